What follows belongs to an exercise in optimizing a design on an open flow for small area, a short achievable clock period and few clock cycles; a production flow would make more cautious choices.
RTL that was checked went through simulation tests only; none was proved equivalent to the original.
Order is by start time. A run may have started before the one above it ended, and the first run may already hold edits.
The series may have gaps, and a smaller design here may also do less where the tests do not look.
No functional check of the RTL was part of runs 3 to 5.
Power and IR drop assume default switching activity. The clock port is modelled as an ideal driver; clocking choices that lean on that would not hold on a real chip.

$ cat flow/config.mk
export PLATFORM = sky130hd
export DESIGN_NAME = pix_decoder
export DESIGN_NICKNAME = pix_decoder
export VERILOG_FILES = /design/flow/design.v
export SDC_FILE = /design/flow/constraint.sdc
export NUM_CORES = 4
export LEC_CHECK = 0
export CAP_MARGIN = 20
export CORE_MARGIN = 2
export CORE_UTILIZATION = 40
export SLEW_MARGIN = 20
$ cat flow/constraint.sdc
create_clock -name core_clock -period 10.0 [get_ports {clk}]
set_input_delay 2.0000 -clock core_clock [delete_from_list [all_inputs] [get_ports {clk}]]
set_output_delay 2.0000 -clock core_clock [all_outputs]
set_load 0.01 [all_outputs]
$ cat flow/design.v
module pix_decoder #(
    parameter W = 8,
    parameter H = 8
) (
    input  wire        clk,
    input  wire        rst,
    input  wire        start,
    input  wire [8:0]  plen,
    input  wire [15:0] ilen,
    output wire        busy,
    input  wire        pal_valid,
    input  wire [23:0] pal_data,
    output wire        pal_ready,
    input  wire        in_valid,
    input  wire [7:0]  in_data,
    output wire        in_ready,
    output wire        pix_valid,
    output wire [23:0] pix_data,
    input  wire        pix_ready,
    output reg         done,
    output reg         err,
    output reg  [7:0]  errcode,
    output reg  [3:0]  bpp,
    output reg  [8:0]  skipcnt,
    output reg  [19:0] trailbits
);
    localparam NMAX = W * H;
    localparam IW   = (NMAX > 1) ? $clog2(NMAX) : 1;    
    localparam CW   = $clog2(NMAX + 1);                   
    localparam [7:0] ERR_EMPTY_PALETTE = 8'h33;
    localparam [7:0] ERR_BAD_OPERAND   = 8'h42;
    localparam [1:0] S_IDLE = 2'd0, S_PAL = 2'd1, S_DEC = 2'd2;
    reg [1:0]    state;
    reg [CW-1:0] plen_r;
    reg [15:0]   ilen_r;
    reg [3:0]    b;              
    reg [23:0]   pal [0:NMAX-1];
    reg [CW-1:0] pal_cnt;        
    reg [15:0]   bytes_left;     
    reg [15:0]   acc;            
    reg [4:0]    nacc;           
    reg [CW-1:0] pix_cnt;        
    reg [CW-1:0] ndec;           
    reg [8:0]    skip;
    function [3:0] bits_per_pixel;
        input [8:0] n;
        integer k;
        begin
            bits_per_pixel = 4'd1;
            for (k = 1; k <= 8; k = k + 1)
                if (n > (1 << (k - 1)))
                    bits_per_pixel = k[3:0];
        end
    endfunction
    wire         grid_full  = (pix_cnt == NMAX);
    wire         have_win   = (nacc >= b);
    wire         stream_end = (bytes_left == 16'd0);
    wire [7:0]   win        = acc[7:0] & ((8'd1 << b) - 8'd1);
    wire         in_pal     = (win < plen_r);
    assign pix_valid = (state == S_DEC) && !grid_full && (have_win || stream_end);
    assign pix_data  = (have_win && in_pal) ? pal[win[IW-1:0]] : 24'h000000;
    assign in_ready  = (state == S_DEC) && !stream_end && (grid_full || !have_win);
    assign pal_ready = (state == S_PAL);
    assign busy      = (state != S_IDLE);
    wire [19:0] total_bits = {ilen_r, 3'b000};
    always @(posedge clk) begin
        if (rst) begin
            state     <= S_IDLE;
            done      <= 1'b0;
        end else begin
            case (state)
                S_IDLE: begin
                    if (start) begin
                        done <= 1'b0;
                        if (plen > NMAX) begin
                            done    <= 1'b1;
                            err     <= 1'b1;
                            errcode <= ERR_BAD_OPERAND;
                        end else if (plen == 9'd0) begin
                            done    <= 1'b1;
                            err     <= 1'b1;
                            errcode <= ERR_EMPTY_PALETTE;
                        end else begin
                            err        <= 1'b0;
                            errcode    <= 8'h00;
                            plen_r     <= plen[CW-1:0];
                            ilen_r     <= ilen;
                            b          <= bits_per_pixel(plen);
                            pal_cnt    <= {CW{1'b0}};
                            bytes_left <= ilen;
                            acc        <= 16'd0;
                            nacc       <= 5'd0;
                            pix_cnt    <= {CW{1'b0}};
                            ndec       <= {CW{1'b0}};
                            skip       <= 9'd0;
                            state      <= S_PAL;
                        end
                    end
                end
                S_PAL: begin
                    if (pal_valid) begin
                        pal[pal_cnt[IW-1:0]] <= pal_data;
                        pal_cnt <= pal_cnt + 1'b1;
                        if (pal_cnt == plen_r - 1'b1)
                            state <= S_DEC;
                    end
                end
                S_DEC: begin
                    if (pix_valid && pix_ready) begin
                        pix_cnt <= pix_cnt + 1'b1;
                        if (have_win) begin
                            acc  <= acc >> b;
                            nacc <= nacc - b;
                            ndec <= ndec + 1'b1;
                            if (!in_pal)
                                skip <= skip + 1'b1;
                        end
                    end else if (in_valid && in_ready) begin
                        bytes_left <= bytes_left - 1'b1;
                        if (!grid_full) begin
                            acc  <= acc | ({8'd0, in_data} << nacc);
                            nacc <= nacc + 5'd8;
                        end
                    end
                    if (grid_full && stream_end) begin
                        state     <= S_IDLE;
                        done      <= 1'b1;
                        bpp       <= b;
                        skipcnt   <= skip;
                        trailbits <= total_bits - ndec * b;
                    end
                end
                default: state <= S_IDLE;
            endcase
        end
    end
endmodule
$ cat flow/run.sh
#!/bin/bash
# synth_recipe.tcl (not shown) runs the flow's synth.tcl, then flattens the netlist and writes it again
# the make line also repeats each setting of config.mk as NAME=value (left out here)
make -C /OpenROAD-flow-scripts/flow DESIGN_CONFIG=/design/flow/config.mk WORK_HOME=/design/flow/orfs CLKGATE_MAP_FILE= SYNTH_SCRIPT=/design/flow/synth_recipe.tcl finish
==> results of run 1 <==
==> report_power, final <==
group	internal [W]	switching, W	total (W)
registers	0.00770	0.00000730	0.00771
logic	0.0000919	0.000228	0.000320
clock network	0.00355	0.00268	0.00623
total	0.0113	0.00292	0.0143
==> final timing paths <==
path,startpoint,to,slack [ns],cells past startpoint
worst max-delay path,b[1],pix_data[16],1.55,14
worst min-delay path,skip[8],skipcnt[8],0.49,0
worst max register to register,b[3],trailbits[16],5.47,14
worst min register to register,skip[8],skipcnt[8],0.49,0
==> flip-flops by register name, summed over array words and instances (netlist names), 9 cells and up <==
register and flops:
skipcnt 9, skip 9, trailbits 20, pal 1536, ilen_r 16, acc 16, bytes_left 16
==> placed cells by master, fill, tap and decap left out, types with 28 or more instances in the layout <==
cell type / Yosys / routed
edfxtp_1: 1667 / 1667
o21ai_0: 45 / 45
nand3_1: 33 / 28
ha_1: 37 / 37
nor3_1: 31 / 29
nor2_2: 0 / 62
mux4_2: 389 / 389
nand2_1: 81 / 81
o32ai_1: 95 / 95
buf_4: 28 / 117
clkdlybuf4s50_1: 0 / 106
clkinv_1: 2 / 42
o22ai_1: 122 / 122
xnor2_1: 35 / 35
or4_1: 51 / 51
inv_1: 69 / 68
clkbuf_16: 0 / 170
nor2_1: 153 / 91
a21oi_1: 56 / 55
clkbuf_1: 108 / 33
==> worst reg2reg max path, delay by kind of cell (launching register included) <==
kind / cells / cell delay [ns]
DFF: 1 / 0.34
AOI/OAI and AO/OA: 5 / 1.40
adders and majority gates: 4 / 1.75
xor gates and xnor gates: 1 / 0.16
buffers and inverters: 3 / 0.48
and+or+nand+nor: 1 / 0.13
==> area by class of cell <==
cell class / count / area, sq um
antenna: 1 / 2.50
clock buffer: 205 / 4410
clock inverter: 100 / 1050
fill: 13900 / 88800
inverter: 72 / 270
multi-input combinational: 1370 / 15500
sequential: 1670 / 50100
tap: 2189 / 2740
timing repair buffer: 253 / 2210
==> routing by layer <==
layer  up-vias  part of all wire [%]  global-route usage, %
met3       308                   7.5                   4.54
met1     17900                    39                   26.0
met4         6                   4.6                   8.70
li1      14300                     -                      -
met2      1430                    49                   33.2
met5         -                 0.023                      0
==> through the flow <==
stage / power (W) / std cells / hold slack, ns / setup WS [ns]
detailed placement: 0.00818 / 5554 / 0.465 / 2.52
floorplan: 0.00797 / 3314 / 0.421 / 3.73
CTS: 0.0144 / 5859 / 0.478 / 1.67
finish: 0.0143 / 5860 / 0.486 / 1.55
global placement: 0.00817 / 5553 / 0.457 / 2.60
global route: 0.0146 / 5860 / 0.513 / 1.33
==> kinds of logic (layout without fill, tap and decap cells) <==
group,after synthesis,in the layout
AO/OA/AOI/OAI,383,383
XOR/XNOR,57,57
adder cells (fa/ha/maj),55,55
buffers and inverters,274,630
flip-flops,1670,1670
multiplexers,418,418
other,1,4
AND/OR/NAND/NOR,454,454
==> results.cfg, run 1 <==
[run]
drv_cap = 0

[power_and_ir_drop]
leakage_nw = 23.7
power_density_nw_per_um2 = 187
ir_drop_v = 0.000186

[setup_path]
required_ns = 8.00
critPathMaxFanout = 49
crit_chain = buf_4, clkinv_1, nand3_1, ha_1, nor2b_1, o211ai_1, nand3_2, buf_4, nand2b_2, buf_4, o22ai_1, or4_1, o22ai_1, clkdlybuf4s50_1
critPathArrivalTime_ns = 6.45
cpMostUsedCell = buf_4
worstSetupStartpointType = flop
critical_path_class = reg -> out
slowest_stage = or4_1
cp-end-kind = output port
path_delay_family = buffers and inverters
worst-path-buf-inv = 5
slowest_delay_ns = 0.69

[placed_design]
hpwl_microns = 102000
port_buffers = 130
place_area_sq_um = 70900
gp_congestion = 0.895

[logic_synthesis]
synth_top_area_share_pct = 75.1
synth_simple_gate_area_share_pct = 3.42
synthTopCellsByCount = 1,667 x edfxtp_1, 389 x mux4_2, 153 x nor2_1, 122 x o22ai_1, 108 x clkbuf_1
yosys_warnings = 1
yosysMostFrequentCell = edfxtp_1
syn-cell-area_sq_um = 66700
ys.flop_type = edfxtp_1
ys_top_cells_by_area = edfxtp_1 75%, mux4_2 13%, o32ai_1 1.2%
synth_cell_types = 68
syn_inst = 3312
synth_compound_area_share_pct = 3.93
synth_mux_area_share_pct = 13.6
synth_edf_count = 1667
synth.largest_area_cell = edfxtp_1
ys_seq_area_share_pct = 75.2
synthAdderAreaFrac_pct = 1.24
ys_async_sr_fraction_pct = 0
avgSynthCellArea_sq_um = 20.1
synthXorXnorAreaFrac_pct = 0.749
synth_comb_area_leader = multiplexers
synth-seq-cells = 1670

[layout]
utilization_pct = 46.2
finalInstanceArea_sq_um = 76300
drive_above_1_share_pct = 23.7
areaGrowthSynthToFinish_pct = 14.5
fin_nets = 3653

[timing]
hold_violations = 0
rsz0062_at_grt = false
final_max_slew_viol_count = 0
worst_slew_pin_slew_ns = 1.09
finalSetupViolCount = 0
finalCriticalPeriod_ns = 8.45
slew_headroom_pct = 27.1
fin_crit_sh_pct = 84.5
fmax_mhz = 118
skew_ns = 0.0492
fin_setup_tns_ns = 0

[clock_tree]
cts_tree = built
cts_resized = 0
clockRootBuffer = clkbuf_16
cts.reportedPaths.clkPinSlew_ns = 0.06
cts_sinks = 1670
post_cts_buffers = 0
postCtsHoldBufs = 0
cts_buffer_depth = 3
clock_latency_ns = 0.81
htree_levels = 4
cts_buffers = 168

[floorplanning]
dieArea_sq_um = 170000
row_count = 149
initial_core_util_pct = 40.4
die_y_microns = 412
dieWidth_microns = 412
pin_count = 134
coreArea_sq_um = 165000

[worst_hold_path]
worstHoldPathType = reg -> reg

[grt]
grt_util_all_layers_pct = 20.3
antenna_found_initial = 13
grt-ovfl-total = 0
first_global_vias = 33200
grt_max_degree = 159
grt_pass1_wl_microns = 246000

[route]
drt_wl_total_microns = 173000
drt_pass1_iterations = 5
routed_via_density = 5.78
ant_nets = 0
initialDrtViolationCount = 3846
wire_per_inst_microns = 29.5
route.vias.total = 33900
drc = 0

[status]
status = complete, no violations
Testbench counts, summed over its fixed seeds: cycles 44,514.
==> run 2: changes to the inputs <==
==> flow/design.v (replaced) <==
module pix_decoder #(
    parameter W = 8,
    parameter H = 8
) (
    input  wire        clk,
    input  wire        rst,
    input  wire        start,
    input  wire [8:0]  plen,
    input  wire [15:0] ilen,
    output reg         busy,
    input  wire        pal_valid,
    input  wire [23:0] pal_data,
    output reg         pal_ready,
    input  wire        in_valid,
    input  wire [7:0]  in_data,
    output reg         in_ready,
    output reg         pix_valid,
    output reg  [23:0] pix_data,
    input  wire        pix_ready,
    output reg         done,
    output wire        err,
    output wire [7:0]  errcode,
    output wire [3:0]  bpp,
    output wire [8:0]  skipcnt,
    output reg  [19:0] trailbits
);
    localparam NMAX = W * H;
    localparam IW   = (NMAX > 1) ? $clog2(NMAX) : 1;    
    localparam CW   = $clog2(NMAX + 1);                   
    function [3:0] bits_per_pixel;
        input [8:0] n;
        integer k;
        begin
            bits_per_pixel = 4'd1;
            for (k = 1; k <= 8; k = k + 1)
                if (n > (1 << (k - 1)))
                    bits_per_pixel = k[3:0];
        end
    endfunction
    reg          err_r;           
    reg          e_empty;         
    reg          e_bad;           
    reg  [2:0]   b;               
    reg  [CW-1:0] skip;
    reg  [CW-1:0] plen_r;
    reg  [CW-1:0] pal_cnt;        
    reg  [IW-1:0] r;              
    reg  [15:0]  bytes_left;      
    reg  [CW-1:0] nissued;        
    assign err       = err_r;
    assign errcode   = {1'b0, e_bad, e_empty, e_empty, 2'b00, err_r, e_empty};
    assign bpp       = {1'b0, b};
    assign skipcnt   = {{(9-CW){1'b0}}, skip};
    reg  [23:0]  pal_d_r;
    reg          take_r;
    reg  [24*NMAX-1:0] ring;
    reg  [7:0]   bb0, bb1, bb2;
    reg  [1:0]   bcnt;
    reg  [2:0]   p;               
    reg          v1;
    reg          blk1;
    reg  [IW-1:0] sel1;
    wire accept    = start && !busy;
    wire plen_bad  = (plen > NMAX);
    wire plen_zero = (plen == 9'd0);
    wire plen_ok   = !plen_bad && !plen_zero;
    wire take_pal  = pal_valid && pal_ready;
    wire take_byte = in_valid && in_ready;
    wire all_issued = (nissued == NMAX);
    wire stream_end = (bytes_left == 16'd0);
    wire [3:0] pb      = {1'b0, p} + {1'b0, b};
    wire       have_win = (bcnt[1]) || (bcnt == 2'd1 && pb <= 4'd8);
    wire [15:0] w16    = {bb1, bb0} >> p;
    wire [5:0] wmask   = (6'd1 << b) - 6'd1;
    wire [5:0] v       = w16[5:0] & wmask;
    wire       v_in    = ({1'b0, v} < plen_r);
    wire       v_have  = ({1'b0, v} < pal_cnt);
    wire adv1      = !pix_valid || pix_ready;
    wire slot_free = !v1 || adv1;
    wire issue     = busy && !all_issued && slot_free &&
                     (have_win ? (!v_in || v_have) : stream_end);
    wire consume   = issue && have_win;
    wire pop       = consume && pb[3];
    wire push      = take_byte && !all_issued;
    wire [1:0] cnt_ap = bcnt - {1'b0, pop};
    reg  [23:0] ring_rd;
    integer k;
    always @(*) begin
        ring_rd = 24'h000000;
        for (k = 0; k < NMAX; k = k + 1)
            ring_rd = ring_rd | (ring[24*k +: 24] & {24{!blk1 && sel1 == k}});
    end
    wire [CW-1:0] pal_cnt_n  = pal_cnt + {{(CW-1){1'b0}}, take_pal};
    wire [15:0]   bytes_n    = bytes_left - {15'd0, take_byte};
    wire [CW-1:0] nissued_n  = nissued + {{(CW-1){1'b0}}, issue};
    wire [1:0]    bcnt_n     = cnt_ap + {1'b0, push};
    wire [IW-1:0] r_n        = r + 1'b1;
    wire pix_fin = all_issued && !v1 && adv1;
    wire fin     = busy && pix_fin && (pal_cnt_n == plen_r) && (bytes_n == 16'd0);
    always @(posedge clk) begin
        pal_d_r <= pal_data;
        ring    <= {ring[24*(NMAX-1)-1:0], take_r ? pal_d_r : ring[24*NMAX-1 -: 24]};
    end
    always @(posedge clk) begin
        if (rst) begin
            busy      <= 1'b0;
            done      <= 1'b0;
            pal_ready <= 1'b0;
            in_ready  <= 1'b0;
            take_r    <= 1'b0;
            v1        <= 1'b0;
            pix_valid <= 1'b0;
        end else if (accept) begin
            done      <= !plen_ok;
            busy      <= plen_ok;
            err_r     <= !plen_ok;
            e_empty   <= plen_zero;
            e_bad     <= plen_bad;
            pal_ready <= plen_ok;
            in_ready  <= plen_ok && (ilen != 16'd0);
            take_r    <= 1'b0;
            if (plen_ok) begin
                b          <= bits_per_pixel(plen);
                plen_r     <= plen[CW-1:0];
                pal_cnt    <= {CW{1'b0}};
                r          <= {IW{1'b1}};
                bytes_left <= ilen;
                trailbits  <= {ilen, 3'b000};
                skip       <= {CW{1'b0}};
                nissued    <= {CW{1'b0}};
                bcnt       <= 2'd0;
                p          <= 3'd0;
            end
        end else begin
            take_r  <= take_pal;
            r       <= r_n;
            pal_cnt <= pal_cnt_n;
            bytes_left <= bytes_n;
            nissued <= nissued_n;
            bcnt    <= bcnt_n;
            if (fin) begin
                busy <= 1'b0;
                done <= 1'b1;
            end
            pal_ready <= busy && !fin && (pal_cnt_n < plen_r) && (r_n == pal_cnt_n[IW-1:0] - 1'b1);
            in_ready  <= busy && !fin && (bytes_n != 16'd0) && (all_issued || issue && nissued_n == NMAX || bcnt_n != 2'd3);
            if (consume) begin
                p         <= pb[2:0];
                trailbits <= trailbits - {17'd0, b};
                if (!v_in)
                    skip <= skip + 1'b1;
            end
            if (push && cnt_ap == 2'd0) bb0 <= in_data;
            else if (pop)               bb0 <= bb1;
            if (push && cnt_ap == 2'd1) bb1 <= in_data;
            else if (pop)               bb1 <= bb2;
            if (push && cnt_ap == 2'd2) bb2 <= in_data;
            if (issue) begin
                v1   <= 1'b1;
                blk1 <= !have_win || !v_in;
                sel1 <= r - v;
            end else begin
                if (adv1) v1 <= 1'b0;
                sel1 <= sel1 + 1'b1;
            end
            if (adv1) begin
                pix_valid <= v1;
                if (v1)
                    pix_data <= ring_rd;
            end
        end
    end
endmodule
==> run 2 against run 1 <==
Still clean on timing, DRC and antenna. Via count is 2.0% lower. Worst setup slack improved by 2.7 ns. Synthesized cell count increased by 13%. Register-to-register slack got worse by 1.2 ns. Global-route usage grew 6.0 points. Count of clock-buffer cells in the layout is 34 higher. First-iteration DRC count is 25% higher. Critical path depth is 4 higher. Die area shrank 27%. Flip-flop and latch count is 33 higher. Cell area decreased by 24%. Area after synthesis shrank 27%. Highest routed layer is now met4.
==> results.cfg, run 2 <==
[run]
drv_cap = 0

[logic_synthesis]
ys_async_sr_fraction_pct = 0
synthXorXnorAreaFrac_pct = 1.16
synth_simple_gate_area_share_pct = 7.80
avgSynthCellArea_sq_um = 13.0
synth_cell_types = 74
synthTopCellsByCount = 1,567 x dfxtp_1, 763 x a22oi_1, 247 x nand2_1, 149 x nor2_1, 136 x edfxtp_1
synth_comb_area_leader = compound AO/OA/AOI/OAI gates
synthAdderAreaFrac_pct = 1.25
ys_seq_area_share_pct = 72.8
yosysMostFrequentCell = dfxtp_1
synth-seq-cells = 1703
synth_edf_count = 136
synth_top_area_share_pct = 64.4
ys.flop_type = dfxtp_1
synth_compound_area_share_pct = 13.5
syn-cell-area_sq_um = 48700
yosys_warnings = 1
ys_top_cells_by_area = dfxtp_1 64%, a22oi_1 12%, edfxtp_1 8.4%
syn_inst = 3757
synth_mux_area_share_pct = 1.49
synth.largest_area_cell = dfxtp_1

[timing]
hold_violations = 0
final_max_slew_viol_count = 0
rsz0062_at_grt = false
finalSetupViolCount = 0
fin_setup_tns_ns = 0
slew_headroom_pct = 28.5
holdWs_ns = 0.333
fmax_mhz = 173
fin_crit_sh_pct = 57.7
skew_ns = 0.0289
worst_slew_pin_slew_ns = 1.07
finalCriticalPeriod_ns = 5.77

[layout]
drive_above_1_share_pct = 11.6
layout_common_cells = 1,566 x dfxtp_1, 763 x a22oi_1, 247 x nand2_1
mostFrequentLayoutCell = dfxtp_1
fin_nets = 4061
largest_reg_flops = 1536
fill_cells = 10700
utilization_pct = 47.7
areaGrowthSynthToFinish_pct = 18.6
finalInstanceArea_sq_um = 57800

[clock_tree]
clockRootBuffer = clkbuf_16
cts_resized = 0
post_cts_buffers = 0
htree_levels = 4
postCtsHoldBufs = 0
clock_latency_ns = 0.77
cts_buffer_depth = 3
cts_sinks = 1703
cts_tree = built
cts_buffers = 161
cts.reportedPaths.clkPinSlew_ns = 0.07

[route]
ant_nets = 0
drc = 0
drt_pass1_iterations = 8
drt_wl_total_microns = 169000
route.vias.total = 33200
initialDrtViolationCount = 4809
wire_per_inst_microns = 29.6
routed_via_density = 5.80

[placed_design]
place_area_sq_um = 52300
port_buffers = 127
gp_congestion = 0.884
hpwl_microns = 101000

[setup_path]
slowest_stage = nor4_2
worstSetupStartpointType = flop
cp-end-kind = flop
slowest_delay_ns = 0.81
critPathMaxFanout = 9
required_ns = 10.39
critical_path_class = reg -> reg
critPathArrivalTime_ns = 6.16
r2r_cells = 18
crit_chain = or3_1, ha_1, nor3_1, a21oi_1, o21ai_0, nand2_1, inv_1, ha_1, nand4b_1, nor2_1, o311ai_0, o2111ai_1, o21ai_0, inv_1, ha_1, nor4_2, inv_1, a21oi_1

[floorplanning]
pin_count = 134
die_y_microns = 353
initial_core_util_pct = 40.2
coreArea_sq_um = 121000
dieWidth_microns = 353
row_count = 128
dieArea_sq_um = 125000

[grt]
grt-ovfl-total = 0
first_global_vias = 32700
grt_util_all_layers_pct = 26.3
antenna_found_initial = 4
grt_max_degree = 48
grt_pass1_wl_microns = 236000

[worst_hold_path]
min_path_cells = 0
worstHoldPathType = reg -> reg

[power_and_ir_drop]
fin_total_pwr_w = 0.0134
power_density_nw_per_um2 = 232
leakage_nw = 22.0
ir_drop_v = 0.000168

[status]
status = complete, no violations
## run 2: worst paths after layout
check	slack (ns)	startpoint	to
max	4.23	b[1]	bb1[0]
min	0.33	ring[1225]	ring[1249]
max reg2reg	4.23	b[1]	bb1[0]
min reg2reg	0.33	ring[1225]	ring[1249]
## run 2: per-stage QoR
step | worst slack (ns) | instances
3_5_place_dp | 4.24 | 5413
5_1_grt | 3.82 | 5713
6_report | 4.23 | 5714
3_3_place_gp | 4.32 | 5413
2_1_floorplan | 4.69 | 3762
4_1_cts | 4.24 | 5713
## run 2: metal layers
metal  track usage (%)  vias to the layer above  part of all wire, %
li1                  -                    14200                    -
met1              36.2                    16400                   42
met2              40.5                     2143                   44
met3              4.96                      435                  9.8
met4              11.0                        0                  4.1
met5                 0                        -                    0
## run 2: critical path: cells and delay by family, from the launching register on
| family | cells | cell delay [ns] |
|---|---|---|
| AO/OA/AOI/OAI | 6 | 1.94 |
| AND/OR/NAND/NOR | 6 | 1.75 |
| adder cells (fa/ha/maj) | 3 | 0.87 |
| flip-flops | 1 | 0.52 |
| buffers and inverters | 3 | 0.31 |
## run 2: cell families (layout without fill, tap and decap cells)
family                     after synthesis  in the layout
AOI/OAI and AO/OA                      890            890
xor gates and xnor gates                63             63
adders and majority gates               47             47
buffers and inverters                  226            552
DFF                                   1703           1703
muxes                                   62             62
other                                    1              7
and+or+nand+nor                        765            765
## run 2: layout make-up
| class | instances | area [sq um] | area share (%) |
|---|---|---|---|
| diodes | 1 | 2.50 | 0.00433 |
| clock buffers | 239 | 4850 | 8.39 |
| clock inverters | 61 | 647 | 1.12 |
| inverters | 52 | 195 | 0.338 |
| multi-input cells | 1833 | 12800 | 22.1 |
| flip-flops and latches | 1703 | 35500 | 61.4 |
| well taps | 1625 | 2030 | 3.52 |
| repair buffers | 200 | 1820 | 3.15 |
## run 2: where the power goes
part | switching [W] | internal [W]
Combinational | 0.000127 | 0.0000784
Clock | 0.00267 | 0.00359
Sequential | 0.0000324 | 0.00690
Total | 0.00283 | 0.0106
Testbench counts for the RTL of run 2, summed over its fixed seeds: cycles 32,020.
==> run 3: changes to the inputs <==
--- a/flow/design.v
+++ b/flow/design.v
@@ -52,6 +52,4 @@
     assign bpp       = {1'b0, b};
     assign skipcnt   = {{(9-CW){1'b0}}, skip};
-    reg  [23:0]  pal_d_r;
-    reg          take_r;
     reg  [24*NMAX-1:0] ring;
     reg  [7:0]   bb0, bb1, bb2;
@@ -60,5 +58,6 @@
     reg          v1;
     reg          blk1;
-    reg  [IW-1:0] sel1;
+    reg  [IW-1:0] sel1;           
+    reg  [IW-1:0] idx1;           
     wire accept    = start && !busy;
     wire plen_bad  = (plen > NMAX);
@@ -75,9 +74,10 @@
     wire [5:0] v       = w16[5:0] & wmask;
     wire       v_in    = ({1'b0, v} < plen_r);
-    wire       v_have  = ({1'b0, v} < pal_cnt);
     wire adv1      = !pix_valid || pix_ready;
-    wire slot_free = !v1 || adv1;
-    wire issue     = busy && !all_issued && slot_free &&
-                     (have_win ? (!v_in || v_have) : stream_end);
+    wire byp       = !blk1 && ({1'b0, idx1} == pal_cnt) && take_pal;
+    wire ready1    = blk1 || ({1'b0, idx1} < pal_cnt) || byp;
+    wire load1     = v1 && ready1 && adv1;
+    wire slot_free = !v1 || load1;
+    wire issue     = busy && !all_issued && slot_free && (have_win || stream_end);
     wire consume   = issue && have_win;
     wire pop       = consume && pb[3];
@@ -97,8 +97,8 @@
     wire [IW-1:0] r_n        = r + 1'b1;
     wire pix_fin = all_issued && !v1 && adv1;
-    wire fin     = busy && pix_fin && (pal_cnt_n == plen_r) && (bytes_n == 16'd0);
+    wire pal_fin = (pal_cnt == plen_r) || (take_pal && (pal_cnt + 1'b1 == plen_r));
+    wire fin     = busy && pix_fin && pal_fin && (bytes_n == 16'd0);
     always @(posedge clk) begin
-        pal_d_r <= pal_data;
-        ring    <= {ring[24*(NMAX-1)-1:0], take_r ? pal_d_r : ring[24*NMAX-1 -: 24]};
+        ring <= {ring[24*(NMAX-1)-1:0], take_pal ? pal_data : ring[24*NMAX-1 -: 24]};
     end
     always @(posedge clk) begin
@@ -108,5 +108,4 @@
             pal_ready <= 1'b0;
             in_ready  <= 1'b0;
-            take_r    <= 1'b0;
             v1        <= 1'b0;
             pix_valid <= 1'b0;
@@ -119,10 +118,9 @@
             pal_ready <= plen_ok;
             in_ready  <= plen_ok && (ilen != 16'd0);
-            take_r    <= 1'b0;
             if (plen_ok) begin
                 b          <= bits_per_pixel(plen);
                 plen_r     <= plen[CW-1:0];
                 pal_cnt    <= {CW{1'b0}};
-                r          <= {IW{1'b1}};
+                r          <= {IW{1'b0}};
                 bytes_left <= ilen;
                 trailbits  <= {ilen, 3'b000};
@@ -133,5 +131,4 @@
             end
         end else begin
-            take_r  <= take_pal;
             r       <= r_n;
             pal_cnt <= pal_cnt_n;
@@ -143,5 +140,6 @@
                 done <= 1'b1;
             end
-            pal_ready <= busy && !fin && (pal_cnt_n < plen_r) && (r_n == pal_cnt_n[IW-1:0] - 1'b1);
+            pal_ready <= busy && !fin && (take_pal ? (pal_cnt + 1'b1 < plen_r)
+                                                   : (pal_cnt < plen_r && r_n == pal_cnt[IW-1:0]));
             in_ready  <= busy && !fin && (bytes_n != 16'd0) && (all_issued || issue && nissued_n == NMAX || bcnt_n != 2'd3);
             if (consume) begin
@@ -160,13 +158,13 @@
                 blk1 <= !have_win || !v_in;
                 sel1 <= r - v;
+                idx1 <= v;
             end else begin
-                if (adv1) v1 <= 1'b0;
+                if (load1) v1 <= 1'b0;
                 sel1 <= sel1 + 1'b1;
             end
-            if (adv1) begin
-                pix_valid <= v1;
-                if (v1)
-                    pix_data <= ring_rd;
-            end
+            if (adv1)
+                pix_valid <= load1;
+            if (load1)
+                pix_data <= byp ? pal_data : ring_rd;
         end
     end
--- a/flow/config.mk
+++ b/flow/config.mk
@@ -6,6 +6,10 @@
 export NUM_CORES = 4
 export LEC_CHECK = 0
+export ABC_CLOCK_PERIOD_IN_PS = 2500
 export CAP_MARGIN = 20
 export CORE_MARGIN = 2
 export CORE_UTILIZATION = 40
+export CTS_BUF_LIST = sky130_fd_sc_hd__clkbuf_8
+export CTS_CLUSTER_SIZE = 30
+export SETUP_SLACK_MARGIN = 5
 export SLEW_MARGIN = 20
==> run 3 against run 2 <==
Via count up 11%. Sequential power down 0.6%. Clock skew up 0.053 ns. Die area up 2.8%. Count of clock-buffer cells in the layout rose by 67. Total power is 4.5% lower. Critical path depth shrank 6. Critical path type is now in -> reg. Critical endpoint is now bb1[3]. Clock power is about 10% lower. Sequential share of layout area fell by 1.5 points. Global-route usage is 2.1 points higher. Wire length up 9.9%.
==> results.cfg, run 3 <==
[status]
status = complete, no violations

[clock_tree]
clock_latency_ns = 0.98
cts_sinks = 1684
cts_buffer_depth = 3
clockRootBuffer = clkbuf_8
cts.reportedPaths.clkPinSlew_ns = 0.07
cts_buffers = 238
postCtsHoldBufs = 0
htree_levels = 4
cts_tree = built
cts_resized = 0
post_cts_buffers = 0

[worst_hold_path]
worstHoldPathType = reg -> reg
hp-start = ring[1318]
holdPathEnd = ring[1342]
min_path_cells = 0

[grt]
grt_pass1_wl_microns = 258000
grt-ovfl-total = 0
antenna_found_initial = 11
grt_max_degree = 137
first_global_vias = 35700
grt_util_all_layers_pct = 28.3

[placed_design]
gp_congestion = 0.881
hpwl_microns = 110000
dp.cells = 5640
port_buffers = 127

[route]
initialDrtViolationCount = 5389
drc = 0
ant_nets = 0
drt_pass1_iterations = 8
routed_via_density = 6.03
route.vias.total = 36800
wire_per_inst_microns = 30.4
drt_wl_total_microns = 186000

[logic_synthesis]
syn-cell-area_sq_um = 50100
synth_edf_count = 142
synth_top_area_share_pct = 61.6
synth.largest_area_cell = dfxtp_1
synth-seq-cells = 1684
ys_async_sr_fraction_pct = 0
yosysMostFrequentCell = dfxtp_1
yosys_warnings = 1
synthTopCellsByCount = 1,542 x dfxtp_1, 459 x a22oi_1, 415 x nand3_1, 197 x nand4_1, 160 x and3_1
ys_seq_area_share_pct = 70.1
avgSynthCellArea_sq_um = 12.5
syn_inst = 4015
ys.flop_type = dfxtp_1
ys_top_cells_by_area = dfxtp_1 62%, edfxtp_1 8.5%, a22oi_1 6.9%
synth_cell_types = 73

[setup_path]
critPathArrivalTime_ns = 5.27
required_ns = 10.55
r2r_slack_ns = 5.76
worstSetupStartpointType = input port
reg2reg_from = p[0]
critPathMaxFanout = 9
cp-end-kind = flop
critical_path_class = in -> reg
rr_endpoint = bb1[3]
r2r_cells = 13

[timing]
finalCriticalPeriod_ns = 4.72
fin_setup_tns_ns = 0
worst_slew_pin_slew_ns = 1.34
hold_violations = 0
skew_ns = 0.0819
final_max_slew_viol_count = 0
fin_crit_sh_pct = 47.2
rsz0062_at_grt = false
fmax_mhz = 212
slew_headroom_pct = 10.6
finalSetupViolCount = 0

[floorplanning]
die_y_microns = 358
dieArea_sq_um = 128000
dieWidth_microns = 358
pin_count = 134
coreArea_sq_um = 124000
initial_core_util_pct = 40.4
row_count = 129

[layout]
layout_common_cells = 1,542 x dfxtp_1, 459 x a22oi_1, 415 x nand3_1
fin_nets = 4363
drive_above_1_share_pct = 14.0
largest_reg_flops = 1536
mostFrequentLayoutCell = dfxtp_1
areaGrowthSynthToFinish_pct = 17.2
fill_cells = 11000
fin_cells = 6099

[power_and_ir_drop]
power_density_nw_per_um2 = 218
ir_drop_v = 0.000152
leakage_nw = 22.7

[run]
drv_cap = 0
run 3: power by group:
part | switching (W) | total (W) | leakage [nW] | internal (W)
Sequential | 0.0000400 | 0.00689 | 13.7 | 0.00685
Combinational | 0.000197 | 0.000284 | 6.04 | 0.0000870
Clock | 0.00272 | 0.00562 | 2.91 | 0.00291
run 3: kinds of logic after synthesis:
logic type | share of synthesized area [%]
compound gates | 10.1
xor+xnor | 1.10
fa+ha+maj | 1.39
buf+inv | 2.57
flops | 70.1
mux | 1.48
other cells | 0.00749
simple gates | 13.2
run 3: per-layer routing:
| layer | share of wire, % | vias to the layer above | global-route usage (%) | wire [microns] |
|---|---|---|---|---|
| li1 | - | 15500 | - | - |
| met1 | 40 | 18200 | 38.3 | 74900 |
| met2 | 43 | 2618 | 42.3 | 79600 |
| met3 | 12 | 499 | 7.58 | 22800 |
| met4 | 4.4 | 6 | 13.0 | 8250 |
| met5 | 0.020 | - | 0 | 37 |
run 3: final cells by class:
| type | count | area (sq um) | share of cell area (%) |
|---|---|---|---|
| tap | 1637 | 2050 | 3.49 |
| sequential | 1684 | 35100 | 59.9 |
| inverter | 43 | 161 | 0.275 |
| antenna | 14 | 35.0 | 0.0597 |
| timing repair buffer | 225 | 2110 | 3.60 |
| clock buffer | 306 | 4210 | 7.18 |
| multi-input combinational | 2054 | 14100 | 24.0 |
| clock inverter | 136 | 895 | 1.52 |
run 3: worst max-delay path: stages:
cell	delay, ns
clkdlybuf4s50_1	0.46
nand2_1	0.18
or3_2	0.52
o2111ai_1	0.15
nand2_1	0.11
or3_1	0.39
inv_1	0.09
ha_1	0.15
xor2_1	0.12
nor3b_2	0.57
inv_1	0.12
a21oi_2	0.40
run 3: how the worst max path moves through the flow:
stage | start | endpoint | slack, ns
5_1_grt | pal_valid | bb1[3] | 5.04
3_3_place_gp | pal_valid | bb1[5] | 4.23
2_1_floorplan | pal_valid | bb1[0] | 5.13
4_1_cts | pal_valid | bb1[3] | 5.10
3_5_place_dp | pal_valid | bb1[5] | 4.12
6_report | pal_valid | bb1[3] | 5.28
run 3: metrics by stage:
stage / worst slack (ns) / hold slack, ns / total power [W] / util, % / area [sq um]
2_1_floorplan: 5.13 / 0.323 / 0.00716 / - / 50100
3_3_place_gp: 4.23 / 0.326 / 0.00731 / 43.1 / 53400
3_5_place_dp: 4.12 / 0.330 / 0.00731 / 43.1 / 53500
4_1_cts: 5.10 / 0.293 / 0.0128 / 47.3 / 58600
5_1_grt: 5.04 / 0.293 / 0.0131 / 47.3 / 58700
6_report: 5.28 / 0.298 / 0.0128 / 47.3 / 58700
==> run 4: changes to the inputs <==
==> flow/design.v (replaced) <==
module pix_decoder #(
    parameter W = 8,
    parameter H = 8
) (
    input  wire        clk,
    input  wire        rst,
    input  wire        start,
    input  wire [8:0]  plen,
    input  wire [15:0] ilen,
    output reg         busy,
    input  wire        pal_valid,
    input  wire [23:0] pal_data,
    output reg         pal_ready,
    input  wire        in_valid,
    input  wire [7:0]  in_data,
    output reg         in_ready,
    output reg         pix_valid,
    output reg  [23:0] pix_data,
    input  wire        pix_ready,
    output reg         done,
    output wire        err,
    output wire [7:0]  errcode,
    output wire [3:0]  bpp,
    output wire [8:0]  skipcnt,
    output reg  [19:0] trailbits
);
    localparam NMAX = W * H;
    localparam IW   = (NMAX > 1) ? $clog2(NMAX) : 1;    
    localparam CW   = $clog2(NMAX + 1);                   
    function [3:0] bits_per_pixel;
        input [8:0] n;
        integer k;
        begin
            bits_per_pixel = 4'd1;
            for (k = 1; k <= 8; k = k + 1)
                if (n > (1 << (k - 1)))
                    bits_per_pixel = k[3:0];
        end
    endfunction
    reg           err_r;          
    reg           e_empty;        
    reg           e_bad;          
    reg  [2:0]    b;              
    reg  [CW-1:0] skip;
    reg  [CW-1:0] plen_r;
    reg  [CW-1:0] pal_cnt;        
    reg  [IW-1:0] r;              
    reg  [15:0]   bytes_left;     
    reg           bz;             
    reg           b1;             
    assign err       = err_r;
    assign errcode   = {1'b0, e_bad, e_empty, e_empty, 2'b00, err_r, e_empty};
    assign bpp       = {1'b0, b};
    assign skipcnt   = {{(9-CW){1'b0}}, skip};
    reg  [24*NMAX-1:0] ring;
    reg  [7:0]    bb0, bb1, bb2;
    reg  [1:0]    f;              
    reg  [2:0]    p;              
    reg           hw;             
    reg           wcross;          
    reg  [CW-1:0] ndec;           
    reg           dec_done;       
    reg           qv0, qv1;
    reg  [IW-1:0] qi0, qi1;       
    reg           qb0, qb1;       
    reg  [IW-1:0] selh;           
    wire accept    = start && !busy;
    wire plen_bad  = (plen > NMAX);
    wire plen_zero = (plen == 9'd0);
    wire plen_ok   = !plen_bad && !plen_zero;
    wire take_pal  = pal_valid && pal_ready;
    wire take_byte = in_valid && in_ready;
    wire [15:0] w16   = {bb1, bb0} >> p;
    wire [5:0]  wmask = (6'd1 << b) - 6'd1;
    wire [5:0]  v     = w16[5:0] & wmask;
    wire        v_in  = ({1'b0, v} < plen_r);
    wire produce = busy && !dec_done && !qv1 && (hw || bz);
    wire consume = produce && hw;
    wire pop     = consume && wcross;
    wire push    = take_byte && !dec_done;
    wire nblk    = !hw || !v_in;
    wire [3:0] s_now = {1'b0, p} + {1'b0, b};         
    wire [2:0] p_adv = s_now[2:0];                    
    wire [3:0] s_adv = {1'b0, p_adv} + {1'b0, b};     
    wire [1:0] f_ap  = f - {1'b0, pop};
    wire [1:0] f_n   = f_ap + {1'b0, push};
    wire [3:0] s_n   = consume ? s_adv : s_now;
    wire       hw_n  = f_n[1] || (f_n == 2'd1 && s_n <= 4'd8);
    wire adv_out = !pix_valid || pix_ready;
    wire byp     = !qb0 && ({1'b0, qi0} == pal_cnt) && take_pal;
    wire ready_h = qb0 || ({1'b0, qi0} < pal_cnt) || byp;
    wire deq     = qv0 && ready_h && adv_out;
    reg  [23:0] ring_rd;
    integer k;
    always @(*) begin
        ring_rd = 24'h000000;
        for (k = 0; k < NMAX; k = k + 1)
            ring_rd = ring_rd | (ring[24*k +: 24] & {24{!qb0 && selh == k}});
    end
    wire pix_fin  = dec_done && !qv0 && !qv1 && adv_out;
    wire pal_fin  = (pal_cnt == plen_r) || (take_pal && (pal_cnt + 1'b1 == plen_r));
    wire byte_fin = bz || (b1 && take_byte);
    wire fin      = busy && pix_fin && pal_fin && byte_fin;
    always @(posedge clk)
        ring <= {ring[24*(NMAX-1)-1:0], take_pal ? pal_data : ring[24*NMAX-1 -: 24]};
    always @(posedge clk) begin
        if (rst) begin
            busy      <= 1'b0;
            done      <= 1'b0;
            pal_ready <= 1'b0;
            in_ready  <= 1'b0;
            qv0       <= 1'b0;
            qv1       <= 1'b0;
            pix_valid <= 1'b0;
        end else if (accept) begin
            done      <= !plen_ok;
            busy      <= plen_ok;
            err_r     <= !plen_ok;
            e_empty   <= plen_zero;
            e_bad     <= plen_bad;
            pal_ready <= plen_ok;
            in_ready  <= plen_ok && (ilen != 16'd0);
            begin
                b          <= bits_per_pixel(plen);
                plen_r     <= plen[CW-1:0];
                pal_cnt    <= {CW{1'b0}};
                r          <= {IW{1'b0}};
                bytes_left <= ilen;
                bz         <= (ilen == 16'd0);
                b1         <= (ilen == 16'd1);
                trailbits  <= {ilen, 3'b000};
                skip       <= {CW{1'b0}};
                ndec       <= {CW{1'b0}};
                dec_done   <= 1'b0;
                f          <= 2'd0;
                p          <= 3'd0;
                hw         <= 1'b0;
                wcross      <= 1'b0;
            end
        end else begin
            r <= r + 1'b1;
            if (fin) begin
                busy <= 1'b0;
                done <= 1'b1;
            end
            if (take_pal)
                pal_cnt <= pal_cnt + 1'b1;
            pal_ready <= busy && !fin && (take_pal ? (pal_cnt + 1'b1 < plen_r)
                                                   : (pal_cnt < plen_r && r + 1'b1 == pal_cnt[IW-1:0]));
            if (take_byte) begin
                bytes_left <= bytes_left - 1'b1;
                bz         <= b1;
                b1         <= (bytes_left == 16'd2);
            end
            in_ready <= busy && !fin && !byte_fin &&
                        (dec_done || (produce && ndec == NMAX - 1) || f_n != 2'd3);
            f <= f_n;
            if (push && f_ap == 2'd0) bb0 <= in_data;
            else if (pop)             bb0 <= bb1;
            if (push && f_ap == 2'd1) bb1 <= in_data;
            else if (pop)             bb1 <= bb2;
            if (push && f_ap == 2'd2) bb2 <= in_data;
            hw    <= hw_n;
            wcross <= s_n[3];
            if (produce) begin
                ndec <= ndec + 1'b1;
                if (ndec == NMAX - 1)
                    dec_done <= 1'b1;
            end
            if (consume) begin
                p         <= p_adv;
                trailbits <= trailbits - {17'd0, b};
                if (!v_in)
                    skip <= skip + 1'b1;
            end
            qv1 <= (qv1 || produce && qv0) && !deq;
            qv0 <= qv1 || (qv0 && !deq) || produce;
            if (produce) begin
                qi1 <= v;
                qb1 <= nblk;
            end
            if (deq || !qv0) begin
                if (qv1) begin
                    qi0  <= qi1;
                    qb0  <= qb1;
                    selh <= r - qi1;
                end else begin
                    qi0  <= v;
                    qb0  <= nblk;
                    selh <= r - v;
                end
            end else begin
                selh <= selh + 1'b1;
            end
            if (adv_out)
                pix_valid <= deq;
            if (deq)
                pix_data <= byp ? pal_data : ring_rd;
        end
    end
endmodule
==> flow/flow/run.sh (new file) <==
#!/bin/bash
# Layout flow: the standard flow (standard.sh, ORFS on the design's
# SDC and clock period), with timing repair asked to leave more setup slack
# than the 10 ns clock needs, so that the layout reaches a shorter period.
# Each tool's full output goes to standard.log and the ORFS logs.
export SETUP_SLACK_MARGIN=6.7
bash standard.sh > standard.log 2>&1
==> flow/standard.sh (new file) <==
#!/bin/bash
# synth_recipe.tcl (not shown) runs the flow's synth.tcl, then flattens the netlist and writes it again
# the make line also repeats each setting of config.mk as NAME=value (left out here)
make -C /OpenROAD-flow-scripts/flow DESIGN_CONFIG=/design/flow/config.mk WORK_HOME=/design/flow/orfs CLKGATE_MAP_FILE= SYNTH_SCRIPT=/design/flow/synth_recipe.tcl "${@:-finish}"
--- a/flow/config.mk
+++ b/flow/config.mk
@@ -10,6 +10,3 @@
 export CORE_MARGIN = 2
 export CORE_UTILIZATION = 40
-export CTS_BUF_LIST = sky130_fd_sc_hd__clkbuf_8
-export CTS_CLUSTER_SIZE = 30
-export SETUP_SLACK_MARGIN = 5
 export SLEW_MARGIN = 20
removed: flow/run.sh
==> run 4 against run 3 <==
Synthesized cell count down 5.0%. Largest cell class unchanged. Still clean. Critical endpoint is now pix_data[9]. Clock power increased by 16%. Sequential power barely moved. Fmax grew 33%. Utilization is 1.8 points higher. Clock skew shrank 0.043 ns. Cell count is 2.9% lower. Wire length rose by 3.5%. Largest power group unchanged. Via count down 1.8%. Non-clock buffer count rose by 145. Die area decreased by 0.69%.
==> results.cfg, run 4 <==
[timing]
worst_slew_pin_slew_ns = 1.29
rsz0062_at_grt = true
fin_crit_sh_pct = 35.4
finalSetupViolCount = 0
fin_setup_tns_ns = 0
slew_headroom_pct = 14.1
finalCriticalPeriod_ns = 3.54
fmax_mhz = 282
hold_violations = 0
final_max_slew_viol_count = 0
skew_ns = 0.0390

[setup_path]
crit_chain = buf_6
cp_num_cells = 1
worst-path-buf-inv = 1
slowest_stage = edfxtp_1
critPathMaxFanout = 1
worstSetupStartpointType = flop
slowest_delay_ns = 0.56
cp-end-kind = output port
critical_path_class = reg -> out
r2r_cells = 9
critPathArrivalTime_ns = 1.54
required_ns = 8.00
path_delay_family = flip-flops

[logic_synthesis]
synth_top_area_share_pct = 62.1
synth-seq-cells = 1697
synth_simple_gate_area_share_pct = 8.54
yosys_warnings = 1
ys_seq_area_share_pct = 71.4
yosysMostFrequentCell = dfxtp_1
synth.largest_area_cell = dfxtp_1
synthXorXnorAreaFrac_pct = 1.13
synth_cell_types = 73
ys.flop_type = dfxtp_1
synth_comb_area_leader = compound AO/OA/AOI/OAI gates
synth_edf_count = 154
synth_compound_area_share_pct = 13.1
synthTopCellsByCount = 1,543 x dfxtp_1, 546 x a22oi_1, 158 x nor2_1, 154 x edfxtp_1, 142 x nand2_1
avgSynthCellArea_sq_um = 13.0
synth_mux_area_share_pct = 1.94
syn-cell-area_sq_um = 49700
synthAdderAreaFrac_pct = 1.47
ys_async_sr_fraction_pct = 0
syn_inst = 3814
ys_top_cells_by_area = dfxtp_1 62%, edfxtp_1 9.3%, a22oi_1 8.2%

[power_and_ir_drop]
ir_drop_v = 0.000210
power_density_nw_per_um2 = 230
leakage_nw = 23.3

[placed_design]
port_buffers = 127
gp_congestion = 0.926
hpwl_microns = 113000

[run]
drv_cap = 0

[layout]
largest_reg_flops = 1536
layout_common_cells = 1,538 x dfxtp_1, 545 x a22oi_1, 185 x buf_4
fin_nets = 4270
utilization_pct = 49.2
areaGrowthSynthToFinish_pct = 22.1
drive_above_1_share_pct = 18.7
mostFrequentLayoutCell = dfxtp_1

[route]
wire_per_inst_microns = 32.4
initialDrtViolationCount = 5764
ant_nets = 0
drt_wl_total_microns = 192000
drc = 0
routed_via_density = 6.09
drt_pass1_iterations = 6
route.vias.total = 36100

[clock_tree]
htree_levels = 4
cts_tree = built
clock_latency_ns = 0.80
clockRootBuffer = clkbuf_16
cts_buffers = 160
cts_buffer_depth = 3
cts.reportedPaths.clkPinSlew_ns = 0.06
postCtsHoldBufs = 0
cts_sinks = 1697

[grt]
antenna_found_initial = 8
grt_max_degree = 63
grt_pass1_wl_microns = 264000
grt_util_all_layers_pct = 29.3
grt-ovfl-total = 0
first_global_vias = 35200

[floorplanning]
pin_count = 134
dieWidth_microns = 357
initial_core_util_pct = 40.3
coreArea_sq_um = 123000
row_count = 129
dieArea_sq_um = 127000
die_y_microns = 357

[worst_hold_path]
worstHoldPathType = reg -> reg
min_path_cells = 0

[status]
status = complete, no violations
## run 4: cell types whose count changed after synthesis, moves of 63 or more
cell / change
nand2_1: +112
nand4_1: -91
a22oi_1: +87
and3_1: -63
clkbuf_1: -63
nand3_1: -334
## run 4: repair_timing
item	CTS	global route
setup endpoints to repair	289	161
gates resized for setup	368	113
setup buffers	113	42
gates cloned	3	1
pin swaps	23	18
## run 4: through the flow
step	hold WS (ns)	instances	total power, W	worst slack (ns)	cell area, sq um
global route	0.328	5921	0.0142	6.43	60700
detailed placement	0.327	5467	0.00749	4.94	53300
finish	0.326	5925	0.0139	6.46	60700
floorplan	0.323	3819	0.00728	6.33	49900
CTS	0.323	5878	0.0139	6.47	59900
global placement	0.327	5467	0.00749	5.02	53300
## run 4: worst paths after layout
path | from | slack (ns) | end
max reg2reg | selh[0] | 6.61 | pix_data[19]
min reg2reg | ring[1483] | 0.33 | ring[1507]
min | ring[1483] | 0.33 | ring[1507]
max | pix_data[9] | 6.46 | pix_data[9]
## run 4: cell families (layout without fill, tap and decap cells)
logic type / after synthesis / after routing
compound gates: 868 / 869
xor+xnor: 64 / 64
fa+ha+maj: 56 / 56
buf+inv: 246 / 708
flops: 1697 / 1697
mux: 78 / 78
other cells: 1 / 10
simple gates: 804 / 806
## run 4: area by class of cell
class | count | area [sq um]
fill | 10700 | 62800
antenna | 4 | 10.0
clock inverter | 66 | 1100
clock buffer | 229 | 4630
tap | 1637 | 2050
timing repair buffer | 370 | 3240
sequential | 1697 | 35500
inverter | 43 | 179
multi-input combinational | 1879 | 14000
## run 4: report_power, final
part,internal [W],switching [W]
sequential,0.00689,0.0000279
combinational,0.000175,0.000339
clock,0.00377,0.00274
## run 4: routing by layer
metal / wire [microns] / track usage [%] / vias to the layer above
met5: 33 / 0 / -
met4: 11700 / 16.4 / 6
met3: 23200 / 7.63 / 688
met2: 81900 / 43.5 / 2635
met1: 75200 / 38.9 / 17900
li1: - / - / 14800
==> run 5: changes to the inputs <==
==> flow/flow/run.sh (replaced) <==
#!/bin/bash
# Layout flow: the standard flow (standard.sh, ORFS on the design's
# SDC and clock period), with timing repair asked to leave more setup slack
# than the 10 ns clock needs, so that the layout reaches a shorter period;
# plain buffers on the ports and no dummy clock-tree loads.
# Each tool's full output goes to standard.log and the ORFS logs.
export SETUP_SLACK_MARGIN=6.7
export BUFFER_PORTS_ARGS="-buffer_cell sky130_fd_sc_hd__buf_2"
export CTS_ARGS="-sink_clustering_enable -repair_clock_nets -dont_use_dummy_load"
bash standard.sh > standard.log 2>&1
==> run 5 against run 4 <==
Still clean. Worst hold slack worse by 0.065 ns. Critical path depth did not move. Clock power fell by about 20%. Non-clock buffer count shrank 7. First-iteration DRC count down 9.6%.
==> results.cfg, run 5 <==
[status]
status = complete, no violations

[power_and_ir_drop]
power_density_nw_per_um2 = 214
power_frac_seq_pct = 55.1
clkPwrFrac_pct = 41.2
fin_total_pwr_w = 0.0126
ir_drop_v = 0.000183
power_frac_comb_pct = 3.7
switching_share_pct = 21.7
leakage_nw = 22.5
p_int_w = 0.00984
switchingPower_w = 0.00273

[route]
initialDrtViolationCount = 5210
drt_wl_total_microns = 190000
routed_via_density = 6.10
drc = 0
wire_per_inst_microns = 32.8
drt_pass1_iterations = 9
ant_nets = 0
route.vias.total = 35300

[setup_path]
critical_path_class = reg -> out
slowest_stage = edfxtp_1
critPathMaxFanout = 1
path_delay_family = flip-flops
slowest_delay_ns = 0.55
worst-path-buf-inv = 1
cp-end-kind = output port
critPathArrivalTime_ns = 1.53
worstSetupStartpointType = flop
required_ns = 8.00
crit_chain = buf_6

[timing]
fin_crit_sh_pct = 35.3
hold_violations = 0
finalCriticalPeriod_ns = 3.53
slew_headroom_pct = 15.3
finalSetupViolCount = 0
worst_slew_pin_slew_ns = 1.26
fin_setup_tns_ns = 0
final_max_slew_viol_count = 0
skew_ns = 0.0894
rsz0062_at_grt = true
fmax_mhz = 284

[layout]
fin_nets = 4263
layout_common_cells = 1,540 x dfxtp_1, 542 x a22oi_1, 176 x buf_4
largest_reg_flops = 1536
areaGrowthSynthToFinish_pct = 17.9
fill_cells = 10900
drive_above_1_share_pct = 18.1
finalInstanceArea_sq_um = 58700
mostFrequentLayoutCell = dfxtp_1

[clock_tree]
cts_tree = built
htree_levels = 4
cts_buffer_depth = 3
postCtsHoldBufs = 0
cts_buffers = 160
clock_latency_ns = 0.81
cts.reportedPaths.clkPinSlew_ns = 0.06
clockRootBuffer = clkbuf_16
cts_sinks = 1697

[logic_synthesis]
yosysMostFrequentCell = dfxtp_1
syn-cell-area_sq_um = 49700
ys.flop_type = dfxtp_1
synth_edf_count = 154
synthTopCellsByCount = 1,543 x dfxtp_1, 546 x a22oi_1, 158 x nor2_1, 154 x edfxtp_1, 142 x nand2_1
synth_top_area_share_pct = 62.1
synth-seq-cells = 1697
syn_inst = 3814
avgSynthCellArea_sq_um = 13.0
synth_cell_types = 73
ys_top_cells_by_area = dfxtp_1 62%, edfxtp_1 9.3%, a22oi_1 8.2%
synth.largest_area_cell = dfxtp_1
yosys_warnings = 1
ys_seq_area_share_pct = 71.4
ys_async_sr_fraction_pct = 0

[floorplanning]
coreArea_sq_um = 123000
pin_count = 134
dieArea_sq_um = 127000
row_count = 129
dieWidth_microns = 357
initial_core_util_pct = 40.3
die_y_microns = 357

[placed_design]
hpwl_microns = 114000
gp_congestion = 0.918
port_buffers = 127
place_area_sq_um = 52600

[grt]
grt_util_all_layers_pct = 29.2
antenna_found_initial = 6
grt_pass1_wl_microns = 261000
grt-ovfl-total = 0
grt_max_degree = 78
first_global_vias = 34700

[worst_hold_path]
worstHoldPathType = reg -> reg

[run]
drv_cap = 0
## run 5: cell counts after synthesis
Identical to the previous run, type by type.
## run 5: metal layers
layer / up-vias / GRT usage [%] / wire length (microns)
met4: 4 / 16.9 / 11500
li1: 14700 / - / -
met3: 646 / 7.99 / 22500
met2: 2469 / 43.4 / 81000
met5: - / 0 / 17
met1: 17500 / 38.1 / 74700
## run 5: what timing repair did
action                     4_1_cts  5_1_grt
setup endpoints to repair      211      139
hold endpoints to repair         0        0
pin swaps                       26       16
gates cloned                     3        1
setup buffers                  115       38
gates resized for setup         95       92
## run 5: final timing paths
| path | start | to | slack [ns] | cells after the start |
|---|---|---|---|---|
| min | ring[548] | ring[572] | 0.26 | 0 |
| max | pix_data[9] | pix_data[9] | 6.47 | 1 |
| max reg2reg | qb0 | pix_data[1] | 6.69 | 9 |
| min reg2reg | ring[548] | ring[572] | 0.26 | 0 |
## run 5: logic make-up after synthesis
family / count (synthesis) / synth area share [%]
buffers and inverters: 246 / 2.40
adders and majority gates: 56 / 1.47
other: 1 / 0.00754
xor gates and xnor gates: 64 / 1.13
muxes: 78 / 1.94
DFF: 1697 / 71.4
AOI/OAI and AO/OA: 868 / 13.1
and+or+nand+nor: 804 / 8.54
## run 5: stage by stage
stage | hold slack, ns | util, % | std cells | setup slack (ns)
4_1_cts | 0.257 | 46.9 | 5740 | 6.45
3_3_place_gp | 0.326 | 42.6 | 5461 | 5.37
2_1_floorplan | 0.323 | - | 3819 | 6.33
6_report | 0.261 | 47.5 | 5782 | 6.47
5_1_grt | 0.264 | 47.5 | 5779 | 6.47
3_5_place_dp | 0.328 | 42.6 | 5462 | 5.42
## run 5: power groups by stage
| stage | clock, W | combinational [W] | sequential [W] |
|---|---|---|---|
| finish | 0.00517 | 0.000469 | 0.00692 |
| global route | 0.00545 | 0.000484 | 0.00692 |
| floorplan | 0 | 0.000208 | 0.00707 |
| detailed placement | 0 | 0.000384 | 0.00708 |
| CTS | 0.00518 | 0.000438 | 0.00692 |
| global placement | 0 | 0.000380 | 0.00708 |
## run 5: layout make-up
class                           instances  area [sq um]  area share (%)
Antenna cell                            3          7.51          0.0128
Clock buffer                          160          4000            6.83
Inverter                               43           165           0.282
Multi-Input combinational cell       1879         13900            23.8
Sequential cell                      1697         35500            60.6
Tap cell                             1637          2050            3.49
Timing Repair Buffer                  363          2980            5.07
==> run 6: changes to the inputs <==
--- a/flow/design.v
+++ b/flow/design.v
@@ -91,10 +91,12 @@
     wire ready_h = qb0 || ({1'b0, qi0} < pal_cnt) || byp;
     wire deq     = qv0 && ready_h && adv_out;
+    wire [23:0] ring_in = take_pal ? pal_data : ring[24*NMAX-1 -: 24];
     reg  [23:0] ring_rd;
     integer k;
     always @(*) begin
         ring_rd = 24'h000000;
-        for (k = 0; k < NMAX; k = k + 1)
+        for (k = 0; k < NMAX - 1; k = k + 1)
             ring_rd = ring_rd | (ring[24*k +: 24] & {24{!qb0 && selh == k}});
+        ring_rd = ring_rd | (ring_in & {24{!qb0 && selh == NMAX - 1}});
     end
     wire pix_fin  = dec_done && !qv0 && !qv1 && adv_out;
@@ -103,5 +105,5 @@
     wire fin      = busy && pix_fin && pal_fin && byte_fin;
     always @(posedge clk)
-        ring <= {ring[24*(NMAX-1)-1:0], take_pal ? pal_data : ring[24*NMAX-1 -: 24]};
+        ring <= {ring[24*(NMAX-1)-1:0], ring_in};
     always @(posedge clk) begin
         if (rst) begin
@@ -196,5 +198,5 @@
                 pix_valid <= deq;
             if (deq)
-                pix_data <= byp ? pal_data : ring_rd;
+                pix_data <= ring_rd;
         end
     end
==> run 6 against run 5 <==
Cell count decreased by 2.8%. Wire length decreased by 10%. Cell area decreased by 3.6%. Count of clock-buffer cells in the layout decreased by 5. Register-to-register slack improved by 0.03 ns. Fmax increased by 0.59%. First-iteration DRC count decreased by 23%. Utilization decreased by 0.91 points. Still clean.
==> results.cfg, run 6 <==
[logic_synthesis]
synth.largest_area_cell = dfxtp_1
yosysMostFrequentCell = dfxtp_1
ys_async_sr_fraction_pct = 0
avgSynthCellArea_sq_um = 13.1
syn-cell-area_sq_um = 48800
ys_top_cells_by_area = dfxtp_1 63%, a22oi_1 11%, edfxtp_1 9.5%
synth_edf_count = 154
synth-seq-cells = 1697
yosys_warnings = 1
ys.flop_type = dfxtp_1
synth_cell_types = 61
synthTopCellsByCount = 1,543 x dfxtp_1, 738 x a22oi_1, 222 x nand2_1, 154 x edfxtp_1, 148 x nor2_1
synth_top_area_share_pct = 63.3
ys_seq_area_share_pct = 72.8
syn_inst = 3730

[setup_path]
worstSetupStartpointType = flop
critPathArrivalTime_ns = 1.51
worst-path-buf-inv = 1
critical_path_class = reg -> out
critPathMaxFanout = 1
slowest_delay_ns = 0.54
crit_chain = buf_2
slowest_stage = edfxtp_1
path_delay_family = flip-flops
cp-end-kind = output port
required_ns = 8.00

[placed_design]
hpwl_microns = 97000
gp_congestion = 0.859
port_buffers = 127
dpl_worst_slack_ns = 5.46
dp.cells = 5386

[grt]
grt_max_degree = 60
grt_pass1_wl_microns = 237000
gr-usage-met2_pct = 40.9
antenna_found_initial = 8
grt-ovfl-total = 0
first_global_vias = 32700
grt_util_all_layers_pct = 26.4
grt_busiest_layer = met2
met1_usage_pct = 35.4
met3_usage_pct = 5.80

[route]
drt_pass1_iterations = 7
initialDrtViolationCount = 3995
drc = 0
route.vias.total = 33000
ant_nets = 0
drt_wl_total_microns = 170000
wire_per_inst_microns = 30.2
routed_via_density = 5.88

[clock_tree]
clock_latency_ns = 0.77
htree_levels = 4
clockRootBuffer = clkbuf_16
cts.reportedPaths.clkPinSlew_ns = 0.07
cts_buffer_depth = 3
cts_tree = built
postCtsHoldBufs = 0
cts_buffers = 155
cts_sinks = 1697

[timing]
holdWs_ns = 0.289
worst_slew_pin_slew_ns = 1.04
fmax_mhz = 285
finalCriticalPeriod_ns = 3.51
slew_headroom_pct = 30.7
finalSetupViolCount = 0
fin_crit_sh_pct = 35.1
setup_ws_ns = 6.49
skew_ns = 0.0976
fin_setup_tns_ns = 0
hold_violations = 0
final_max_slew_viol_count = 0
rsz0062_at_grt = true

[power_and_ir_drop]
switching_share_pct = 20.8
leakage_nw = 21.6
power_density_nw_per_um2 = 217
p_int_w = 0.00973
switchingPower_w = 0.00255
clkPwrFrac_pct = 40.8
power_frac_comb_pct = 2.8
power_frac_seq_pct = 56.4
ir_drop_v = 0.000184

[layout]
layout_common_cells = 1,539 x dfxtp_1, 738 x a22oi_1, 220 x nand2_1
fill_cells = 11000
utilization_pct = 46.6
fin_nets = 4114
drive_above_1_share_pct = 15.1
largest_reg_flops = 1536
mostFrequentLayoutCell = dfxtp_1
fin_cells = 5620
areaGrowthSynthToFinish_pct = 15.9

[floorplanning]
row_count = 128
pin_count = 134
coreArea_sq_um = 121000
dieArea_sq_um = 125000
dieWidth_microns = 353
initial_core_util_pct = 40.2
die_y_microns = 353

[worst_hold_path]
worstHoldPathType = reg -> reg

[status]
status = complete, no violations

[run]
drv_cap = 0
run 6: power by group through the flow:
stage               Combinational [W]  Clock, W  Sequential (W)
finish                       0.000344   0.00501         0.00693
global route                 0.000367   0.00531         0.00693
CTS                          0.000316   0.00504         0.00693
detailed placement           0.000289         0         0.00709
global placement             0.000286         0         0.00708
floorplan                    0.000171         0         0.00707
run 6: worst paths after layout:
check / startpoint / slack (ns) / cells past startpoint / to
min: ring[683] / 0.29 / 0 / ring[707]
min reg2reg: ring[683] / 0.29 / 0 / ring[707]
max reg2reg: selh[1] / 6.72 / 9 / pix_data[12]
max: pix_data[2] / 6.49 / 1 / pix_data[2]
run 6: cells by family (layout without fill, tap and decap cells):
| family | Yosys count | after routing | share of synthesized area (%) |
|---|---|---|---|
| adders and majority gates | 56 | 56 | 1.50 |
| other | 1 | 8 | 0.00769 |
| AOI/OAI and AO/OA | 869 | 870 | 13.1 |
| xor gates and xnor gates | 65 | 65 | 1.17 |
| buffers and inverters | 217 | 473 | 1.95 |
| and+or+nand+nor | 760 | 761 | 7.80 |
| DFF | 1697 | 1697 | 72.8 |
| muxes | 65 | 65 | 1.70 |
run 6: final cells by class:
cell class	count	area, sq um	area share (%)
tap	1625	2030	3.59
inverter	44	174	0.307
multi-input combinational	1823	13100	23.1
antenna	2	5.00	0.00885
timing repair buffer	274	1870	3.31
sequential	1697	35500	62.8
clock buffer	155	3880	6.86
run 6: repair_timing:
item | 4_1_cts | 5_1_grt
gates resized for setup | 26 | 20
cloned | 2 | 0
setup buffers | 38 | 37
endpoints found under the setup margin | 182 | 126
pin swaps | 5 | 6
run 6: worst register-to-register path: cells and delay by family, from the launching register on:
family                   cells  cell delay, ns
AO/OA/AOI/OAI                1            0.23
adder cells (fa/ha/maj)      1            0.41
buffers and inverters        2            0.64
flip-flops                   1            0.43
AND/OR/NAND/NOR              5            1.43
run 6: metal layers:
layer / vias to the layer above / wire length, microns
li1: 14200 / -
met3: 468 / 16800
met1: 16400 / 69000
met4: 8 / 8350
met5: - / 49
met2: 1996 / 75700
run 6: stage by stage:
step / area [sq um] / power [W]
3_3_place_gp: 51900 / 0.00737
4_1_cts: 56200 / 0.0123
2_1_floorplan: 49000 / 0.00724
5_1_grt: 56600 / 0.0126
6_report: 56600 / 0.0123
3_5_place_dp: 51900 / 0.00737
Testbench counts for the RTL of run 6, summed over its fixed seeds: cycles 31,409.
==> run 7: changes to the inputs <==
--- a/flow/flow/run.sh
+++ b/flow/flow/run.sh
@@ -7,4 +7,4 @@
 export SETUP_SLACK_MARGIN=6.7
 export BUFFER_PORTS_ARGS="-buffer_cell sky130_fd_sc_hd__buf_2"
-export CTS_ARGS="-sink_clustering_enable -repair_clock_nets -dont_use_dummy_load"
+export CTS_ARGS="-sink_clustering_enable -repair_clock_nets -dont_use_dummy_load -sink_clustering_size 30 -sink_clustering_max_diameter 100"
 bash standard.sh > standard.log 2>&1
==> run 7 against run 6 <==
Clock skew fell by 0.0099 ns. Flip-flop and latch count unchanged. Largest cell class unchanged. Cell area is 4.1% lower. Synthesized cell count stayed put. Largest power group unchanged. Via count decreased by 2.1%.
==> results.cfg, run 7 <==
[status]
status = complete, no violations

[logic_synthesis]
avgSynthCellArea_sq_um = 13.1
synth_edf_count = 154
ys_seq_area_share_pct = 72.8
ys_async_sr_fraction_pct = 0
yosys_warnings = 1
syn-cell-area_sq_um = 48800
synth.largest_area_cell = dfxtp_1
syn_inst = 3730
synth_top_area_share_pct = 63.3
synth-seq-cells = 1697
yosysMostFrequentCell = dfxtp_1
ys.flop_type = dfxtp_1
synthTopCellsByCount = 1,543 x dfxtp_1, 738 x a22oi_1, 222 x nand2_1, 154 x edfxtp_1, 148 x nor2_1
synth_cell_types = 61
ys_top_cells_by_area = dfxtp_1 63%, a22oi_1 11%, edfxtp_1 9.5%

[timing]
holdWs_ns = 0.307
fin_setup_tns_ns = 0
final_max_slew_viol_count = 0
finalCriticalPeriod_ns = 3.43
hold_violations = 0
fmax_mhz = 292
slew_headroom_pct = 31.5
worst_slew_pin_slew_ns = 1.03
skew_ns = 0.0876
rsz0062_at_grt = true
fin_crit_sh_pct = 34.3
finalSetupViolCount = 0

[route]
routed_via_density = 5.86
initialDrtViolationCount = 4442
drt_pass1_iterations = 7
drt_wl_total_microns = 169000
route.vias.total = 32300
wire_per_inst_microns = 30.6
drc = 0
ant_nets = 0

[clock_tree]
cts_buffer_depth = 3
htree_levels = 3
clock_latency_ns = 0.68
cts_buffers = 67
clockRootBuffer = clkbuf_16
cts.reportedPaths.clkPinSlew_ns = 0.11
cts_tree = built
cts_sinks = 1697

[setup_path]
path_delay_family = flip-flops
required_ns = 8.00
slowest_delay_ns = 0.55
worst-path-buf-inv = 1
slowest_stage = edfxtp_1
cp-end-kind = output port
crit_chain = buf_2
critical_path_class = reg -> out
worstSetupStartpointType = flop
critPathArrivalTime_ns = 1.43
critPathMaxFanout = 1

[layout]
fin_cells = 5518
largest_reg_flops = 1536
fin_nets = 4012
mostFrequentLayoutCell = dfxtp_1
drive_above_1_share_pct = 12.8
areaGrowthSynthToFinish_pct = 11.1
fill_cells = 11200
layout_common_cells = 1,539 x dfxtp_1, 738 x a22oi_1, 220 x nand2_1

[placed_design]
hpwl_microns = 97000
dp.cells = 5386
port_buffers = 127
gp_congestion = 0.859

[floorplanning]
row_count = 128
pin_count = 134
initial_core_util_pct = 40.2
coreArea_sq_um = 121000
die_y_microns = 353
dieWidth_microns = 353
dieArea_sq_um = 125000

[power_and_ir_drop]
ir_drop_v = 0.000159
fin_total_pwr_w = 0.0105
leakage_nw = 20.5
power_density_nw_per_um2 = 193

[grt]
antenna_found_initial = 10
first_global_vias = 31500
grt-ovfl-total = 0
grt_max_degree = 60
grt_util_all_layers_pct = 26.0
grt_pass1_wl_microns = 233000

[run]
drv_cap = 0

[worst_hold_path]
worstHoldPathType = reg -> reg
==> run 7: cell counts after synthesis <==
No cell type changed its count.
==> run 7: timing repair <==
| action | CTS | global route |
|---|---|---|
| pin swaps | 3 | 8 |
| cloned | 3 | 1 |
| hold buffers | 0 | 0 |
| gates resized for setup | 20 | 17 |
| setup buffers | 27 | 32 |
| setup endpoints to repair | 189 | 102 |
| hold endpoints to repair | 0 | 0 |
==> run 7: metrics by stage <==
stage	util [%]	worst slack, ns	instance area [sq um]
finish	44.7	6.57	54200
global route	44.7	6.51	54200
CTS	44.4	6.49	53900
detailed placement	42.7	5.46	51900
global placement	42.7	5.49	51900
floorplan	-	6.51	49000
==> run 7: power breakdown <==
group	switching [W]	internal, W
Sequential	0.0000336	0.00689
Clock	0.00200	0.00122
Combinational	0.000215	0.000113
==> run 7: path summary, 6_finish.rpt <==
check | start | end | slack, ns | cells after the start
min | ring[1098] | ring[1122] | 0.31 | 0
max reg2reg | selh[2] | pix_data[18] | 6.73 | 8
min reg2reg | ring[1098] | ring[1122] | 0.31 | 0
max | pix_data[2] | pix_data[2] | 6.57 | 1
==> run 7: cell type report <==
class / count / area (sq um) / share of cell area (%)
antenna: 2 / 5.00 / 0.00923
tap: 1625 / 2030 / 3.75
sequential: 1697 / 35500 / 65.5
multi-input combinational: 1824 / 13100 / 24.1
timing repair buffer: 259 / 1750 / 3.22
clock buffer: 67 / 1680 / 3.09
inverter: 44 / 174 / 0.321
==> run 7: logic make-up after synthesis <==
group / Yosys count / synth area share (%)
flops: 1697 / 72.8
other cells: 1 / 0.00769
compound gates: 869 / 13.1
mux: 65 / 1.70
buf+inv: 217 / 1.95
fa+ha+maj: 56 / 1.50
simple gates: 760 / 7.80
xor+xnor: 65 / 1.17
==> run 7: metal layers <==
layer,track usage [%],wire length (microns)
met1,35.2,68600
met3,5.05,16300
met5,0,165
met2,41.1,76100
met4,10.2,7380
==> run 8: changes to the inputs <==
--- a/flow/config.mk
+++ b/flow/config.mk
@@ -9,4 +9,4 @@
 export CAP_MARGIN = 20
 export CORE_MARGIN = 2
-export CORE_UTILIZATION = 40
+export CORE_UTILIZATION = 75
 export SLEW_MARGIN = 20
==> run 8 against run 7 <==
Largest cell class unchanged. Die area is 46% lower. Worst setup slack better by 0.0021 ns. Register-to-register slack worse by 0.09 ns. Global-route usage is 22 points higher. Count of clock-buffer cells in the layout is 1 lower. Critical path depth is 2 higher. Utilization is 38 points higher. Area after synthesis stayed put. Still clean on timing, DRC and antenna. First-iteration DRC count is 24% higher. Via count is 7.7% higher. Wire length is 2.9% lower. Cell area is 1.4% lower.
==> results.cfg, run 8 <==
[status]
status = complete, no violations

[clock_tree]
htree_levels = 3
clock_latency_ns = 0.65
cts_buffers = 66
clockRootBuffer = clkbuf_16
cts.reportedPaths.clkPinSlew_ns = 0.11
cts_sinks = 1697
postCtsHoldBufs = 0
cts_buffer_depth = 3
cts_tree = built

[setup_path]
required_ns = 8.00
slowest_delay_ns = 0.43
crit_chain = buf_6, buf_6, buf_6
rr_endpoint = pix_data[20]
worstSetupStartpointType = flop
critPathArrivalTime_ns = 1.42
crit_path_start = b[1]
cp-endpoint = bpp[1]
cp-end-kind = output port
r2r_slack_ns = 6.64
reg2reg_from = selh[1]
critical_path_class = reg -> out
cpMostUsedCell = buf_6
critPathMaxFanout = 2
slowest_stage = edfxtp_1
r2r_cells = 9

[timing]
fin_setup_tns_ns = 0
skew_ns = 0.0503
slew_headroom_pct = 17.9
finalSetupViolCount = 0
fmax_mhz = 292
final_max_slew_viol_count = 0
rsz0062_at_grt = true
fin_crit_sh_pct = 34.2
finalCriticalPeriod_ns = 3.42
holdWs_ns = 0.308
hold_violations = 0
worst_slew_pin_slew_ns = 1.22

[logic_synthesis]
synth_cell_types = 61
ys_async_sr_fraction_pct = 0
yosys_warnings = 1
syn-cell-area_sq_um = 48800
avgSynthCellArea_sq_um = 13.1
syn_inst = 3730
ys_top_cells_by_area = dfxtp_1 63%, a22oi_1 11%, edfxtp_1 9.5%
synthTopCellsByCount = 1,543 x dfxtp_1, 738 x a22oi_1, 222 x nand2_1, 154 x edfxtp_1, 148 x nor2_1
synth.largest_area_cell = dfxtp_1
ys.flop_type = dfxtp_1
synth_top_area_share_pct = 63.3
synth_edf_count = 154
yosysMostFrequentCell = dfxtp_1
ys_seq_area_share_pct = 72.8
synth-seq-cells = 1697

[route]
drt_wl_total_microns = 164000
ant_nets = 0
initialDrtViolationCount = 5502
route.vias.total = 34800
wire_per_inst_microns = 34.4
routed_via_density = 7.31
drt_pass1_iterations = 7
drc = 0

[layout]
largest_reg_flops = 1536
mostFrequentLayoutCell = dfxtp_1
areaGrowthSynthToFinish_pct = 9.63
fin_cells = 4765
finalInstanceArea_sq_um = 53500
fill_cells = 3415
drive_above_1_share_pct = 13.5
layout_common_cells = 1,539 x dfxtp_1, 738 x a22oi_1, 220 x nand2_1
fin_nets = 4027
utilization_pct = 83.1

[power_and_ir_drop]
leakage_nw = 20.5
power_density_nw_per_um2 = 195
ir_drop_v = 0.000154

[placed_design]
port_buffers = 127
dp.cells = 4615
place_area_sq_um = 50900
hpwl_microns = 95800
gp_congestion = 0.969

[worst_hold_path]
worstHoldPathType = reg -> reg

[floorplanning]
dieWidth_microns = 259
coreArea_sq_um = 64300
initial_core_util_pct = 75.8
pin_count = 134
row_count = 93
die_y_microns = 259
dieArea_sq_um = 67100

[grt]
grt_util_all_layers_pct = 47.7
grt_pass1_wl_microns = 229000
grt_max_degree = 53
first_global_vias = 34100
antenna_found_initial = 6
grt-ovfl-total = 0

[run]
drv_cap = 0
==> run 8: cell counts after synthesis <==
Identical to the previous run, type by type.
==> run 8: metal layers <==
layer	GRT usage, %	routed length (microns)
met2	71.2	70800
met1	60.0	55300
met3	14.7	23900
met4	32.7	13800
met5	0	42
==> run 8: timing repair <==
item                                    4_1_cts  5_1_grt
cloned                                        3        0
resized for setup                            25       44
endpoints found under the setup margin      187       84
setup buffers                                44       33
hold endpoints to repair                      0        0
pin swaps                                     5        9
==> run 8: cell type report <==
type                       instances  area (sq um)  share of cell area (%)
sequential                      1697         35500                    66.4
multi-input combinational       1824         13200                    24.6
timing repair buffer             275          1900                    3.55
clock buffer                      66          1650                    3.09
tap                              855          1070                    2.00
inverter                          44           181                   0.339
antenna                            4          10.0                  0.0187
==> run 8: how the worst min path moves through the flow <==
stage	to	cells after the start	start	slack, ns
after floorplan	ring[1095]	0	ring[1071]	0.32
after global placement	ring[351]	0	ring[327]	0.33
after detailed placement	ring[352]	0	ring[328]	0.33
after CTS	ring[368]	0	ring[344]	0.31
after global routing	ring[1376]	0	ring[1352]	0.32
final	ring[1376]	0	ring[1352]	0.31
==> run 8: cell families (layout without fill, tap and decap cells) <==
family	after synthesis	in the layout	share of synthesized area [%]
AO/OA/AOI/OAI	869	870	13.1
multiplexers	65	65	1.70
XOR/XNOR	65	65	1.17
other	1	10	0.00769
adder cells (fa/ha/maj)	56	56	1.50
AND/OR/NAND/NOR	760	762	7.80
buffers and inverters	217	385	1.95
flip-flops	1697	1697	72.8
==> run 8: power breakdown <==
| part | leakage (nW) | internal, W | switching, W | total (W) |
|---|---|---|---|---|
| clock | 0.813 | 0.00120 | 0.00196 | 0.00316 |
| sequential | 13.8 | 0.00689 | 0.0000317 | 0.00692 |
| combinational | 5.90 | 0.000124 | 0.000229 | 0.000352 |
==> run 8: worst max-delay path, delay by kind of cell, from the launching register on <==
family	cells	cell delay [ns]
flip-flops	1	0.43
buffers and inverters	3	0.37
==> run 8: through the flow <==
| stage | power [W] | worst slack (ns) |
|---|---|---|
| finish | 0.0104 | 6.58 |
| global route | 0.0106 | 6.54 |
| CTS | 0.0103 | 6.60 |
| detailed placement | 0.00737 | 5.37 |
| global placement | 0.00736 | 5.43 |
| floorplan | 0.00724 | 6.51 |
==> run 9: changes to the inputs <==
--- a/flow/config.mk
+++ b/flow/config.mk
@@ -9,4 +9,4 @@
 export CAP_MARGIN = 20
 export CORE_MARGIN = 2
-export CORE_UTILIZATION = 75
+export CORE_UTILIZATION = 65
 export SLEW_MARGIN = 20
==> run 9 against run 8 <==
Still clean on timing, DRC and antenna. Via count decreased by 3.5%. Non-clock buffer count decreased by 17. Cell area decreased by 0.23%. Sequential power about the same. Critical endpoint is now pix_data[16].
==> results.cfg, run 9 <==
[status]
status = complete, no violations

[route]
drt_pass1_iterations = 6
ant_nets = 0
routed_via_density = 6.91
initialDrtViolationCount = 4871
wire_per_inst_microns = 33.6
route.vias.total = 33600
drc = 0
drt_wl_total_microns = 164000

[setup_path]
reg2reg_from = selh[3]
critPathArrivalTime_ns = 1.41
slowest_stage = edfxtp_1
crit_chain = buf_2
r2r_slack_ns = 6.71
rr_endpoint = pix_data[21]
required_ns = 8.00
path_delay_family = flip-flops
worst-path-buf-inv = 1
critPathMaxFanout = 1
slowest_delay_ns = 0.54
worstSetupStartpointType = flop
critical_path_class = reg -> out
r2r_cells = 8
cp-end-kind = output port

[clock_tree]
cts_buffer_depth = 3
cts.reportedPaths.clkPinSlew_ns = 0.11
cts_tree = built
clockRootBuffer = clkbuf_16
cts_sinks = 1697
htree_levels = 3
clock_latency_ns = 0.67
cts_buffers = 66
postCtsHoldBufs = 0

[timing]
rsz0062_at_grt = true
fmax_mhz = 293
final_max_slew_viol_count = 0
worst_slew_pin_slew_ns = 0.940
skew_ns = 0.0681
fin_setup_tns_ns = 0
slew_headroom_pct = 37.2
hold_violations = 0
finalSetupViolCount = 0
finalCriticalPeriod_ns = 3.41
fin_crit_sh_pct = 34.1
holdWs_ns = 0.293

[run]
drv_cap = 0

[floorplanning]
row_count = 100
initial_core_util_pct = 65.7
coreArea_sq_um = 74300
pin_count = 134
die_y_microns = 278
dieWidth_microns = 278
dieArea_sq_um = 77300

[logic_synthesis]
yosys_warnings = 1
synth_top_area_share_pct = 63.3
synth_edf_count = 154
ys_async_sr_fraction_pct = 0
ys.flop_type = dfxtp_1
synth-seq-cells = 1697
synth_cell_types = 61
syn-cell-area_sq_um = 48800
ys_top_cells_by_area = dfxtp_1 63%, a22oi_1 11%, edfxtp_1 9.5%
syn_inst = 3730
synthTopCellsByCount = 1,543 x dfxtp_1, 738 x a22oi_1, 222 x nand2_1, 154 x edfxtp_1, 148 x nor2_1
synth.largest_area_cell = dfxtp_1
yosysMostFrequentCell = dfxtp_1
avgSynthCellArea_sq_um = 13.1
ys_seq_area_share_pct = 72.8

[worst_hold_path]
hp-start = ring[103]
min_path_cells = 0
holdPathEnd = ring[127]
worstHoldPathType = reg -> reg

[power_and_ir_drop]
ir_drop_v = 0.000146
fin_total_pwr_w = 0.0104
clkPwrFrac_pct = 30.3
power_frac_comb_pct = 3.2
switching_share_pct = 21.2
power_frac_seq_pct = 66.5
p_int_w = 0.00821
leakage_nw = 20.4
power_density_nw_per_um2 = 195
switchingPower_w = 0.00220

[placed_design]
gp_congestion = 0.930
port_buffers = 127
hpwl_microns = 95200

[layout]
fin_nets = 4010
mostFrequentLayoutCell = dfxtp_1
layout_common_cells = 1,540 x dfxtp_1, 738 x a22oi_1, 221 x nand2_1
areaGrowthSynthToFinish_pct = 9.37
largest_reg_flops = 1536
drive_above_1_share_pct = 12.9
fill_cells = 5153

[grt]
grt-ovfl-total = 0
grt_util_all_layers_pct = 41.2
met1_usage_pct = 53.5
grt_max_degree = 68
antenna_found_initial = 5
grt_busiest_layer = met2
grt_pass1_wl_microns = 228000
met3_usage_pct = 10.4
first_global_vias = 32900
gr-usage-met2_pct = 62.9
run 9: cell counts after synthesis:
No cell type changed its count.
run 9: cell type report:
| type | instances | area (sq um) | area share (%) |
|---|---|---|---|
| diodes | 3 | 7.51 | 0.0141 |
| clock buffers | 66 | 1650 | 3.09 |
| well taps | 969 | 1210 | 2.27 |
| inverters | 44 | 171 | 0.321 |
| multi-input cells | 1824 | 13100 | 24.6 |
| repair buffers | 258 | 1700 | 3.18 |
| flip-flops and latches | 1697 | 35500 | 66.6 |
run 9: worst max path at each step:
| stage | from | end | cells after the start |
|---|---|---|---|
| after floorplan | start | skip[0] | 5 |
| after global placement | start | skip[4] | 6 |
| after detailed placement | start | skip[6] | 6 |
| after CTS | pix_data[16] | pix_data[16] | 1 |
| after global routing | b[1] | bpp[1] | 2 |
| final | pix_data[16] | pix_data[16] | 1 |
run 9: power groups by stage:
stage	clock network [W]	registers (W)	logic, W
2_1_floorplan	0	0.00707	0.000171
3_3_place_gp	0	0.00708	0.000278
3_5_place_dp	0	0.00709	0.000287
4_1_cts	0.00312	0.00693	0.000306
5_1_grt	0.00335	0.00693	0.000351
6_report	0.00315	0.00693	0.000335
run 9: per-layer routing:
metal  wire [microns]  up-vias
met5               30        -
met1            60500    16500
met4            11100        6
met3            20000      641
li1                 -    13900
met2            71900     2508
run 9: cell families after synthesis:
logic type      after synthesis  synth area share (%)
other cells                   1               0.00769
simple gates                760                  7.80
xor+xnor                     65                  1.17
fa+ha+maj                    56                  1.50
compound gates              869                  13.1
flops                      1697                  72.8
mux                          65                  1.70
buf+inv                     217                  1.95
run 9: repair_timing:
item                                    4_1_cts  5_1_grt
endpoints found under the setup margin      148      118
setup buffers                                30       29
gates cloned                                  2        1
gates resized for setup                      13       29
pin swaps                                     4        7
run 9: through the flow:
step	instances	util (%)	worst slack [ns]	cell area, sq um
global route	4858	71.8	6.57	53400
detailed placement	4730	68.7	5.14	51100
global placement	4730	68.7	5.26	51100
finish	4861	71.8	6.59	53400
floorplan	3735	-	6.51	49000
CTS	4828	71.3	6.60	53000
==> run 10: changes to the inputs <==
--- a/flow/config.mk
+++ b/flow/config.mk
@@ -9,4 +9,4 @@
 export CAP_MARGIN = 20
 export CORE_MARGIN = 2
-export CORE_UTILIZATION = 65
+export CORE_UTILIZATION = 55
 export SLEW_MARGIN = 20
==> run 10 against run 9 <==
Still clean. Sequential power about the same. Cell count up 3.9%. Cell area up 0.54%. Utilization down 11 points. Via count down 1.3%. Critical endpoint is now bpp[1].
==> results.cfg, run 10 <==
[logic_synthesis]
syn_inst = 3730
synth_mux_area_share_pct = 1.70
ys.flop_type = dfxtp_1
synth_simple_gate_area_share_pct = 7.80
synth_comb_area_leader = compound AO/OA/AOI/OAI gates
synthAdderAreaFrac_pct = 1.50
synth.largest_area_cell = dfxtp_1
synth_cell_types = 61
synth_edf_count = 154
synthTopCellsByCount = 1,543 x dfxtp_1, 738 x a22oi_1, 222 x nand2_1, 154 x edfxtp_1, 148 x nor2_1
ys_seq_area_share_pct = 72.8
synth-seq-cells = 1697
yosys_warnings = 1
synth_top_area_share_pct = 63.3
avgSynthCellArea_sq_um = 13.1
yosysMostFrequentCell = dfxtp_1
synth_compound_area_share_pct = 13.1
synthXorXnorAreaFrac_pct = 1.17
syn-cell-area_sq_um = 48800
ys_top_cells_by_area = dfxtp_1 63%, a22oi_1 11%, edfxtp_1 9.5%
ys_async_sr_fraction_pct = 0

[setup_path]
crit_chain = buf_2
worst-path-buf-inv = 1
critPathArrivalTime_ns = 1.39
critical_path_class = reg -> out
critPathMaxFanout = 4
required_ns = 8.00
slowest_stage = edfxtp_1
cp-end-kind = output port
worstSetupStartpointType = flop
path_delay_family = flip-flops
slowest_delay_ns = 0.54

[route]
drc = 0
ant_nets = 0
initialDrtViolationCount = 4093
drt_pass1_iterations = 6
routed_via_density = 6.56
drt_wl_total_microns = 170000
route.vias.total = 33100
wire_per_inst_microns = 33.7

[clock_tree]
cts_sinks = 1697
cts.reportedPaths.clkPinSlew_ns = 0.12
cts_tree = built
cts_buffer_depth = 3
htree_levels = 3
clockRootBuffer = clkbuf_16
postCtsHoldBufs = 0
cts_buffers = 67
clock_latency_ns = 0.68

[layout]
drive_above_1_share_pct = 12.7
layout_common_cells = 1,541 x dfxtp_1, 738 x a22oi_1, 220 x nand2_1
largest_reg_flops = 1536
areaGrowthSynthToFinish_pct = 9.96
fin_nets = 4004
mostFrequentLayoutCell = dfxtp_1

[grt]
first_global_vias = 32800
grt_util_all_layers_pct = 36.7
grt_pass1_wl_microns = 236000
antenna_found_initial = 9
grt_max_degree = 39
grt-ovfl-total = 0

[placed_design]
hpwl_microns = 98000
dpl_worst_slack_ns = 4.99
port_buffers = 127
gp_congestion = 0.883

[floorplanning]
row_count = 109
pin_count = 134
initial_core_util_pct = 55.4
die_y_microns = 302
dieArea_sq_um = 91100
coreArea_sq_um = 88100
dieWidth_microns = 302

[power_and_ir_drop]
power_density_nw_per_um2 = 195
ir_drop_v = 0.000198
leakage_nw = 20.5
fin_total_pwr_w = 0.0105

[run]
drv_cap = 0

[timing]
fin_crit_sh_pct = 33.9
hold_violations = 0
slew_headroom_pct = 22.4
rsz0062_at_grt = true
skew_ns = 0.0842
final_max_slew_viol_count = 0
finalCriticalPeriod_ns = 3.39
finalSetupViolCount = 0
fin_setup_tns_ns = 0
holdWs_ns = 0.284
setup_ws_ns = 6.61
fmax_mhz = 295
worst_slew_pin_slew_ns = 1.15

[worst_hold_path]
worstHoldPathType = reg -> reg

[status]
status = complete, no violations
run 10: stage by stage:
stage	cells	area (sq um)	utilization, %
floorplan	3735	49000	-
global placement	4924	51300	58.2
detailed placement	4924	51300	58.2
CTS	5030	53500	60.7
global route	5048	53700	60.9
finish	5050	53700	60.9
run 10: area by class of cell:
| type | count | area [sq um] |
|---|---|---|
| Inverter | 44 | 174 |
| Fill cell | 6937 | 34400 |
| Tap cell | 1165 | 1460 |
| Timing Repair Buffer | 252 | 1760 |
| Sequential cell | 1697 | 35500 |
| Clock buffer | 67 | 1680 |
| Antenna cell | 2 | 5.00 |
| Multi-Input combinational cell | 1823 | 13100 |
run 10: what timing repair did:
item | 4_1_cts | 5_1_grt
setup endpoints to repair | 202 | 50
pin swaps | 3 | 6
gates resized for setup | 21 | 19
gates cloned | 5 | 0
setup buffers | 34 | 18
run 10: path summary, 6_finish.rpt:
path                            cells after the start       from  slack, ns         to
worst max-delay path                                1       b[1]       6.61     bpp[1]
worst min-delay path                                0  ring[251]       0.28  ring[275]
worst max register to register                     10       p[2]       6.71        qb0
worst min register to register                      0  ring[251]       0.28  ring[275]
run 10: where the power goes:
group | internal [W] | switching [W] | leakage [nW]
Combinational | 0.000115 | 0.000221 | 5.81
Sequential | 0.00689 | 0.0000330 | 13.8
Clock | 0.00122 | 0.00199 | 0.826
Total | 0.00822 | 0.00224 | 20.5
run 10: kinds of logic (layout without fill, tap and decap cells):
kind of cell	Yosys count	in the layout
flip-flops	1697	1697
AO/OA/AOI/OAI	869	870
AND/OR/NAND/NOR	760	761
buffers and inverters	217	363
XOR/XNOR	65	65
multiplexers	65	65
adder cells (fa/ha/maj)	56	56
other	1	8
run 10: worst register-to-register path: cells and delay by family (launching register included):
kind / cells / cell delay [ns]
adders and majority gates: 1 / 0.19
AOI/OAI and AO/OA: 3 / 0.59
DFF: 1 / 0.70
and+or+nand+nor: 3 / 0.41
muxes: 3 / 1.12
run 10: per-layer routing:
metal | GRT usage (%) | wire length [microns]
met5 | 0 | 7
met1 | 48.7 | 67100
met3 | 6.62 | 16400
met4 | 18.7 | 9980
met2 | 57.9 | 76800
==> run 11: changes to the inputs <==
--- a/flow/flow/run.sh
+++ b/flow/flow/run.sh
@@ -5,5 +5,5 @@
 # plain buffers on the ports and no dummy clock-tree loads.
 # Each tool's full output goes to standard.log and the ORFS logs.
-export SETUP_SLACK_MARGIN=6.7
+export SETUP_SLACK_MARGIN=7.0
 export BUFFER_PORTS_ARGS="-buffer_cell sky130_fd_sc_hd__buf_2"
 export CTS_ARGS="-sink_clustering_enable -repair_clock_nets -dont_use_dummy_load -sink_clustering_size 30 -sink_clustering_max_diameter 100"
==> run 11 against run 10 <==
Still clean on timing, DRC and antenna. Fmax is 0.71% higher. Non-clock buffer count increased by 126. Global-route usage increased by 0.41 points. Sequential power about the same. Clock power barely moved. Cell area grew 3.4%. Register-to-register slack improved by 0.02 ns. Largest power group unchanged. Highest routed layer unchanged.
==> results.cfg, run 11 <==
[floorplanning]
row_count = 109
coreArea_sq_um = 88100
die_y_microns = 302
initial_core_util_pct = 55.4
pin_count = 134
dieArea_sq_um = 91100
dieWidth_microns = 302

[route]
route.vias.total = 33700
ant_nets = 0
drt_pass1_iterations = 6
routed_via_density = 6.51
initialDrtViolationCount = 4420
drt_wl_total_microns = 174000
wire_per_inst_microns = 33.6
drc = 0

[logic_synthesis]
yosys_warnings = 1
synth_mux_area_share_pct = 1.70
ys_async_sr_fraction_pct = 0
avgSynthCellArea_sq_um = 13.1
syn-cell-area_sq_um = 48800
synthTopCellsByCount = 1,543 x dfxtp_1, 738 x a22oi_1, 222 x nand2_1, 154 x edfxtp_1, 148 x nor2_1
ys_seq_area_share_pct = 72.8
synth_simple_gate_area_share_pct = 7.80
yosysMostFrequentCell = dfxtp_1
synth_comb_area_leader = compound AO/OA/AOI/OAI gates
synth_cell_types = 61
synth_top_area_share_pct = 63.3
synth_compound_area_share_pct = 13.1
synthXorXnorAreaFrac_pct = 1.17
ys.flop_type = dfxtp_1
synth_edf_count = 154
synthAdderAreaFrac_pct = 1.50
ys_top_cells_by_area = dfxtp_1 63%, a22oi_1 11%, edfxtp_1 9.5%
synth-seq-cells = 1697
synth.largest_area_cell = dfxtp_1
syn_inst = 3730

[layout]
layout_common_cells = 1,537 x dfxtp_1, 733 x a22oi_1, 217 x nand2_1
drive_above_1_share_pct = 16.9
areaGrowthSynthToFinish_pct = 13.7
fin_nets = 4131
mostFrequentLayoutCell = dfxtp_1
largest_reg_flops = 1536
fill_cells = 6833

[setup_path]
critPathMaxFanout = 3
worst-path-buf-inv = 1
critical_path_class = reg -> out
worstSetupStartpointType = flop
critPathArrivalTime_ns = 1.37
path_delay_family = flip-flops
cp-end-kind = output port
crit_chain = buf_2
required_ns = 8.00
slowest_stage = edfxtp_1
slowest_delay_ns = 0.52

[grt]
grt-ovfl-total = 0
antenna_found_initial = 6
first_global_vias = 33400
grt_pass1_wl_microns = 239000
grt_util_all_layers_pct = 37.1
grt_max_degree = 35

[clock_tree]
cts_sinks = 1697
clock_latency_ns = 0.66
cts_buffer_depth = 3
htree_levels = 3
clockRootBuffer = clkbuf_16
cts_tree = built
cts.reportedPaths.clkPinSlew_ns = 0.12
cts_buffers = 66
postCtsHoldBufs = 0

[timing]
fin_crit_sh_pct = 33.7
setup_ws_ns = 6.63
fin_setup_tns_ns = 0
worst_slew_pin_slew_ns = 0.904
skew_ns = 0.0684
finalCriticalPeriod_ns = 3.37
slew_headroom_pct = 39.6
rsz0062_at_grt = true
final_max_slew_viol_count = 0
fmax_mhz = 297
hold_violations = 0
finalSetupViolCount = 0

[power_and_ir_drop]
leakage_nw = 21.4
ir_drop_v = 0.000215
fin_total_pwr_w = 0.0105
power_density_nw_per_um2 = 189

[placed_design]
hpwl_microns = 98000
dpl_worst_slack_ns = 4.81
gp_congestion = 0.925
port_buffers = 127

[status]
status = complete, no violations

[run]
drv_cap = 0

[worst_hold_path]
worstHoldPathType = reg -> reg
-- run 11: changes by cell type in the layout (fill, tap and decap cells not counted), moves of 5 or more --
cell | before | now
ha_1 | 51 | 43
buf_6 | 10 | 30
buf_4 | 109 | 211
a22oi_1 | 738 | 733
a22oi_2 | 0 | 5
nor3_1 | 68 | 61
mux2_2 | 42 | 11
buf_12 | 5 | 19
ha_4 | 0 | 6
buf_2 | 124 | 108
mux2_4 | 1 | 32
-- run 11: power breakdown --
| group | switching (W) | leakage (nW) | internal [W] |
|---|---|---|---|
| logic | 0.000252 | 6.71 | 0.000160 |
| registers | 0.0000287 | 13.8 | 0.00689 |
| clock network | 0.00198 | 0.813 | 0.00120 |
| total | 0.00226 | 21.4 | 0.00825 |
-- run 11: worst paths after layout --
kind	endpoint	startpoint	slack, ns	depth (start not counted)
hold / removal	ring[1111]	ring[1087]	0.30	0
setup reg to reg	skip[2]	b[1]	6.73	14
hold reg to reg	ring[1111]	ring[1087]	0.30	0
setup / recovery	bpp[1]	b[1]	6.63	1
-- run 11: routing by layer --
layer  track usage (%)  part of all wire (%)  vias up
met5                 0                 0.021        -
met4              20.9                   6.2        6
met3              7.58                    11      568
met2              57.9                    44     2313
met1              48.5                    39    16700
li1                  -                     -    14200
-- run 11: repair_timing --
action	in CTS	in global routing
endpoints found under the setup margin	294	170
setup buffers	103	71
endpoints found under the hold margin	0	0
pin swaps	40	28
gates cloned	6	2
gates resized for setup	102	83
-- run 11: through the flow --
step                hold WS (ns)  instances  util (%)  instance area [sq um]
floorplan                  0.323       3735         -                  49300
global placement           0.327       4927      58.5                  51500
detailed placement         0.330       4927      58.5                  51500
CTS                        0.294       5102      61.9                  54500
global route               0.303       5175      63.0                  55500
finish                     0.299       5178      63.0                  55500
-- run 11: final cells by class --
type	count	area, sq um	area share, %
sequential	1697	35500	64.0
multi-input combinational	1825	13600	24.6
timing repair buffer	378	3030	5.46
clock buffer	66	1650	2.98
tap	1165	1460	2.63
inverter	44	189	0.340
antenna	3	7.51	0.0135
-- run 11: cells by family (layout without fill, tap and decap cells) --
| family | after synthesis | count (layout) |
|---|---|---|
| xor+xnor | 65 | 65 |
| buf+inv | 217 | 488 |
| compound gates | 869 | 870 |
| fa+ha+maj | 56 | 56 |
| other cells | 1 | 9 |
| simple gates | 760 | 763 |
| mux | 65 | 65 |
| flops | 1697 | 1697 |
==> run 12: changes to the inputs <==
--- a/flow/design.v
+++ b/flow/design.v
@@ -91,5 +91,5 @@
     wire ready_h = qb0 || ({1'b0, qi0} < pal_cnt) || byp;
     wire deq     = qv0 && ready_h && adv_out;
-    wire [23:0] ring_in = take_pal ? pal_data : ring[24*NMAX-1 -: 24];
+    wire [23:0] ring_in = take_pal ? ~pal_data : ring[24*NMAX-1 -: 24];
     reg  [23:0] ring_rd;
     integer k;
@@ -97,6 +97,6 @@
         ring_rd = 24'h000000;
         for (k = 0; k < NMAX - 1; k = k + 1)
-            ring_rd = ring_rd | (ring[24*k +: 24] & {24{!qb0 && selh == k}});
-        ring_rd = ring_rd | (ring_in & {24{!qb0 && selh == NMAX - 1}});
+            ring_rd = ring_rd | (~ring[24*k +: 24] & {24{!qb0 && selh == k}});
+        ring_rd = ring_rd | (~ring_in & {24{!qb0 && selh == NMAX - 1}});
     end
     wire pix_fin  = dec_done && !qv0 && !qv1 && adv_out;
--- a/flow/flow/run.sh
+++ b/flow/flow/run.sh
@@ -5,5 +5,5 @@
 # plain buffers on the ports and no dummy clock-tree loads.
 # Each tool's full output goes to standard.log and the ORFS logs.
-export SETUP_SLACK_MARGIN=7.0
+export SETUP_SLACK_MARGIN=6.4
 export BUFFER_PORTS_ARGS="-buffer_cell sky130_fd_sc_hd__buf_2"
 export CTS_ARGS="-sink_clustering_enable -repair_clock_nets -dont_use_dummy_load -sink_clustering_size 30 -sink_clustering_max_diameter 100"
==> run 12 against run 11 <==
Non-clock buffer count decreased by 164. Count of clock-buffer cells in the layout increased by 1. Sequential share of layout area increased by 4.4 points. Die area decreased by 2.1%. Via count decreased by 2.0%. Cell count decreased by 3.2%. Critical path depth increased by 5. Clock skew increased by 0.0037 ns. Worst hold slack improved by 0.024 ns. Wire length decreased by 3.8%. Largest cell class unchanged. Largest power group unchanged. Highest routed layer unchanged.
==> results.cfg, run 12 <==
[grt]
grt_pass1_wl_microns = 234000
grt-ovfl-total = 0
first_global_vias = 32700
antenna_found_initial = 5
grt_max_degree = 76
grt_util_all_layers_pct = 36.7

[setup_path]
cpMostUsedCell = or4_1
worstSetupStartpointType = flop
reg2reg_from = selh[4]
cp-end-kind = flop
critPathMaxFanout = 18
slowest_stage = buf_4
required_ns = 10.38
critical_path_class = reg -> reg
crit_path_start = selh[4]
crit_chain = and3b_2, nand2_2, buf_4, o22ai_1, or4_1, or4_1
slowest_delay_ns = 0.57
critPathArrivalTime_ns = 3.97

[logic_synthesis]
synth_top_area_share_pct = 64.7
synth_cell_types = 57
ys_top_cells_by_area = dfxtp_1 65%, edfxtp_1 9.7%, o22ai_1 9.5%
synth_edf_count = 154
synth-seq-cells = 1697
syn_inst = 3743
ys_seq_area_share_pct = 74.4
yosysMostFrequentCell = dfxtp_1
synthTopCellsByCount = 1,543 x dfxtp_1, 726 x o22ai_1, 281 x nor2_1, 154 x edfxtp_1, 137 x clkbuf_1
ys.flop_type = dfxtp_1
yosys_warnings = 1
synth.largest_area_cell = dfxtp_1
ys_async_sr_fraction_pct = 0
syn-cell-area_sq_um = 47800
avgSynthCellArea_sq_um = 12.8

[clock_tree]
clockRootBuffer = clkbuf_16
cts_buffer_depth = 3
cts_tree = built
postCtsHoldBufs = 0
clock_latency_ns = 0.67
htree_levels = 3
cts_sinks = 1697
cts.reportedPaths.clkPinSlew_ns = 0.11
cts_buffers = 67

[route]
maxUsedRoutingLayer = met5
drt_pass1_iterations = 6
initialDrtViolationCount = 4089
ant_nets = 0
wire_per_inst_microns = 33.4
wl_met2_microns = 73900
drc = 0
wl_met3_microns = 18300
drt_wl_total_microns = 167000
route.vias.total = 33000
wl_met1_microns = 66200
routed_via_density = 6.59

[timing]
fin_setup_tns_ns = 0
final_max_slew_viol_count = 0
fmax_mhz = 279
slew_headroom_pct = 15.1
finalSetupViolCount = 0
hold_violations = 0
finalCriticalPeriod_ns = 3.59
fin_crit_sh_pct = 35.9
worst_slew_pin_slew_ns = 1.27
rsz0062_at_grt = false
holdWs_ns = 0.323
skew_ns = 0.0722

[power_and_ir_drop]
leakage_nw = 20.3
power_density_nw_per_um2 = 203
ir_drop_v = 0.000170

[layout]
mostFrequentLayoutCell = dfxtp_1
areaGrowthSynthToFinish_pct = 8.73
fin_nets = 3979
multi_input_area_sq_um = 11700
fill_cells = 6876
drive_above_1_share_pct = 10.9
layout_common_cells = 1,541 x dfxtp_1, 726 x o22ai_1, 279 x nor2_1
largest_reg_flops = 1536
register_area_sq_um = 35500

[floorplanning]
coreArea_sq_um = 86300
dieWidth_microns = 299
pin_count = 134
die_y_microns = 299
dieArea_sq_um = 89200
row_count = 108
initial_core_util_pct = 55.3

[placed_design]
port_buffers = 127
hpwl_microns = 97100
gp_congestion = 0.924

[run]
drv_cap = 0

[worst_hold_path]
hp-start = ring[1038]
worstHoldPathType = reg -> reg

[status]
status = complete, no violations
[run 12: kinds of logic after synthesis]
logic type                 synth area share (%)
xor gates and xnor gates                   1.19
muxes                                      1.32
other                                   0.00785
buffers and inverters                      1.87
DFF                                        74.4
adders and majority gates                  1.53
and+or+nand+nor                            7.90
AOI/OAI and AO/OA                          11.8
[run 12: repair_timing]
item,CTS,global route
setup endpoints to repair,56,46
pin swaps,3,1
setup buffers,8,9
endpoints found under the hold margin,0,0
cloned,3,0
resized for setup,15,21
[run 12: final timing paths]
path | to | slack, ns | depth (start not counted)
max reg2reg | pix_data[14] | 6.41 | 6
max | pix_data[14] | 6.41 | 6
min | ring[1062] | 0.32 | 0
min reg2reg | ring[1062] | 0.32 | 0
[run 12: power by group]
| group | switching, W | leakage [nW] | total (W) | internal (W) |
|---|---|---|---|---|
| sequential | 0.0000340 | 13.9 | 0.00694 | 0.00690 |
| combinational | 0.000249 | 5.55 | 0.000406 | 0.000156 |
| clock | 0.00199 | 0.826 | 0.00321 | 0.00122 |
| total | 0.00227 | 20.3 | 0.0105 | 0.00828 |
[run 12: per-layer routing]
| layer | vias up | track usage [%] |
|---|---|---|
| met2 | 2180 | 56.4 |
| li1 | 13900 | - |
| met5 | - | 0 |
| met4 | 10 | 17.4 |
| met3 | 503 | 8.81 |
| met1 | 16500 | 49.2 |
[run 12: stage by stage]
stage | instance area [sq um] | util [%] | worst slack (ns) | power (W) | instances
after floorplan | 47900 | - | 6.40 | 0.00732 | 3748
after global placement | 49900 | 57.8 | 5.43 | 0.00746 | 4926
after detailed placement | 49900 | 57.8 | 5.35 | 0.00747 | 4926
after CTS | 51800 | 59.9 | 6.27 | 0.0105 | 5004
after global routing | 51900 | 60.1 | 6.40 | 0.0108 | 5013
final | 51900 | 60.1 | 6.41 | 0.0105 | 5014
[run 12: layout make-up]
| cell class | instances | share of cell area (%) |
|---|---|---|
| Inverter | 49 | 0.376 |
| Antenna cell | 1 | 0.00482 |
| Sequential cell | 1697 | 68.4 |
| Tap cell | 1155 | 2.78 |
| Clock buffer | 67 | 3.23 |
| Timing Repair Buffer | 214 | 2.59 |
| Multi-Input combinational cell | 1831 | 22.6 |
[run 12: worst max-delay path: cells and delay by family (launching register included)]
family	cells	cell delay [ns]
AO/OA/AOI/OAI	1	0.13
buffers and inverters	1	0.57
flip-flops	1	0.52
AND/OR/NAND/NOR	4	2.10
Testbench counts for the RTL of run 12, summed over its fixed seeds: cycles 31,409.
==> run 13: changes to the inputs <==
--- a/flow/flow/run.sh
+++ b/flow/flow/run.sh
@@ -5,5 +5,5 @@
 # plain buffers on the ports and no dummy clock-tree loads.
 # Each tool's full output goes to standard.log and the ORFS logs.
-export SETUP_SLACK_MARGIN=6.4
+export SETUP_SLACK_MARGIN=6.7
 export BUFFER_PORTS_ARGS="-buffer_cell sky130_fd_sc_hd__buf_2"
 export CTS_ARGS="-sink_clustering_enable -repair_clock_nets -dont_use_dummy_load -sink_clustering_size 30 -sink_clustering_max_diameter 100"
==> run 13 against run 12 <==
Cell count rose by 1.5%. Largest power group unchanged. Largest cell class unchanged. Still clean. Clock power barely moved. Critical path depth fell by 4.
==> results.cfg, run 13 <==
[logic_synthesis]
synthTopCellsByCount = 1,543 x dfxtp_1, 726 x o22ai_1, 281 x nor2_1, 154 x edfxtp_1, 137 x clkbuf_1
synth_edf_count = 154
ys_async_sr_fraction_pct = 0
synth_cell_types = 57
ys.flop_type = dfxtp_1
synth.largest_area_cell = dfxtp_1
synth_top_area_share_pct = 64.7
avgSynthCellArea_sq_um = 12.8
yosys_warnings = 1
ys_seq_area_share_pct = 74.4
syn_inst = 3743
yosysMostFrequentCell = dfxtp_1
syn-cell-area_sq_um = 47800
ys_top_cells_by_area = dfxtp_1 65%, edfxtp_1 9.7%, o22ai_1 9.5%
synth-seq-cells = 1697

[route]
initialDrtViolationCount = 4230
wire_per_inst_microns = 33.6
route.vias.total = 33500
ant_nets = 0
drt_wl_total_microns = 171000
drc = 0
routed_via_density = 6.58
drt_pass1_iterations = 7

[setup_path]
worstSetupStartpointType = flop
cp-endpoint = bpp[1]
r2r_slack_ns = 6.70
r2r_cells = 9
required_ns = 8.00
rr_endpoint = pix_data[19]
critPathMaxFanout = 3
crit_path_start = b[1]
critical_path_class = reg -> out
cp-end-kind = output port
critPathArrivalTime_ns = 1.36
reg2reg_from = selh[0]

[layout]
fin_cells = 5089
largest_reg_flops = 1536
finalInstanceArea_sq_um = 53200
mostFrequentLayoutCell = dfxtp_1
drive_above_1_share_pct = 13.4
areaGrowthSynthToFinish_pct = 11.3
fin_nets = 4052
register_area_sq_um = 35500
multi_input_area_sq_um = 12100
layout_common_cells = 1,539 x dfxtp_1, 725 x o22ai_1, 278 x nor2_1
fill_cells = 6745

[power_and_ir_drop]
switchingPower_w = 0.00228
switching_share_pct = 21.6
power_frac_comb_pct = 4.3
leakage_nw = 21.0
power_frac_seq_pct = 65.6
clkPwrFrac_pct = 30.1
ir_drop_v = 0.000205
p_int_w = 0.00828
power_density_nw_per_um2 = 199
fin_total_pwr_w = 0.0106

[timing]
slew_headroom_pct = 42.6
fmax_mhz = 298
hold_violations = 0
fin_setup_tns_ns = 0
rsz0062_at_grt = true
finalCriticalPeriod_ns = 3.36
fin_crit_sh_pct = 33.6
skew_ns = 0.0570
final_max_slew_viol_count = 0
finalSetupViolCount = 0
setup_ws_ns = 6.64
worst_slew_pin_slew_ns = 0.859

[floorplanning]
dieArea_sq_um = 89200
initial_core_util_pct = 55.3
row_count = 108
die_y_microns = 299
coreArea_sq_um = 86300
dieWidth_microns = 299
pin_count = 134

[placed_design]
dp.cells = 4928
hpwl_microns = 96400
dpl_worst_slack_ns = 5.28
gp_congestion = 0.947
port_buffers = 127
place_area_sq_um = 50000

[run]
drv_cap = 0

[clock_tree]
cts_buffers = 66
clock_latency_ns = 0.67
cts_buffer_depth = 3
postCtsHoldBufs = 0
cts_tree = built
cts.reportedPaths.clkPinSlew_ns = 0.11
cts_sinks = 1697
clockRootBuffer = clkbuf_16
htree_levels = 3

[grt]
grt_util_all_layers_pct = 37.2
antenna_found_initial = 3
grt-ovfl-total = 0
first_global_vias = 33000
grt_max_degree = 54
grt_pass1_wl_microns = 236000

[worst_hold_path]
hp-start = ring[564]
worstHoldPathType = reg -> reg
min_path_cells = 0

[status]
status = complete, no violations
-- run 13: kinds of logic (layout without fill, tap and decap cells) --
| logic type | Yosys count | count (layout) | synth area share [%] |
|---|---|---|---|
| adder cells (fa/ha/maj) | 56 | 56 | 1.53 |
| other | 1 | 9 | 0.00785 |
| XOR/XNOR | 65 | 65 | 1.19 |
| buffers and inverters | 223 | 401 | 1.87 |
| AND/OR/NAND/NOR | 763 | 767 | 7.90 |
| AO/OA/AOI/OAI | 890 | 891 | 11.8 |
| flip-flops | 1697 | 1697 | 74.4 |
| multiplexers | 48 | 48 | 1.32 |
-- run 13: cell type report --
| cell class | instances | share of cell area (%) |
|---|---|---|
| clock buffers | 66 | 3.11 |
| repair buffers | 286 | 4.30 |
| diodes | 3 | 0.0141 |
| multi-input cells | 1833 | 22.7 |
| well taps | 1155 | 2.72 |
| flip-flops and latches | 1697 | 66.8 |
| inverters | 49 | 0.374 |
-- run 13: repair_timing --
action / in CTS / in global routing
resized for setup: 97 / 78
setup buffers: 44 / 40
cloned: 7 / 1
pin swaps: 5 / 11
setup endpoints to repair: 216 / 89
-- run 13: critical path: stages, from the launching register on --
cell and delay (ns):
edfxtp_1 0.42, buf_8 0.16, buf_6 0.12
-- run 13: metal layers --
metal | track usage, % | vias to the layer above | routed length, microns
met2 | 57.6 | 2447 | 75900
met4 | 19.5 | 2 | 10200
met3 | 9.28 | 601 | 19400
li1 | - | 14000 | -
met5 | 0 | - | 13
met1 | 48.4 | 16400 | 65300
-- run 13: worst min-delay path by stage --
stage | to | slack (ns)
finish | ring[588] | 0.30
global route | ring[424] | 0.31
CTS | ring[588] | 0.30
detailed placement | ring[64] | 0.33
global placement | ring[64] | 0.33
floorplan | ring[1203] | 0.32
-- run 13: power by group through the flow --
stage / Combinational [W] / Sequential, W / Clock, W
CTS: 0.000417 / 0.00693 / 0.00317
detailed placement: 0.000382 / 0.00709 / 0
global route: 0.000479 / 0.00694 / 0.00341
finish: 0.000450 / 0.00693 / 0.00318
global placement: 0.000372 / 0.00709 / 0
floorplan: 0.000248 / 0.00708 / 0
-- run 13: per-stage QoR --
| stage | util (%) | hold WS [ns] |
|---|---|---|
| final | 61.6 | 0.302 |
| after global routing | 61.6 | 0.311 |
| after CTS | 60.8 | 0.303 |
| after detailed placement | 57.9 | 0.330 |
| after global placement | 57.9 | 0.328 |
| after floorplan | - | 0.322 |
==> run 14: changes to the inputs <==
--- a/flow/config.mk
+++ b/flow/config.mk
@@ -10,3 +10,4 @@
 export CORE_MARGIN = 2
 export CORE_UTILIZATION = 55
+export PLACE_DENSITY = 0.8
 export SLEW_MARGIN = 20
==> run 14 against run 13 <==
Total power decreased by 0.11%. Largest power group unchanged. Fmax fell by 0.69%. Wire length decreased by 6.4%. Clock power about the same. Synthesized cell count stayed put. First-iteration DRC count increased by 44%. Count of clock-buffer cells in the layout is 1 higher. Cell count fell by 0.31%.
==> results.cfg, run 14 <==
[clock_tree]
cts_sinks = 1697
cts_buffers = 67
cts_buffer_depth = 3
htree_levels = 3
postCtsHoldBufs = 0
cts.reportedPaths.clkPinSlew_ns = 0.12
clock_latency_ns = 0.65
clockRootBuffer = clkbuf_16
cts_tree = built

[layout]
fin_nets = 4034
mostFrequentLayoutCell = dfxtp_1
areaGrowthSynthToFinish_pct = 11.0
fin_cells = 5073
drive_above_1_share_pct = 12.9
fill_cells = 6244
largest_reg_flops = 1536
layout_common_cells = 1,539 x dfxtp_1, 725 x o22ai_1, 276 x nor2_1

[floorplanning]
coreArea_sq_um = 86300
dieArea_sq_um = 89200
dieWidth_microns = 299
row_count = 108
pin_count = 134
die_y_microns = 299
initial_core_util_pct = 55.3

[logic_synthesis]
synthXorXnorAreaFrac_pct = 1.19
synth.largest_area_cell = dfxtp_1
synth_edf_count = 154
synth_top_area_share_pct = 64.7
synth-seq-cells = 1697
synth_comb_area_leader = compound AO/OA/AOI/OAI gates
avgSynthCellArea_sq_um = 12.8
synth_simple_gate_area_share_pct = 7.90
ys_seq_area_share_pct = 74.4
synth_compound_area_share_pct = 11.8
ys.flop_type = dfxtp_1
synth_cell_types = 57
ys_async_sr_fraction_pct = 0
yosysMostFrequentCell = dfxtp_1
synthTopCellsByCount = 1,543 x dfxtp_1, 726 x o22ai_1, 281 x nor2_1, 154 x edfxtp_1, 137 x clkbuf_1
syn_inst = 3743
synthAdderAreaFrac_pct = 1.53
ys_top_cells_by_area = dfxtp_1 65%, edfxtp_1 9.7%, o22ai_1 9.5%
syn-cell-area_sq_um = 47800
yosys_warnings = 1
synth_mux_area_share_pct = 1.32

[grt]
antenna_found_initial = 3
grt_pass1_wl_microns = 223000
first_global_vias = 33300
grt_max_degree = 39
grt-ovfl-total = 0
grt_util_all_layers_pct = 34.4

[timing]
rsz0062_at_grt = true
finalCriticalPeriod_ns = 3.38
fin_crit_sh_pct = 33.8
skew_ns = 0.105
finalSetupViolCount = 0
holdWs_ns = 0.287
worst_slew_pin_slew_ns = 0.991
hold_violations = 0
fmax_mhz = 296
final_max_slew_viol_count = 0
fin_setup_tns_ns = 0
slew_headroom_pct = 33.7

[route]
drt_pass1_iterations = 9
initialDrtViolationCount = 6110
ant_nets = 0
wire_per_inst_microns = 31.5
drt_wl_total_microns = 160000
drc = 0
route.vias.total = 34500
routed_via_density = 6.81

[setup_path]
critPathArrivalTime_ns = 1.38
reg2reg_from = selh[0]
cpMostUsedCell = buf_6
cp-end-kind = output port
worstSetupStartpointType = flop
critPathMaxFanout = 3
r2r_slack_ns = 6.69
critical_path_class = reg -> out
slowest_delay_ns = 0.47
crit_path_start = b[0]
slowest_stage = edfxtp_1
crit_chain = buf_6, buf_6
required_ns = 8.00
rr_endpoint = pix_data[14]
r2r_cells = 8

[worst_hold_path]
holdPathEnd = ring[356]
min_path_cells = 0
hp-start = ring[332]
worstHoldPathType = reg -> reg

[status]
status = complete, no violations

[power_and_ir_drop]
leakage_nw = 21.0
power_density_nw_per_um2 = 199
fin_total_pwr_w = 0.0106
ir_drop_v = 0.000212

[placed_design]
hpwl_microns = 89400
port_buffers = 127
dp.cells = 4916
gp_congestion = 0.927

[run]
drv_cap = 0
run 14: cell counts after synthesis:
Identical to the previous run, type by type.
run 14: what timing repair did:
action | in CTS | in global routing
gates cloned | 10 | 0
endpoints found under the setup margin | 181 | 103
resized for setup | 56 | 84
hold endpoints to repair | 0 | 0
setup buffers | 42 | 33
pin swaps | 6 | 9
run 14: area by class of cell:
class	count	area [sq um]	share of cell area (%)
Sequential cell	1697	35500	67.0
Multi-Input combinational cell	1833	12100	22.7
Timing Repair Buffer	267	2120	4.00
Clock buffer	67	1680	3.16
Tap cell	1155	1450	2.73
Inverter	49	195	0.368
Antenna cell	5	12.5	0.0236
run 14: how the worst max path moves through the flow:
stage | cells after the start | to
floorplan | 8 | pix_data[17]
CTS | 1 | skipcnt[6]
global route | 2 | bpp[0]
finish | 2 | bpp[0]
global placement | 9 | pix_data[10]
detailed placement | 9 | pix_data[10]
run 14: through the flow:
stage / utilization [%] / worst slack (ns) / instance area, sq um
finish: 61.4 / 6.62 / 53000
global route: 61.4 / 6.59 / 53000
CTS: 60.7 / 6.61 / 52400
detailed placement: 57.8 / 5.27 / 49900
global placement: 57.8 / 5.27 / 49900
floorplan: - / 6.46 / 48000
run 14: kinds of logic after synthesis:
family,Yosys count
compound gates,890
xor+xnor,65
fa+ha+maj,56
buf+inv,223
flops,1697
mux,48
other cells,1
simple gates,763
run 14: per-layer routing:
metal / share of wire [%] / vias up / global-route usage (%) / wire, microns
li1: - / 14000 / - / -
met4: 6.7 / 4 / 18.3 / 10700
met5: 0.011 / - / 0 / 18
met1: 35 / 16400 / 44.9 / 56100
met3: 16 / 809 / 12.0 / 25500
met2: 42 / 3262 / 50.7 / 67600
run 14: worst max-delay path: cells and delay by family (launching register included):
| family | cells | cell delay (ns) |
|---|---|---|
| buf+inv | 2 | 0.26 |
| flops | 1 | 0.47 |
run 14: report_power, final:
group | total (W) | switching, W | internal [W] | leakage, nW
sequential | 0.00693 | 0.0000292 | 0.00690 | 13.9
combinational | 0.000444 | 0.000265 | 0.000179 | 6.32
clock | 0.00318 | 0.00196 | 0.00122 | 0.826

-- what the ideal ports hide --
No port has a modelled driver above. Below, the same layouts with a new extraction and two added sets of constraints. Step 1 assumes that a clkbuf_16 drives the clock port and a buf_2 every other input. Step 2 also shifts input and output timing later by t, the mid clock arrival at the registers, as if the neighbouring blocks saw the same clock. Three values: ideal ports, drivers, drivers and shift; two values: the first two.
run | shift t [ns] | setup slack, ns | worst hold slack (ns) | cell pins on the clock port's net
run 1 | 0.867 | 1.552 / 1.463 / 2.330 | 0.486 / 0.486 / 0.486 | 1
run 2 | 0.831 | 4.232 / 4.232 / 4.232 | 0.333 / 0.333 / 0.333 | 1
run 3 | 1.012 | 5.285 / 5.326 / 4.315 | 0.298 / 0.298 / 0.298 | 1
run 4 | 0.855 | 6.456 / 6.384 / 5.907 | 0.326 / 0.326 / 0.326 | 1
run 5 | 0.838 | 6.473 / 6.400 / 5.987 | 0.261 / 0.261 / 0.261 | 1
run 6 | 0.795 | 6.494 / 6.423 / 6.021 | 0.289 / 0.289 / 0.289 | 1
run 7 | 0.698 | 6.574 / 6.506 / 6.079 | 0.307 / 0.307 / 0.307 | 1
run 8 | 0.705 | 6.576 / 6.507 / 6.023 | 0.308 / 0.308 / 0.308 | 1
run 9 | 0.710 | 6.587 / 6.516 / 6.090 | 0.293 / 0.293 / 0.293 | 1
run 10 | 0.705 | 6.607 / 6.536 / 6.032 | 0.284 / 0.284 / 0.284 | 1
run 11 | 0.693 | 6.631 / 6.562 / 6.141 | 0.299 / 0.299 / 0.299 | 1
run 12 | 0.706 | 6.413 / 6.413 / 5.795 | 0.323 / 0.323 / 0.323 | 1
run 13 | 0.713 | 6.644 / 6.575 / 6.018 | 0.302 / 0.302 / 0.302 | 1
run 14 | 0.686 | 6.621 / 6.551 / 5.996 | 0.287 / 0.287 / 0.287 | 1
After both steps setup and hold are still met in every run listed. For run 3, which loses most, drivers alone change the setup slack by +0.041 ns; drivers and shift together by -0.970 ns.
